This design comes from an exercise in tuning for small area, a short achievable clock period and few clock cycles per item on the open sky130 flow, not from production work. The RTL was checked by simulation tests, not by an equivalence proof against the original design. The runs stand in the order in which they began. Some may have run side by side, so a run need not build on the results above it, and the first need not be the original design. The series may have gaps, and a smaller design here may also do less where the tests do not look. The clock cells of runs 7 and 9 to 12 come from the design's own scripts or RTL, not from TritonCTS. The flow treats the clock pin as an ideal source. Dropping or thinning the clock tree relies on that and would not hold on a real chip. Power is estimated from default activity; no workload was simulated.

`design/flow/run.sh`:
```
#!/bin/bash
# synth_recipe.tcl (not shown) runs the flow's synth.tcl, then flattens the netlist and writes it again
# the make line also repeats each setting of config.mk as NAME=value (left out here)
make -C /OpenROAD-flow-scripts/flow DESIGN_CONFIG=/design/flow/config.mk WORK_HOME=/design/flow/orfs CLKGATE_MAP_FILE= SYNTH_SCRIPT=/design/flow/synth_recipe.tcl finish
```
`design/flow/config.mk`:
```
export PLATFORM = sky130hd
export DESIGN_NAME = doc4_top
export DESIGN_NICKNAME = doc4_top
export VERILOG_FILES = /design/flow/design.v
export SDC_FILE = /design/flow/constraint.sdc
export NUM_CORES = 4
export LEC_CHECK = 0
export CAP_MARGIN = 20
export CORE_MARGIN = 2
export CORE_UTILIZATION = 30
export SLEW_MARGIN = 20
```
`design/flow/constraint.sdc`:
```
create_clock -name core_clock -period 22.0 [get_ports {clk}]
set_input_delay 4.4000 -clock core_clock [delete_from_list [all_inputs] [get_ports {clk}]]
set_output_delay 4.4000 -clock core_clock [all_outputs]
set_load 0.01 [all_outputs]
```
`design/flow/design.v`:
```
`timescale 1ns/1ps
module doc4_thr (
    input  wire [2:0]  k,
    output wire [31:0] thr
);
    genvar i;
    generate
        for (i = 0; i < 32; i = i + 1) begin : g_bit
            assign thr[i] = (k > (i / 4));
        end
    endgenerate
endmodule
module doc4_best_class (
    input  wire [31:0] n,
    output reg  [2:0]  cls
);
    wire [7:0] ge;
    genvar k;
    assign ge[0] = 1'b1;
    generate
        for (k = 1; k < 8; k = k + 1) begin : g_ge
            assign ge[k] = (|n[31:4*k]) | (&n[4*k-1:0]);
        end
    endgenerate
    always @* begin
        cls[2] = ge[4];
        cls[1] = ge[6] | (ge[2] & ~ge[4]);
        cls[0] = ge[7] | (ge[5] & ~ge[6]) | (ge[3] & ~ge[4]) | (ge[1] & ~ge[2]);
    end
endmodule
module doc4_is_perm (
    input  wire [7:0] p,
    output wire       ok
);
    wire [1:0] p0 = p[1:0];
    wire [1:0] p1 = p[3:2];
    wire [1:0] p2 = p[5:4];
    wire [1:0] p3 = p[7:6];
    assign ok = (p0 != p1) && (p0 != p2) && (p0 != p3) &&
                (p1 != p2) && (p1 != p3) && (p2 != p3);
endmodule
module doc4_perm_codec (
    input  wire [4:0] code,
    output reg  [7:0] p,
    output reg  [7:0] q,
    output wire       valid
);
    wire [1:0] a = code[4:3];
    wire [1:0] b = code[2:1];
    wire       c = code[0];
    reg  [1:0] lo, hi, f0, f1;
    integer    i;
    assign valid = (a != b);
    always @* begin
        case ((a < b) ? {a, b} : {b, a})
            4'b0001: begin lo = 2'd2; hi = 2'd3; end
            4'b0010: begin lo = 2'd1; hi = 2'd3; end
            4'b0011: begin lo = 2'd1; hi = 2'd2; end
            4'b0110: begin lo = 2'd0; hi = 2'd3; end
            4'b0111: begin lo = 2'd0; hi = 2'd2; end
            default: begin lo = 2'd0; hi = 2'd1; end
        endcase
        f0 = c ? hi : lo;
        f1 = c ? lo : hi;
        if (!valid) begin
            p = 8'hE4;
            q = 8'hE4;
        end else begin
            p = {a, b, f1, f0};
            q = 8'h00;
            for (i = 0; i < 4; i = i + 1)
                q[2*p[2*i +: 2] +: 2] = i[1:0];
        end
    end
endmodule
module doc4_sort_perm (
    input  wire [127:0] t,
    output reg  [7:0]   perm
);
    reg [15:0] lt;
    reg [1:0]  mn, mx, p, q;
    integer    i, j;
    wire l01 = t[31:0]   < t[63:32];
    wire g01 = t[31:0]   > t[63:32];
    wire l02 = t[31:0]   < t[95:64];
    wire g02 = t[31:0]   > t[95:64];
    wire l03 = t[31:0]   < t[127:96];
    wire g03 = t[31:0]   > t[127:96];
    wire l12 = t[63:32]  < t[95:64];
    wire g12 = t[63:32]  > t[95:64];
    wire l13 = t[63:32]  < t[127:96];
    wire g13 = t[63:32]  > t[127:96];
    wire l23 = t[95:64]  < t[127:96];
    wire g23 = t[95:64]  > t[127:96];
    always @* begin
        lt = 16'd0;
        lt[4*0+1] = l01; lt[4*1+0] = g01;
        lt[4*0+2] = l02; lt[4*2+0] = g02;
        lt[4*0+3] = l03; lt[4*3+0] = g03;
        lt[4*1+2] = l12; lt[4*2+1] = g12;
        lt[4*1+3] = l13; lt[4*3+1] = g13;
        lt[4*2+3] = l23; lt[4*3+2] = g23;
        mn = 2'd0;
        mx = 2'd0;
        for (i = 1; i < 4; i = i + 1) begin
            if (lt[4*i + mn]) mn = i[1:0];
            if (lt[4*mx + i]) mx = i[1:0];
        end
        if (mn == mx) mx = 2'd1;
        case ({mn, mx})
            4'h1, 4'h4: begin p = 2'd2; q = 2'd3; end
            4'h2, 4'h8: begin p = 2'd1; q = 2'd3; end
            4'h3, 4'hC: begin p = 2'd1; q = 2'd2; end
            4'h6, 4'h9: begin p = 2'd0; q = 2'd3; end
            4'h7, 4'hD: begin p = 2'd0; q = 2'd2; end
            default:    begin p = 2'd0; q = 2'd1; end
        endcase
        if (lt[4*q + p])
            perm = {mx, p, q, mn};
        else
            perm = {mx, q, p, mn};
    end
endmodule
module doc4_csa #(parameter W = 34) (
    input  wire [W-1:0] a,
    input  wire [W-1:0] b,
    input  wire [W-1:0] c,
    output wire [W-1:0] s,
    output wire [W-1:0] cy
);
    wire [W-1:0] co = (a & b) | (a & c) | (b & c);
    assign s  = a ^ b ^ c;
    assign cy = {co[W-2:0], 1'b0};
endmodule
`timescale 1ns/1ps
module doc4_stage1 (
    input  wire [3:0]   op,
    input  wire [127:0] va,
    input  wire [7:0]   pa,
    input  wire [4:0]   code,
    input  wire [2:0]   k,
    output wire [127:0] x,
    output reg  [7:0]   perm,
    output reg  [3:0]   lane_en,
    output wire         err,       
    output wire         sum_wrap
);
    localparam [3:0] OP_THR = 4'h0, OP_CLS = 4'h1, OP_SORT = 4'h2, OP_PAPPLY = 4'h3,
                     OP_PENC = 4'h4, OP_PDEC = 4'h5, OP_PINV = 4'h6, OP_DFWD = 4'h7,
                     OP_DINV = 4'h8, OP_ENC = 4'hB, OP_DEC = 4'hC;
    wire is_thr = (op == OP_THR);
    wire is_sum = (op == OP_DINV) | (op == OP_DEC) | is_thr;
    wire pa_ok;
    doc4_is_perm u_isperm (.p(pa), .ok(pa_ok));
    wire [7:0] pdec, pinv;
    wire       code_ok;
    doc4_perm_codec u_codec (.code(code), .p(pdec), .q(pinv), .valid(code_ok));
    wire [7:0] sperm;
    doc4_sort_perm u_sort (.t(va), .perm(sperm));
    wire [31:0] thr;
    doc4_thr u_thr (.k(k), .thr(thr));
    wire [33:0] m0 = {2'd0, va[31:0]};
    wire [33:0] m1 = {2'd0, va[63:32]};
    wire [33:0] m2 = {2'd0, va[95:64]};
    wire [33:0] m3 = {2'd0, va[127:96]};
    wire [33:0] t  = {2'd0, thr};
    wire [33:0] a_s, a_c, b_s, b_c, c_s, c_c;
    doc4_csa u_csa_a (.a(m0),  .b(m1),  .c(t),  .s(a_s), .cy(a_c));
    doc4_csa u_csa_b (.a(a_s), .b(a_c), .c(m2), .s(b_s), .cy(b_c));
    doc4_csa u_csa_c (.a(b_s), .b(b_c), .c(m3), .s(c_s), .cy(c_c));
    wire [31:0] s0 = (va[31:0] & {32{~is_thr}}) + thr;
    wire [31:0] s1 = a_s[31:0] + a_c[31:0];
    wire [31:0] s2 = b_s[31:0] + b_c[31:0];
    wire [33:0] s3 = c_s + c_c;
    assign sum_wrap = |s3[33:32];
    assign x = is_sum ? {s3[31:0], s2, s1, s0} : va;
    always @* begin
        case (op)
            OP_SORT, OP_ENC:           perm = sperm;
            OP_PAPPLY, OP_PENC:        perm = pa;
            OP_PINV, OP_DEC:           perm = pinv;
            OP_PDEC:                   perm = pdec;
            default:                   perm = 8'hE4;
        endcase
        case (op)
            OP_THR, OP_CLS:                             lane_en = 4'b0001;
            OP_SORT, OP_PAPPLY, OP_DFWD, OP_DINV,
            OP_ENC, OP_DEC:                             lane_en = 4'b1111;
            default:                                    lane_en = 4'b0000;
        endcase
    end
    assign err = ((op == OP_PAPPLY) | (op == OP_PENC)) ? ~pa_ok : ~code_ok;
endmodule
module doc4_base_delta (
    input  wire [31:0] y0,
    output wire [31:0] d0,
    output wire [2:0]  cls
);
    doc4_best_class u_cls (.n(y0), .cls(cls));
    wire [31:0] z = y0 + 32'd1;
    genvar n;
    generate
        for (n = 0; n < 8; n = n + 1) begin : g_nib
            assign d0[4*n +: 4] = (cls == n) ? z[4*n +: 4] - 4'd1 : z[4*n +: 4];
        end
    endgenerate
endmodule
module doc4_stage2 (
    input  wire [3:0]   op,
    input  wire [127:0] x,
    input  wire [7:0]   perm,
    input  wire [3:0]   lane_en,
    input  wire [4:0]   code,
    input  wire [2:0]   k,
    input  wire         err,
    input  wire         sum_wrap,
    output wire [127:0] vz,
    output reg  [7:0]   pz,
    output reg  [7:0]   bz,
    output reg  [7:0]   cz,
    output reg  [7:0]   st
);
    localparam [3:0] OP_THR = 4'h0, OP_CLS = 4'h1, OP_SORT = 4'h2, OP_PAPPLY = 4'h3,
                     OP_PENC = 4'h4, OP_PDEC = 4'h5, OP_PINV = 4'h6, OP_DFWD = 4'h7,
                     OP_DINV = 4'h8, OP_HPACK = 4'h9, OP_HUNPK = 4'hA, OP_ENC = 4'hB,
                     OP_DEC = 4'hC;
    wire sub = (op == OP_DFWD) | (op == OP_ENC);
    reg [127:0] y;
    integer i, j;
    always @* begin
        y = 128'd0;
        for (i = 0; i < 4; i = i + 1)
            for (j = 0; j < 4; j = j + 1)
                if (lane_en[i] && perm[2*i +: 2] == j)
                    y[32*i +: 32] = y[32*i +: 32] | x[32*j +: 32];
    end
    wire [2:0]  cls;
    wire [31:0] bd;
    doc4_base_delta u_bd (.y0(y[31:0]), .d0(bd), .cls(cls));
    wire [31:0] b1 = sub ? y[31:0]  : 32'd0;
    wire [31:0] b2 = sub ? y[63:32] : 32'd0;
    wire [31:0] b3 = sub ? y[95:64] : 32'd0;
    wire [32:0] d1 = {1'b0, y[63:32]}  - {1'b0, b1};
    wire [32:0] d2 = {1'b0, y[95:64]}  - {1'b0, b2};
    wire [32:0] d3 = {1'b0, y[127:96]} - {1'b0, b3};
    wire dwrap = d1[32] | d2[32] | d3[32];
    wire [31:0] d0 = sub ? bd : (op == OP_CLS) ? 32'd0 : y[31:0];
    assign vz = {d3[31:0], d2[31:0], d1[31:0], d0};
    wire [4:0] penc = {perm[7:4], perm[1:0] > perm[3:2]};
    always @* begin
        pz = 8'd0;
        bz = 8'd0;
        cz = 8'd0;
        st = 8'd0;
        case (op)
            OP_CLS:    cz[2:0] = cls;
            OP_SORT:   pz = perm;
            OP_PAPPLY: st[1] = err;
            OP_PENC:   begin bz[4:0] = penc; st[1] = err; end
            OP_PDEC:   begin pz = perm; st[0] = err; end
            OP_PINV:   begin pz = perm; st[0] = err; end
            OP_DFWD:   begin cz[2:0] = cls; st[2] = dwrap; end
            OP_DINV:   st[2] = sum_wrap;
            OP_HPACK:  begin bz = {k, code}; st[0] = err; end
            OP_HUNPK:  begin bz[4:0] = code; cz[2:0] = k; st[0] = err; end
            OP_ENC:    begin pz = perm; cz[2:0] = cls; bz = {cls, penc}; end
            OP_DEC:    begin
                pz = perm; bz[4:0] = code; cz[2:0] = k;
                st[0] = err; st[2] = sum_wrap;
            end
            OP_THR:    ;
            default:   st[3] = 1'b1;
        endcase
    end
endmodule
`timescale 1ns/1ps
module doc4_top (
    input  wire         clk,
    input  wire         rst,
    input  wire         in_valid,
    output wire         in_ready,
    input  wire [3:0]   op,
    input  wire [127:0] va,
    input  wire [7:0]   pa,
    input  wire [7:0]   ba,
    input  wire [7:0]   bb,
    output reg          out_valid,
    output reg  [127:0] vz,
    output reg  [7:0]   pz,
    output reg  [7:0]   bz,
    output reg  [7:0]   cz,
    output reg  [7:0]   st
);
    assign in_ready = 1'b1;
    reg         r_valid;
    reg [3:0]   r_op;
    reg [127:0] r_va;
    reg [7:0]   r_pa;
    reg [4:0]   r_code;
    reg [2:0]   r_k;
    always @(posedge clk) begin
        if (rst) r_valid <= 1'b0;
        else     r_valid <= in_valid;
        r_op   <= op;
        r_va   <= va;
        r_pa   <= pa;
        r_code <= ba[4:0];
        r_k    <= (op == 4'hC || op == 4'hA) ? ba[7:5] : bb[2:0];
    end
    wire [127:0] s1_x;
    wire [7:0]   s1_perm;
    wire [3:0]   s1_en;
    wire         s1_err, s1_wrap;
    doc4_stage1 u_s1 (
        .op(r_op), .va(r_va), .pa(r_pa), .code(r_code), .k(r_k),
        .x(s1_x), .perm(s1_perm), .lane_en(s1_en), .err(s1_err), .sum_wrap(s1_wrap)
    );
    reg         m_valid;
    reg [3:0]   m_op;
    reg [127:0] m_x;
    reg [7:0]   m_perm;
    reg [4:0]   m_code;
    reg [3:0]   m_en;
    reg [2:0]   m_k;
    reg         m_err, m_wrap;
    always @(posedge clk) begin
        if (rst) m_valid <= 1'b0;
        else     m_valid <= r_valid;
        m_op   <= r_op;
        m_x    <= s1_x;
        m_perm <= s1_perm;
        m_en   <= s1_en;
        m_code <= r_code;
        m_k    <= r_k;
        m_err  <= s1_err;
        m_wrap <= s1_wrap;
    end
    wire [127:0] f_vz;
    wire [7:0]   f_pz, f_bz, f_cz, f_st;
    doc4_stage2 u_s2 (
        .op(m_op), .x(m_x), .perm(m_perm), .lane_en(m_en), .code(m_code), .k(m_k),
        .err(m_err), .sum_wrap(m_wrap),
        .vz(f_vz), .pz(f_pz), .bz(f_bz), .cz(f_cz), .st(f_st)
    );
    always @(posedge clk) begin
        if (rst) out_valid <= 1'b0;
        else     out_valid <= m_valid;
        vz <= f_vz;
        pz <= f_pz;
        bz <= f_bz;
        cz <= f_cz;
        st <= f_st;
    end
endmodule
```
==> reports/qor.csv, run 1 <==
metric,value,unit
status,"complete, no violations",
Mapped Cells,3812,
Synth Flop Type,dfxtp_1,
Logic pwr share,52.3,%
Area Growth Syn to Fin,18.88,%
post-route ant nets,0,
Slew headroom,35.63,%
final std cells w/o fill,5625,
"Avg Cell Area, Syn",8.928,um^2
Commonest cells post-synth,"dfxtp_1, ha_1, nand2_1",
Clk network pwr share,21.0,%
post-synth cell types,99,
Worst R2R Path Depth,20,
cell count after placement,5524,
fillers,11380,
sequential fraction of the synthesis area,26.70,%
DRC,0,
"Max FO, Critical Path",15,
Hold Crit Depth,0,
clock buffer depth,3,
Starting DRT DRC Count,1850,
total length of routed wires,112600,um
Synth area leaders,"dfxtp_1, ha_1, fa_1",
Resized cells post-CTS,0,
setup bufs post-CTS,0,
CORE AREA,112500,um^2
Fmax,0.1529,GHz
Die W,340.8,um
max-slew violations,0,
vias in the first global route,28540,
power density over the cells,105.4,nW/um^2
DP HPWL,93280,um
Power Internal,2.523,mW
CTS clock-pin slew for the worst setup and hold paths,0.07,ns
Sw Pwr,1.742,mW
WL/cell,20.02,um
worst hold start,r_op[0]$_DFF_P_,
final hold violation count,0,
initial antenna violation count,11,
global-route wire length before repair,169900,um
WP data required,22.54,ns
Ports,321,
Tightest Pin Transition,0.9567,ns
Worst R2R Start,r_k[2]$_DFF_P_,
VDD IR-drop max,0.00005939,V
final setup TNS,0,ns
CP Capture Type,flop,
vias per std cell,5.207,
FP Rows,123,
CP max stage cell,a2111oi_0,
Final setup viols,0,
cts bufs inserted,52,
Synth top area share,26.70,%
fraction of layout instances using a drive strength above 1,5.752,%
CTS sink count,454,
asr flop ratio synth,0,%
Netlist Area Pre-Place,34030,um^2
Worst path max stage delay,0.66,ns
RSZ-0062 raised after global routing,no,
Final Skew,0.03451,ns
Die H,340.8,um
Yosys reg bits,454,
post-route clock period utilization,29.74,%
sw frac,40.85,%
Worst setup SP type,flop,
first-pass detailed-route iteration total,6,
Vias,29290,
Period minus WS final,6.542,ns
critical path cell sequence,buf_4 -> or3_1 -> inv_1 -> fa_1 -> inv_1 -> fa_1 -> fa_1 -> ha_1 -> a211o_1 -> a2111oi_0 -> o31ai_1 -> o21ai_1 -> a31oi_1 -> a21o_1 -> a21o_1 -> a31oi_1 -> o21ai_0 -> a211o_1 -> o21ai_0 -> a32oi_1,
top-count cell post-synth,dfxtp_1,
HP Class,flop to flop,
CTS root buf,clkbuf_16,
H-Tree Depth,2,
GR Overflow Total,0,
pin count of the biggest net entering global routing,89,
routability-driven placement congestion ratio,0.9063,
largest area contributor in the netlist,dfxtp_1,
Skew-Pair Late Insertion Delay,0.68,ns
Total GRT Usage,18.87,%
leak pwr,17.40,nW
"EDFF count, synth",0,
most frequent cell on the critical path,fa_1,
# hold bufs at CTS,0,
CP startpoint,r_k[2]$_DFF_P_,
max-cap violations,0,
port buffer count,305,
CTS tree,built,
DIE AREA,116200,um^2
Arrival @ worst endpoint,7.08,ns
power share of the sequential group,26.7,%
NumNets Final,4773,
YS warnings,6,
WS Path Type,flop to flop,
initial core utilization,30.25,%
-- per-layer routing --
layer / wire length [um] / track usage [%] / vias to the layer above / share of wire (%)
met5: 0 / 0 / - / 0
met4: 3450 / 6.094 / 0 / 3.1
met3: 6102 / 2.518 / 112 / 5.4
met2: 49670 / 30.12 / 792 / 44
met1: 53390 / 26.23 / 13910 / 47
li1: - / - / 14470 / -
-- power by group through the flow --
stage	logic, mW	registers [mW]	clock network, mW
floorplan	1.47	1.15	0
global placement	2.19	1.15	0
detailed placement	2.22	1.16	0
CTS	2.22	1.14	0.932
global route	2.46	1.16	0.958
finish	2.23	1.14	0.896
-- per-stage QoR --
step                      hold slack [ns]  area, um^2  worst slack, ns  power (mW)  utilization [%]
after floorplan                    0.3290       34080            16.81       2.616                -
after global placement             0.4103       38670            15.54       3.346            34.38
after detailed placement           0.4112       38670            15.53       3.377            34.38
after CTS                          0.4238       40450            15.45       4.298            35.95
after global routing               0.4241       40450            15.08       4.575            35.95
final                              0.4203       40460            15.46       4.265            35.96
-- area by class of cell --
| cell class | count | area [um^2] | area share [%] |
|---|---|---|---|
| Multi-Input combinational cell | 3050 | 23750 | 58.69 |
| Clock inverter | 32 | 377.9 | 0.9339 |
| Clock buffer | 64 | 1396 | 3.451 |
| Timing Repair Buffer | 331 | 3248 | 8.028 |
| Antenna cell | 5 | 12.51 | 0.03093 |
| Sequential cell | 454 | 9091 | 22.47 |
| Inverter | 189 | 709.4 | 1.753 |
| Tap cell | 1500 | 1877 | 4.639 |
-- registers in the layout (all words and copies together) (netlist names), 5 cells and up --
name,cells
m_perm,8
r_code,5
r_pa,8
vz,128
bz,8
m_code,5
r_va,128
m_x,128
pz,8
-- placed cells by master (no fill, tap or decap), types with 96 or more instances in the layout --
cell             count
clkdlybuf4s50_1    305
a21oi_1            235
a22o_1             100
xor2_1             110
ha_1               437
inv_1              187
fa_1                99
dfxtp_1            452
o21ai_0            251
nor2_1             190
xnor2_1            146
a221o_1             96
nand2_1            384
a21o_1             132
-- kinds of logic after synthesis --
family,after synthesis,synth area share [%]
and+or+nand+nor,1038,14.81
other,2,0.02207
adders and majority gates,536,21.89
AOI/OAI and AO/OA,1139,22.94
muxes,66,3.235
buffers and inverters,321,3.809
xor gates and xnor gates,256,6.588
DFF,454,26.70
-- worst max-delay path, delay by kind of cell (launching register included) --
kind	cells	cell delay (ns)
buf+inv	3	0.60
compound gates	12	3.15
flops	1	0.30
fa+ha+maj	4	1.75
simple gates	1	0.55
-- path summary, 6_finish.rpt --
kind,endpoint,slack [ns]
worst max register to register,m_wrap$_DFF_P_,15.46
worst min register to register,m_op[0]$_DFF_P_,0.42
worst min-delay path,m_op[0]$_DFF_P_,0.42
worst max-delay path,m_wrap$_DFF_P_,15.46
Testbench counts, summed over its fixed seeds: cycles 24,016, items 24,000.
==> run 2: changes to the inputs <==
==> design/flow/design.v (replaced) <==
`timescale 1ns/1ps
module doc4_class_therm (
    input  wire [31:0] n,
    output wire [6:0]  ge
);
    genvar c;
    generate
        for (c = 1; c < 8; c = c + 1) begin : g_ge
            assign ge[c-1] = (|n[31:4*c]) | (&n[4*c-1:0]);
        end
    endgenerate
endmodule
module doc4_is_perm (
    input  wire [7:0] p,
    output wire       ok
);
    wire [1:0] p0 = p[1:0];
    wire [1:0] p1 = p[3:2];
    wire [1:0] p2 = p[5:4];
    wire [1:0] p3 = p[7:6];
    assign ok = (p0 != p1) && (p0 != p2) && (p0 != p3) &&
                (p1 != p2) && (p1 != p3) && (p2 != p3);
endmodule
module doc4_perm_codec (
    input  wire [4:0] code,
    output reg  [7:0] p,
    output reg  [7:0] q,
    output wire       valid
);
    wire [1:0] a = code[4:3];
    wire [1:0] b = code[2:1];
    wire       c = code[0];
    reg  [1:0] lo, hi, f0, f1;
    integer    i;
    assign valid = (a != b);
    always @* begin
        case ((a < b) ? {a, b} : {b, a})
            4'b0001: begin lo = 2'd2; hi = 2'd3; end
            4'b0010: begin lo = 2'd1; hi = 2'd3; end
            4'b0011: begin lo = 2'd1; hi = 2'd2; end
            4'b0110: begin lo = 2'd0; hi = 2'd3; end
            4'b0111: begin lo = 2'd0; hi = 2'd2; end
            default: begin lo = 2'd0; hi = 2'd1; end
        endcase
        f0 = c ? hi : lo;
        f1 = c ? lo : hi;
        if (!valid) begin
            p = 8'hE4;
            q = 8'hE4;
        end else begin
            p = {a, b, f1, f0};
            q = 8'h00;
            for (i = 0; i < 4; i = i + 1)
                q[2*p[2*i +: 2] +: 2] = i[1:0];
        end
    end
endmodule
module doc4_sort_order (
    input  wire [127:0] t,
    output reg  [7:0]   o
);
    wire g01 = t[31:0]  > t[63:32];
    wire g02 = t[31:0]  > t[95:64];
    wire g03 = t[31:0]  > t[127:96];
    wire g12 = t[63:32] > t[95:64];
    wire g13 = t[63:32] > t[127:96];
    wire g23 = t[95:64] > t[127:96];
    wire [1:0] r1 = {1'b0, ~g01} + {1'b0, g12} + {1'b0, g13};
    wire [1:0] r2 = {1'b0, ~g02} + {1'b0, ~g12} + {1'b0, g23};
    wire [1:0] r3 = {1'b0, ~g03} + {1'b0, ~g13} + {1'b0, ~g23};
    integer r;
    always @* begin
        o = 8'd0;
        for (r = 0; r < 4; r = r + 1)
            o[2*r +: 2] = ((r1 == r) ? 2'd1 : 2'd0) | ((r2 == r) ? 2'd2 : 2'd0) |
                          ((r3 == r) ? 2'd3 : 2'd0);
    end
endmodule
module doc4_csa #(parameter W = 34) (
    input  wire [W-1:0] a,
    input  wire [W-1:0] b,
    input  wire [W-1:0] c,
    output wire [W-1:0] s,
    output wire [W-1:0] cy
);
    wire [W-1:0] co = (a & b) | (a & c) | (b & c);
    assign s  = a ^ b ^ c;
    assign cy = {co[W-2:0], 1'b0};
endmodule
module doc4_add #(parameter W = 32) (
    input  wire [W-1:0] a,
    input  wire [W-1:0] b,
    input  wire         cin,
    output wire [W-1:0] s,
    output wire         cout
);
    wire [W-1:0] p0 = a ^ b;
    wire [W-1:0] g0 = a & b;
    reg  [W-1:0] G, P, Gn, Pn;
    integer i, d, j;
    always @* begin
        G = {g0[W-1:1], g0[0] | (p0[0] & cin)};
        P = p0;
        for (d = 1; d < W; d = d * 2) begin
            Gn = G;
            Pn = P;
            for (i = 0; i < W; i = i + 1)
                if ((i / d) % 2 == 1) begin
                    j = (i / d) * d - 1;
                    Gn[i] = G[i] | (P[i] & G[j]);
                    Pn[i] = P[i] & P[j];
                end
            G = Gn;
            P = Pn;
        end
    end
    assign s    = p0 ^ {G[W-2:0], cin};
    assign cout = G[W-1];
endmodule
`timescale 1ns/1ps
module doc4_stage1 (
    input  wire [3:0]   op,
    input  wire [127:0] va,
    input  wire [7:0]   pa,
    input  wire [4:0]   code,
    input  wire [2:0]   ka,        
    input  wire [2:0]   kb,        
    output wire [127:0] x,
    output reg  [7:0]   perm,
    output wire [6:0]   tk,
    output wire [3:0]   mode,      
    output wire         err,       
    output wire         wrap1      
);
    localparam [3:0] OP_THR = 4'h0, OP_CLS = 4'h1, OP_SORT = 4'h2, OP_PAPPLY = 4'h3,
                     OP_PENC = 4'h4, OP_PDEC = 4'h5, OP_PINV = 4'h6, OP_DFWD = 4'h7,
                     OP_DINV = 4'h8, OP_HUNPK = 4'hA, OP_ENC = 4'hB, OP_DEC = 4'hC;
    wire is_sum = (op == OP_DINV) | (op == OP_DEC);
    assign mode = {(op == OP_SORT) | (op == OP_PAPPLY) | (op == OP_DFWD) | (op == OP_ENC),
                   op == OP_THR, is_sum, (op == OP_DFWD) | (op == OP_ENC)};
    wire pa_ok;
    doc4_is_perm u_isperm (.p(pa), .ok(pa_ok));
    wire [7:0] pdec, pinv;
    wire       code_ok;
    doc4_perm_codec u_codec (.code(code), .p(pdec), .q(pinv), .valid(code_ok));
    wire [7:0] sorder;
    doc4_sort_order u_sort (.t(va), .o(sorder));
    wire [2:0] k = ((op == OP_DEC) | (op == OP_HUNPK)) ? ka : kb;
    wire [6:0] tkk;
    genvar n;
    generate
        for (n = 0; n < 7; n = n + 1) begin : g_tkk
            assign tkk[n] = (k > n);
        end
    endgenerate
    wire [6:0] ge0, ge1, ge2, ge3;
    doc4_class_therm u_ge0 (.n(va[31:0]),   .ge(ge0));
    doc4_class_therm u_ge1 (.n(va[63:32]),  .ge(ge1));
    doc4_class_therm u_ge2 (.n(va[95:64]),  .ge(ge2));
    doc4_class_therm u_ge3 (.n(va[127:96]), .ge(ge3));
    assign tk = (op == OP_ENC) ? (ge0 & ge1 & ge2 & ge3) :
                ((op == OP_CLS) | (op == OP_DFWD)) ? ge0 : tkk;
    wire [31:0] thr;
    generate
        for (n = 0; n < 32; n = n + 1) begin : g_thr
            if (n < 28) assign thr[n] = tkk[n / 4];
            else        assign thr[n] = 1'b0;
        end
    endgenerate
    wire [33:0] a_s, a_c;
    doc4_csa u_csa (.a({2'd0, va[31:0]}), .b({2'd0, va[63:32]}), .c({2'd0, thr}),
                    .s(a_s), .cy(a_c));
    wire [33:0] h;
    wire        h_co;
    doc4_add #(.W(34)) u_add_h (.a(a_s), .b(a_c), .cin(1'b0), .s(h), .cout(h_co));
    wire [31:0] g;
    wire        g_co;
    doc4_add #(.W(32)) u_add_g (.a(va[95:64]), .b(va[127:96]), .cin(1'b0), .s(g), .cout(g_co));
    assign wrap1 = h[33] | h[32] | g_co;
    assign x = {is_sum ? g : va[127:96], va[95:64], is_sum ? h[31:0] : va[63:32], va[31:0]};
    always @* begin
        case (op)
            OP_SORT, OP_ENC:           perm = sorder;
            OP_PAPPLY, OP_PENC:        perm = pa;
            OP_PINV, OP_DEC:           perm = pinv;
            OP_PDEC:                   perm = pdec;
            default:                   perm = 8'hE4;
        endcase
    end
    assign err = ((op == OP_PAPPLY) | (op == OP_PENC)) ? ~pa_ok : ~code_ok;
endmodule
module doc4_stage2 (
    input  wire [3:0]   op,
    input  wire [127:0] x,
    input  wire [7:0]   perm,
    input  wire [4:0]   code,
    input  wire [6:0]   tk,
    input  wire [3:0]   mode,
    input  wire         err,
    input  wire         wrap1,
    output wire [127:0] vz,
    output reg  [7:0]   pz,
    output reg  [7:0]   bz,
    output reg  [7:0]   cz,
    output reg  [7:0]   st
);
    localparam [3:0] OP_THR = 4'h0, OP_CLS = 4'h1, OP_SORT = 4'h2, OP_PAPPLY = 4'h3,
                     OP_PENC = 4'h4, OP_PDEC = 4'h5, OP_PINV = 4'h6, OP_DFWD = 4'h7,
                     OP_DINV = 4'h8, OP_HPACK = 4'h9, OP_HUNPK = 4'hA, OP_ENC = 4'hB,
                     OP_DEC = 4'hC;
    wire sub    = mode[0];
    wire is_sum = mode[1];
    wire is_thr = mode[2];
    wire en_all = mode[3];
    wire [2:0] k = {tk[3], tk[5] | (tk[1] & ~tk[3]),
                    tk[6] | (tk[4] & ~tk[5]) | (tk[2] & ~tk[3]) | (tk[0] & ~tk[1])};
    wire [31:0] thr;
    genvar n;
    generate
        for (n = 0; n < 32; n = n + 1) begin : g_thr
            if (n < 28) assign thr[n] = tk[n / 4];
            else        assign thr[n] = 1'b0;
        end
    endgenerate
    reg [3:0] sa [0:3];    
    reg [3:0] sb [0:3];    
    integer i, j;
    always @* begin
        for (i = 0; i < 4; i = i + 1) begin
            for (j = 0; j < 4; j = j + 1) begin
                sa[i][j] = (en_all && perm[2*i +: 2] == j) ||
                           (is_sum && (j == 0 ? perm[2*i +: 2] == 0 : j == 1 && perm[2*i +: 2] != 0));
                sb[i][j] = (is_sum && perm[2*i +: 2] == j && j != 1) ||
                           (is_thr && i == 0 && j == 0);
            end
        end
    end
    reg [127:0] a, b;
    always @* begin
        a = 128'd0;
        b = 128'd0;
        for (i = 0; i < 4; i = i + 1) begin
            for (j = 0; j < 4; j = j + 1)
                if (sa[i][j]) a[32*i +: 32] = a[32*i +: 32] | x[32*j +: 32];
            if (sb[i][0]) b[32*i +: 32] = b[32*i +: 32] | thr;
            if (sb[i][2]) b[32*i +: 32] = b[32*i +: 32] | x[95:64];
            if (sb[i][3]) b[32*i +: 32] = b[32*i +: 32] | x[127:96];
            if (sub) b[32*i +: 32] = b[32*i +: 32] | ((i == 0) ? ~thr : ~a[32*(i-1) +: 32]);
        end
    end
    wire [3:0] co;
    genvar l;
    generate
        for (l = 0; l < 4; l = l + 1) begin : g_lane
            doc4_add #(.W(32)) u_add (.a(a[32*l +: 32]), .b(b[32*l +: 32]), .cin(sub),
                                      .s(vz[32*l +: 32]), .cout(co[l]));
        end
    endgenerate
    wire dwrap = ~co[1] | ~co[2] | ~co[3];
    wire swrap = wrap1 | (co[0] & sb[0][3]) | (co[1] & sb[1][3]) |
                         (co[2] & sb[2][3]) | (co[3] & sb[3][3]);
    wire e32 = (a[127:96] == a[95:64]);
    wire e21 = (a[95:64] == a[63:32]);
    reg [7:0] sperm;
    always @* begin
        if (!e32)      sperm = perm;
        else if (!e21) sperm = {perm[5:4], perm[7:6], perm[3:0]};
        else           sperm = {perm[3:2], perm[7:6], perm[5:4], perm[1:0]};
    end
    wire [4:0] penc  = {perm[7:4], perm[1:0] > perm[3:2]};
    wire [4:0] spenc = {sperm[7:4], sperm[1:0] > sperm[3:2]};
    always @* begin
        pz = 8'd0;
        bz = 8'd0;
        cz = 8'd0;
        st = 8'd0;
        case (op)
            OP_CLS:    cz[2:0] = k;
            OP_SORT:   pz = sperm;
            OP_PAPPLY: st[1] = err;
            OP_PENC:   begin bz[4:0] = penc; st[1] = err; end
            OP_PDEC:   begin pz = perm; st[0] = err; end
            OP_PINV:   begin pz = perm; st[0] = err; end
            OP_DFWD:   begin cz[2:0] = k; st[2] = dwrap; end
            OP_DINV:   st[2] = swrap;
            OP_HPACK:  begin bz = {k, code}; st[0] = err; end
            OP_HUNPK:  begin bz[4:0] = code; cz[2:0] = k; st[0] = err; end
            OP_ENC:    begin pz = sperm; cz[2:0] = k; bz = {k, spenc}; end
            OP_DEC:    begin
                pz = perm; bz[4:0] = code; cz[2:0] = k;
                st[0] = err; st[2] = swrap;
            end
            OP_THR:    ;
            default:   st[3] = 1'b1;
        endcase
    end
endmodule
`timescale 1ns/1ps
module doc4_top (
    input  wire         clk,
    input  wire         rst,
    input  wire         in_valid,
    output wire         in_ready,
    input  wire [3:0]   op,
    input  wire [127:0] va,
    input  wire [7:0]   pa,
    input  wire [7:0]   ba,
    input  wire [7:0]   bb,
    output reg          out_valid,
    output reg  [127:0] vz,
    output reg  [7:0]   pz,
    output reg  [7:0]   bz,
    output reg  [7:0]   cz,
    output reg  [7:0]   st
);
    assign in_ready = 1'b1;
    reg         r_valid;
    reg [3:0]   r_op;
    reg [127:0] r_va;
    reg [7:0]   r_pa, r_ba;
    reg [2:0]   r_bb;
    always @(posedge clk) begin
        if (rst) r_valid <= 1'b0;
        else     r_valid <= in_valid;
        r_op <= op;
        r_va <= va;
        r_pa <= pa;
        r_ba <= ba;
        r_bb <= bb[2:0];
    end
    wire [127:0] s1_x;
    wire [7:0]   s1_perm;
    wire [6:0]   s1_tk;
    wire [3:0]   s1_mode;
    wire         s1_err, s1_wrap;
    doc4_stage1 u_s1 (
        .op(r_op), .va(r_va), .pa(r_pa), .code(r_ba[4:0]), .ka(r_ba[7:5]), .kb(r_bb),
        .x(s1_x), .perm(s1_perm), .tk(s1_tk), .mode(s1_mode), .err(s1_err), .wrap1(s1_wrap)
    );
    reg         m_valid;
    reg [3:0]   m_op;
    reg [127:0] m_x;
    reg [7:0]   m_perm;
    reg [4:0]   m_code;
    reg [6:0]   m_tk;
    reg [3:0]   m_mode;
    reg         m_err, m_wrap;
    always @(posedge clk) begin
        if (rst) m_valid <= 1'b0;
        else     m_valid <= r_valid;
        m_op   <= r_op;
        m_x    <= s1_x;
        m_perm <= s1_perm;
        m_code <= r_ba[4:0];
        m_tk   <= s1_tk;
        m_mode <= s1_mode;
        m_err  <= s1_err;
        m_wrap <= s1_wrap;
    end
    wire [127:0] f_vz;
    wire [7:0]   f_pz, f_bz, f_cz, f_st;
    doc4_stage2 u_s2 (
        .op(m_op), .x(m_x), .perm(m_perm), .code(m_code), .tk(m_tk), .mode(m_mode),
        .err(m_err), .wrap1(m_wrap),
        .vz(f_vz), .pz(f_pz), .bz(f_bz), .cz(f_cz), .st(f_st)
    );
    always @(posedge clk) begin
        if (rst) out_valid <= 1'b0;
        else     out_valid <= m_valid;
        vz <= f_vz;
        pz <= f_pz;
        bz <= f_bz;
        cz <= f_cz;
        st <= f_st;
    end
endmodule
--- a/design/flow/config.mk
+++ b/design/flow/config.mk
@@ -8,4 +8,4 @@
 export CAP_MARGIN = 20
 export CORE_MARGIN = 2
-export CORE_UTILIZATION = 30
+export CORE_UTILIZATION = 60
 export SLEW_MARGIN = 20
==> reports/qor.csv, run 2 <==
metric,value,unit,change
DRC,0,,unchanged
Skew-Pair Late Insertion Delay,0.62,ns,was 0.68 ns
FF-to-FF End,st[2]$_DFF_P_,,was m_wrap$_DFF_P_
first-pass detailed-route iteration total,14,,was 6
Slew headroom,24.08,%,was 35.63%
power density over the cells,79.67,nW/um^2,was 105.4 nW/um^2
gr busiest metal,met2,,unchanged
Period minus WS final,6.790,ns,was 6.542 ns
GR Util met3,17.01,%,was 2.518%
CTS tree,built,,unchanged
fraction of layout instances using a drive strength above 1,6.051,%,was 5.752%
leak pwr,17.11,nW,was 17.40 nW
cell count after placement,4757,,was 5524
Synth top area share,27.38,%,was 26.70%
Worst R2R Start,m_mode[1]$_DFF_P_,,was r_k[2]$_DFF_P_
port buffer count,305,,unchanged
Hold Crit Depth,1,,was 0
# hold bufs at CTS,0,,unchanged
VDD IR-drop max,0.00008137,V,was 0.00005939 V
initial antenna violation count,5,,was 11
max-cap violations,0,,unchanged
most frequent cells in the layout,"dfxtp_1, ha_1, nand2_1, clkdlybuf4s50_1, a21oi_1",,"was dfxtp_1, ha_1, nand2_1, clkdlybuf4s50_1, o21ai_0"
Synth Flop Type,dfxtp_1,,unchanged
Area Growth Syn to Fin,14.72,%,was 18.88%
sequential fraction of the synthesis area,27.38,%,was 26.70%
Commonest cells post-synth,"dfxtp_1, ha_1, nand2_1",,unchanged
WL/cell,28.90,um,was 20.02 um
Fmax,0.1473,GHz,was 0.1529 GHz
Die W,241.5,um,was 340.8 um
WS Path Type,flop to flop,,unchanged
met1 usage,58.75,%,was 26.23%
Mapped Cells,3892,,was 3812
GRT met2 Usage,66.24,%,was 30.12%
post-synth cell types,82,,was 99
setup bufs post-CTS,0,,unchanged
total length of routed wires,139800,um,was 112600 um
final std cells w/o fill,4839,,was 5625
CORE AREA,56060,um^2,was 112500 um^2
Resized cells post-CTS,0,,unchanged
max-slew violations,0,,unchanged
Arrival @ worst endpoint,7.32,ns,was 7.08 ns
Worst R2R Path Depth,16,,was 20
post-route ant nets,0,,unchanged
routability-driven placement congestion ratio,1.101,,was 0.9063
RSZ-0062 raised after global routing,no,,unchanged
biggest regs,"m_x (128), r_va (128), vz (128)",,unchanged
clock buffer depth,3,,unchanged
HP Class,flop to flop,,unchanged
fillers,4262,,was 11380
Final Skew,0.02186,ns,was 0.03451 ns
GR Overflow Total,0,,unchanged
top-count cell post-synth,dfxtp_1,,unchanged
Final setup viols,0,,unchanged
Ports,321,,unchanged
global-route wire length before repair,206600,um,was 169900 um
pin count of the biggest net entering global routing,96,,was 89
DP HPWL,102800,um,was 93280 um
vias per std cell,7.312,,was 5.207
hold path endpoint,m_valid$_SDFF_PP0_,,was m_op[0]$_DFF_P_
CTS root buf,clkbuf_16,,unchanged
WP data required,22.53,ns,was 22.54 ns
DIE AREA,58330,um^2,was 116200 um^2
Yosys reg bits,463,,was 454
status,"complete, no violations",,unchanged
"commonest non-fill, non-tap cell in the layout",dfxtp_1,,unchanged
NumNets Final,4658,,was 4773
H-Tree Depth,2,,unchanged
final hold violation count,0,,unchanged
vias in the first global route,33670,,was 28540
Netlist Area Pre-Place,33850,um^2,was 34030 um^2
cts bufs inserted,45,,was 52
Vias,35380,,was 29290
register-to-register setup slack,15.21,ns,was 15.46 ns
"Avg Cell Area, Syn",8.698,um^2,was 8.928 um^2
Die H,241.5,um,was 340.8 um
Starting DRT DRC Count,6230,,was 1850
CTS clock-pin slew for the worst setup and hold paths,0.07,ns,about the same
initial core utilization,60.38,%,was 30.25%
final setup TNS,0,ns,unchanged
"EDFF count, synth",0,,unchanged
"Max FO, Critical Path",69,,was 15
Total GRT Usage,45.77,%,was 18.87%
post-route clock period utilization,30.87,%,was 29.74%
YS warnings,9,,was 6
Tightest Pin Transition,1.110,ns,was 0.9567 ns
worst hold start,r_valid$_SDFF_PP0_,,was r_op[0]$_DFF_P_
Synth area leaders,"dfxtp_1, ha_1, fa_1",,unchanged
FP Rows,87,,was 123
largest area contributor in the netlist,dfxtp_1,,unchanged
CTS sink count,463,,was 454
CP Capture Type,flop,,unchanged
asr flop ratio synth,0,%,unchanged
Worst setup SP type,flop,,unchanged
[run 2: changes by cell type after synthesis, moves of 73 or more]
cell      delta
a221oi_1   +108
a22o_1      -94
a32o_1      +80
a32oi_1     +78
clkbuf_1    +75
nand2_1     -73
o211ai_1    +93
o21ai_0     -87
[run 2: per-stage QoR]
stage | hold WS (ns) | cell area, um^2 | power [mW] | util, % | setup WS (ns)
2_1_floorplan | 0.3290 | 33880 | 1.723 | - | 17.20
3_3_place_gp | 0.4308 | 37210 | 2.158 | 66.37 | 15.72
3_5_place_dp | 0.4352 | 37210 | 2.195 | 66.37 | 15.61
4_1_cts | 0.4475 | 38830 | 3.037 | 69.26 | 15.57
5_1_grt | 0.4635 | 38830 | 3.195 | 69.27 | 15.11
6_report | 0.4539 | 38830 | 3.094 | 69.27 | 15.21
[run 2: kinds of logic (layout without fill, tap and decap cells)]
kind of cell	after synthesis	count (layout)	share of synthesized area [%]
AOI/OAI and AO/OA	1336	1336	28.47
xor gates and xnor gates	155	155	4.010
and+or+nand+nor	918	918	13.13
other	2	11	0.02219
DFF	463	463	27.38
adders and majority gates	451	451	18.08
muxes	102	102	3.330
buffers and inverters	465	647	5.581
[run 2: how the worst max path moves through the flow]
stage / startpoint / to / slack (ns) / cells past startpoint
global route: m_mode[1]$_DFF_P_ / st[2]$_DFF_P_ / 15.11 / 16
global placement: m_mode[1]$_DFF_P_ / st[2]$_DFF_P_ / 15.72 / 16
floorplan: r_op[0]$_DFF_P_ / m_x[63]$_DFF_P_ / 17.20 / 16
finish: m_mode[1]$_DFF_P_ / st[2]$_DFF_P_ / 15.21 / 16
CTS: m_mode[1]$_DFF_P_ / st[2]$_DFF_P_ / 15.57 / 16
detailed placement: m_mode[1]$_DFF_P_ / st[2]$_DFF_P_ / 15.61 / 16
[run 2: area by class of cell]
cell class / instances / area, um^2 / area share, %
antenna: 1 / 2.502 / 0.006444
clock buffer: 60 / 1274 / 3.280
clock inverter: 20 / 345.3 / 0.8892
inverter: 217 / 814.5 / 2.097
multi-input combinational: 2972 / 22790 / 58.68
sequential: 463 / 9275 / 23.88
tap: 756 / 945.9 / 2.436
timing repair buffer: 350 / 3388 / 8.725
[run 2: per-layer routing]
metal  vias up  share of wire (%)
li1      15120                  -
met1     16570                 37
met2      3015                 40
met3       663                 16
met4         8                6.7
met5         -              0.079
[run 2: where the power goes]
part           internal [mW]  switching [mW]  leakage [nW]
combinational          0.494           0.678          12.4
sequential             0.956           0.124          3.89
clock                  0.493           0.349         0.784
[run 2: critical path: stages (launching register included)]
cell      delay, ns
dfxtp_4        0.95
or2_4          0.51
buf_4          0.63
buf_4          0.71
a32o_1         0.33
nor2_1         0.07
inv_1          0.15
ha_1           0.16
o211ai_1       0.09
nor3_1         0.42
nand3_1        0.24
a211oi_1       0.55
a21oi_1        0.32
o31ai_1        0.54
a31oi_1        0.21
or4b_2         0.66
o221ai_1       0.09
Testbench counts for the RTL of run 2, summed over its fixed seeds: cycles 24,016, items 24,000.
==> run 3: changes to the inputs <==
==> design/flow/flow/run.sh (new file) <==
#!/bin/bash
# Standard layout with two changes to how it is made:
#  - ORFS's timing repair aims at a 5.4 ns period (setup margin 16.6 ns on
#    the 22 ns clock) rather than at the clock period;
#  - ports are buffered with sky130_fd_sc_hd__buf_1 (timing repair sizes
#    them up where needed) instead of the delay cell buffer_ports picks.
set -euo pipefail
bash standard.sh SETUP_SLACK_MARGIN=16.6 \
    "BUFFER_PORTS_ARGS=-buffer_cell sky130_fd_sc_hd__buf_1" finish > standard.log 2>&1
==> design/flow/standard.sh (new file) <==
#!/bin/bash
# synth_recipe.tcl (not shown) runs the flow's synth.tcl, then flattens the netlist and writes it again
# the make line also repeats each setting of config.mk as NAME=value (left out here)
make -C /OpenROAD-flow-scripts/flow DESIGN_CONFIG=/design/flow/config.mk WORK_HOME=/design/flow/orfs CLKGATE_MAP_FILE= SYNTH_SCRIPT=/design/flow/synth_recipe.tcl "${@:-finish}"
--- a/design/flow/config.mk
+++ b/design/flow/config.mk
@@ -8,4 +8,4 @@
 export CAP_MARGIN = 20
 export CORE_MARGIN = 2
-export CORE_UTILIZATION = 60
+export CORE_UTILIZATION = 40
 export SLEW_MARGIN = 20
removed: design/flow/run.sh
==> reports/qor.csv, run 3 <==
metric,value,unit,change
total length of routed wires,135700,um,was 139800 um
vias per std cell,6.265,,was 7.312
Placement Setup Slack,15.53,ns,was 15.61 ns
DRC,0,,unchanged
met1 usage,43.31,%,was 58.75%
Die H,294.9,um,was 241.5 um
Mapped Cells,3892,,unchanged
post-synthesis mux area share,3.330,%,unchanged
VDD IR-drop max,0.00005684,V,was 0.00008137 V
# hold bufs at CTS,0,,unchanged
"commonest non-fill, non-tap cell in the layout",ha_1,,was dfxtp_1
fillers,8196,,was 4262
WL/cell,25.91,um,was 28.90 um
Adder-Cell Fraction of Synth Area,18.08,%,unchanged
routability-driven placement congestion ratio,1.028,,was 1.101
vias in the first global route,30510,,was 33670
Die W,294.9,um,was 241.5 um
Slew headroom,8.102,%,was 24.08%
Ports,321,,unchanged
first-pass detailed-route iteration total,8,,was 14
multi-input logic area,22910,um^2,was 22790 um^2
Area Growth Syn to Fin,13.64,%,was 14.72%
Period minus WS final,5.465,ns,was 6.790 ns
max-cap violations,0,,unchanged
Compound-Gate Fraction of Synth Area,28.47,%,unchanged
Synth top area share,27.38,%,unchanged
initial core utilization,40.45,%,was 60.38%
initial antenna violation count,0,,was 5
CTS clock-pin slew for the worst setup and hold paths,0.07,ns,about the same
Starting DRT DRC Count,4533,,was 6230
"CP delay by family, top",flip-flops,,was compound AO/OA/AOI/OAI gates
GRT met2 Usage,43.51,%,was 66.24%
gr busiest metal,met2,,unchanged
clock buffer depth,3,,unchanged
post-synth cell types,82,,unchanged
total power,3.037,mW,was 3.094 mW
Skew-Pair Late Insertion Delay,0.62,ns,about the same
status,"complete, no violations",,unchanged
CTS root buf,clkbuf_16,,unchanged
critical path cell sequence,buf_6,,was or2_4 -> buf_4 -> buf_4 -> a32o_1 -> nor2_1 -> inv_1 -> ha_1 -> o211ai_1 -> nor3_1 -> nand3_1 -> a211oi_1 -> a21oi_1 -> o31ai_1 -> a31oi_1 -> or4b_2 -> o221ai_1
Final setup viols,0,,unchanged
Synth area leaders,"dfxtp_1, ha_1, fa_1",,unchanged
H-Tree Depth,2,,unchanged
"Avg Cell Area, Syn",8.698,um^2,unchanged
"EDFF count, synth",0,,unchanged
DP HPWL,105100,um,was 102800 um
port buffer count,305,,unchanged
CP Capture Type,output pin,,was flop
asr flop ratio synth,0,%,unchanged
post-route ant nets,0,,unchanged
Commonest cells post-synth,"dfxtp_1, ha_1, nand2_1",,unchanged
most frequent cells in the layout,"ha_1, dfxtp_1, nand2_1, a21oi_1, inv_1",,"was dfxtp_1, ha_1, nand2_1, clkdlybuf4s50_1, a21oi_1"
Fmax,0.1830,GHz,was 0.1473 GHz
sequential cell area,9371,um^2,was 9275 um^2
placed cell areas,35820,um^2,was 37210 um^2
Worst path max stage delay,0.33,ns,was 0.95 ns
GR Util met3,6.711,%,was 17.01%
"Max FO, Critical Path",1,,was 69
"Worst Setup Slack, final",16.53,ns,was 15.21 ns
fraction of layout instances using a drive strength above 1,12.58,%,was 6.051%
HP Class,flop to flop,,unchanged
FP Rows,106,,was 87
Netlist Area Pre-Place,33850,um^2,unchanged
max-slew violations,0,,unchanged
CORE AREA,83690,um^2,was 56060 um^2
power density over the cells,78.94,nW/um^2,was 79.67 nW/um^2
WP data required,17.60,ns,was 22.53 ns
Worst setup SP type,flop,,unchanged
pin count of the biggest net entering global routing,96,,unchanged
Vias,32800,,was 35380
Antenna diodes,0,,was 1
Yosys reg bits,463,,unchanged
final hold slack,0.4375,ns,was 0.4539 ns
CTS sink count,463,,unchanged
Final Instance Area,38470,um^2,was 38830 um^2
WS Path Type,flop to output pin,,was flop to flop
Synth Flop Type,dfxtp_1,,unchanged
simple-gate portion of the synthesized area,13.13,%,unchanged
RSZ-0062 raised after global routing,yes,,was no
largest area contributor in the netlist,dfxtp_1,,unchanged
biggest regs,"m_x (128), r_va (128), vz (128)",,unchanged
DIE AREA,86970,um^2,was 58330 um^2
global-route wire length before repair,198300,um,was 206600 um
Total GRT Usage,30.30,%,was 45.77%
GR Overflow Total,0,,unchanged
CTS tree,built,,unchanged
post-route clock period utilization,24.84,%,was 30.87%
xor and xnor area share after synthesis,4.010,%,unchanged
sequential fraction of the synthesis area,27.38,%,unchanged
final hold violation count,0,,unchanged
cts bufs inserted,48,,was 45
Arrival @ worst endpoint,1.07,ns,was 7.32 ns
Buf/Inv on CP,1,,was 3
largest family of logic cells by synthesized area,compound AO/OA/AOI/OAI gates,,unchanged
CP max stage cell,dfxtp_2,,was dfxtp_4
Final Skew,0.02350,ns,was 0.02186 ns
NumNets Final,4674,,was 4658
YS warnings,9,,unchanged
top-count cell post-synth,dfxtp_1,,unchanged
leak pwr,17.09,nW,was 17.11 nW
final setup TNS,0,ns,unchanged
Tightest Pin Transition,1.378,ns,was 1.110 ns
## run 3: cell counts after synthesis
Identical to the previous run, type by type.
## run 3: cell families (layout without fill, tap and decap cells)
family / after synthesis / in the layout
muxes: 102 / 102
and+or+nand+nor: 918 / 918
AOI/OAI and AO/OA: 1336 / 1336
buffers and inverters: 465 / 667
other: 2 / 10
xor gates and xnor gates: 155 / 155
DFF: 463 / 463
adders and majority gates: 451 / 451
## run 3: cell type report
type	instances	share of cell area, %
repair buffers	363	5.939
flip-flops and latches	463	24.36
clock inverters	25	0.8554
multi-input cells	2972	59.56
inverters	217	2.124
well taps	1134	3.688
clock buffers	62	3.470
## run 3: power by group
group	leakage, nW	total (mW)	switching, mW	internal [mW]
combinational	12.4	1.10	0.651	0.444
sequential	3.91	1.09	0.121	0.964
clock	0.809	0.856	0.353	0.503
total	17.1	3.04	1.13	1.91
## run 3: routing by layer
metal,wire length (um),up-vias
met5,0,-
met4,6471,0
met3,14530,291
met2,55170,1961
met1,59480,15400
li1,-,15150
## run 3: per-stage QoR
stage,std cells,utilization (%)
floorplan,3900,-
global placement,5143,42.81
detailed placement,5143,42.81
CTS,5235,45.51
global route,5236,45.97
finish,5236,45.97
## run 3: final timing paths
path,from,endpoint,cells after the start,slack [ns]
hold / removal,r_va[81]$_DFF_P_,m_x[81]$_DFF_P_,0,0.44
setup / recovery,vz[127]$_DFF_P_,vz[127],1,16.53
setup reg to reg,m_mode[1]$_DFF_P_,st[2]$_DFF_P_,19,16.66
hold reg to reg,r_va[81]$_DFF_P_,m_x[81]$_DFF_P_,0,0.44
## run 3: what timing repair did
action,in CTS,in global routing
gates resized for setup,249,99
setup buffers,5,1
pin swaps,1,2
hold endpoints to repair,0,0
setup endpoints to repair,190,175
==> run 4: changes to the inputs <==
--- a/design/flow/config.mk
+++ b/design/flow/config.mk
@@ -9,3 +9,5 @@
 export CORE_MARGIN = 2
 export CORE_UTILIZATION = 40
+export CTS_CLUSTER_DIAMETER = 150
+export CTS_CLUSTER_SIZE = 30
 export SLEW_MARGIN = 20
==> reports/qor.csv, run 4 <==
metric,value,unit,change
fillers,8297,,was 8196
VDD IR-drop max,0.00007855,V,was 0.00005684 V
"Avg Cell Area, Syn",8.698,um^2,unchanged
clock buffer depth,3,,unchanged
CTS sink count,463,,unchanged
NumNets Final,4646,,was 4674
max-cap violations,0,,unchanged
cell count after placement,5143,,unchanged
total length of routed wires,134500,um,was 135700 um
critical path cell sequence,buf_6,,unchanged
Synth Flop Type,dfxtp_1,,unchanged
GR Overflow Total,0,,unchanged
final core occ,44.67,%,was 45.97%
asr flop ratio synth,0,%,unchanged
biggest regs,"m_x (128), r_va (128), vz (128)",,unchanged
DRC,0,,unchanged
Worst setup SP type,flop,,unchanged
Buf/Inv on CP,1,,unchanged
total power,2.632,mW,was 3.037 mW
Area Growth Syn to Fin,10.44,%,was 13.64%
FP Rows,106,,unchanged
WS Path Type,flop to output pin,,unchanged
initial antenna violation count,0,,unchanged
status,"complete, no violations",,unchanged
most frequent cells in the layout,"dfxtp_1, ha_1, nand2_1, a21oi_1, inv_1",,"was ha_1, dfxtp_1, nand2_1, a21oi_1, inv_1"
final hold violation count,0,,unchanged
Netlist Area Pre-Place,33850,um^2,unchanged
pin count of the biggest net entering global routing,96,,unchanged
routability-driven placement congestion ratio,1.028,,unchanged
"Worst Setup Slack, final",16.52,ns,was 16.53 ns
Synth area leaders,"dfxtp_1, ha_1, fa_1",,unchanged
vias in the first global route,30150,,was 30510
Worst path max stage delay,0.34,ns,was 0.33 ns
leak pwr,16.56,nW,was 17.09 nW
CORE AREA,83690,um^2,unchanged
HP Class,flop to flop,,unchanged
Arrival @ worst endpoint,1.08,ns,was 1.07 ns
Ports,321,,unchanged
Tightest Pin Transition,1.420,ns,was 1.378 ns
Placement Setup Slack,15.53,ns,unchanged
global-route wire length before repair,196500,um,was 198300 um
post-route clock period utilization,24.91,%,was 24.84%
"Max FO, Critical Path",1,,unchanged
final hold slack,0.4373,ns,was 0.4375 ns
"EDFF count, synth",0,,unchanged
FF-to-FF End,bz[0]$_DFF_P_,,was st[2]$_DFF_P_
register-to-register setup slack,16.65,ns,was 16.66 ns
final setup TNS,0,ns,unchanged
CTS root buf,clkbuf_16,,unchanged
fraction of layout instances using a drive strength above 1,11.33,%,was 12.58%
cts bufs inserted,20,,was 48
initial core utilization,40.45,%,unchanged
Fmax,0.1825,GHz,was 0.1830 GHz
sequential fraction of the synthesis area,27.38,%,unchanged
max-slew violations,0,,unchanged
Die W,294.9,um,unchanged
placed cell areas,35820,um^2,unchanged
post-synth cell types,82,,unchanged
RSZ-0062 raised after global routing,yes,,unchanged
WL/cell,25.99,um,was 25.91 um
Yosys reg bits,463,,unchanged
Starting DRT DRC Count,4411,,was 4533
Antenna diodes,0,,unchanged
YS warnings,9,,unchanged
CP max stage cell,dfxtp_2,,unchanged
Skew-Pair Late Insertion Delay,0.62,ns,about the same
# hold bufs at CTS,0,,unchanged
CTS tree,built,,unchanged
Slew headroom,5.326,%,was 8.102%
vias per std cell,6.262,,was 6.265
Synth top area share,27.38,%,unchanged
Worst R2R Path Depth,16,,was 19
Vias,32410,,was 32800
"commonest non-fill, non-tap cell in the layout",dfxtp_1,,was ha_1
first-pass detailed-route iteration total,10,,was 8
Final Skew,0.03508,ns,was 0.02350 ns
Total GRT Usage,29.93,%,was 30.30%
Final Instance Area,37390,um^2,was 38470 um^2
Worst R2R Start,m_perm[7]$_DFF_P_,,was m_mode[1]$_DFF_P_
DIE AREA,86970,um^2,unchanged
"CP delay by family, top",flip-flops,,unchanged
Levels on crit path,1,,unchanged
Final setup viols,0,,unchanged
WP data required,17.60,ns,about the same
Period minus WS final,5.479,ns,was 5.465 ns
final std cells w/o fill,5175,,was 5236
post-route ant nets,0,,unchanged
Die H,294.9,um,unchanged
power density over the cells,70.40,nW/um^2,was 78.94 nW/um^2
H-Tree Depth,1,,was 2
CP Capture Type,output pin,,unchanged
Commonest cells post-synth,"dfxtp_1, ha_1, nand2_1",,unchanged
largest area contributor in the netlist,dfxtp_1,,unchanged
port buffer count,305,,unchanged
DP HPWL,105100,um,unchanged
CTS clock-pin slew for the worst setup and hold paths,0.11,ns,was 0.07 ns
top-count cell post-synth,dfxtp_1,,unchanged
CP startpoint,vz[127]$_DFF_P_,,unchanged
Mapped Cells,3892,,unchanged
CP endpoint,vz[127],,unchanged
[run 4: cell counts after synthesis]
Identical to the previous run, type by type.
[run 4: area by class of cell]
type | instances | area (um^2) | area share (%)
clock buffers | 23 | 543.0 | 1.452
flip-flops and latches | 463 | 9365 | 25.05
well taps | 1134 | 1419 | 3.795
multi-input cells | 2972 | 22920 | 61.32
repair buffers | 363 | 2265 | 6.058
clock inverters | 3 | 52.55 | 0.1406
inverters | 217 | 817.0 | 2.185
[run 4: power by group]
| group | total, mW | switching, mW | internal [mW] | leakage [nW] |
|---|---|---|---|---|
| logic | 1.09 | 0.650 | 0.441 | 12.4 |
| clock network | 0.458 | 0.277 | 0.181 | 0.291 |
| registers | 1.08 | 0.120 | 0.962 | 3.91 |
[run 4: cells by family (layout without fill, tap and decap cells)]
logic type	Yosys count	after routing	synth area share [%]
compound gates	1336	1336	28.47
xor+xnor	155	155	4.010
fa+ha+maj	451	451	18.08
buf+inv	465	606	5.581
flops	463	463	27.38
mux	102	102	3.330
other cells	2	10	0.02219
simple gates	918	918	13.13
[run 4: timing repair]
item	4_1_cts	5_1_grt
setup endpoints to repair	191	173
setup buffers	5	1
cloned	0	0
resized for setup	247	97
pin swaps	1	3
[run 4: layer usage]
metal,GRT usage [%],part of all wire (%),up-vias
met5,0,0,-
met4,12.21,4.8,0
met3,6.395,11,279
met2,42.92,40,1851
met1,43.12,44,15210
li1,-,-,15070
[run 4: worst min path at each step]
| stage | endpoint | depth (start not counted) | startpoint | slack (ns) |
|---|---|---|---|---|
| after floorplan | m_code[3]$_DFF_P_ | 0 | r_ba[3]$_DFF_P_ | 0.33 |
| after global placement | m_valid$_SDFF_PP0_ | 1 | r_valid$_SDFF_PP0_ | 0.42 |
| after detailed placement | bz[0]$_DFF_P_ | 1 | m_code[0]$_DFF_P_ | 0.42 |
| after CTS | m_x[81]$_DFF_P_ | 0 | r_va[81]$_DFF_P_ | 0.45 |
| after global routing | bz[0]$_DFF_P_ | 1 | m_code[0]$_DFF_P_ | 0.46 |
| final | m_x[81]$_DFF_P_ | 0 | r_va[81]$_DFF_P_ | 0.44 |
==> run 5: changes to the inputs <==
--- a/design/flow/design.v
+++ b/design/flow/design.v
@@ -60,10 +60,11 @@
     output reg  [7:0]   o
 );
-    wire g01 = t[31:0]  > t[63:32];
-    wire g02 = t[31:0]  > t[95:64];
-    wire g03 = t[31:0]  > t[127:96];
-    wire g12 = t[63:32] > t[95:64];
-    wire g13 = t[63:32] > t[127:96];
-    wire g23 = t[95:64] > t[127:96];
+    wire g01, g02, g03, g12, g13, g23;
+    doc4_gt u_g01 (.a(t[31:0]),  .b(t[63:32]),  .gt(g01));
+    doc4_gt u_g02 (.a(t[31:0]),  .b(t[95:64]),  .gt(g02));
+    doc4_gt u_g03 (.a(t[31:0]),  .b(t[127:96]), .gt(g03));
+    doc4_gt u_g12 (.a(t[63:32]), .b(t[95:64]),  .gt(g12));
+    doc4_gt u_g13 (.a(t[63:32]), .b(t[127:96]), .gt(g13));
+    doc4_gt u_g23 (.a(t[95:64]), .b(t[127:96]), .gt(g23));
     wire [1:0] r1 = {1'b0, ~g01} + {1'b0, g12} + {1'b0, g13};
     wire [1:0] r2 = {1'b0, ~g02} + {1'b0, ~g12} + {1'b0, g23};
@@ -118,16 +119,30 @@
     assign cout = G[W-1];
 endmodule
+module doc4_gt (
+    input  wire [31:0] a,
+    input  wire [31:0] b,
+    output reg         gt
+);
+    integer i;
+    always @* begin
+        gt = 1'b0;
+        for (i = 0; i < 32; i = i + 1)
+            gt = (a[i] & ~b[i]) | (~(a[i] ^ b[i]) & gt);
+    end
+endmodule
 `timescale 1ns/1ps
 module doc4_stage1 (
     input  wire [3:0]   op,
+    input  wire         is_sum,    
     input  wire [127:0] va,
     input  wire [7:0]   pa,
     input  wire [4:0]   code,
-    input  wire [2:0]   ka,        
-    input  wire [2:0]   kb,        
+    input  wire [2:0]   k,         
     output wire [127:0] x,
     output reg  [7:0]   perm,
     output wire [6:0]   tk,
     output wire [3:0]   mode,      
+    output reg  [15:0]  sa,        
+    output reg  [11:0]  sb,        
     output wire         err,       
     output wire         wrap1      
@@ -136,5 +151,4 @@
                      OP_PENC = 4'h4, OP_PDEC = 4'h5, OP_PINV = 4'h6, OP_DFWD = 4'h7,
                      OP_DINV = 4'h8, OP_HUNPK = 4'hA, OP_ENC = 4'hB, OP_DEC = 4'hC;
-    wire is_sum = (op == OP_DINV) | (op == OP_DEC);
     assign mode = {(op == OP_SORT) | (op == OP_PAPPLY) | (op == OP_DFWD) | (op == OP_ENC),
                    op == OP_THR, is_sum, (op == OP_DFWD) | (op == OP_ENC)};
@@ -146,5 +160,4 @@
     wire [7:0] sorder;
     doc4_sort_order u_sort (.t(va), .o(sorder));
-    wire [2:0] k = ((op == OP_DEC) | (op == OP_HUNPK)) ? ka : kb;
     wire [6:0] tkk;
     genvar n;
@@ -164,10 +177,12 @@
     generate
         for (n = 0; n < 32; n = n + 1) begin : g_thr
-            if (n < 28) assign thr[n] = tkk[n / 4];
+            if (n < 28) assign thr[n] = tkk[n / 4] & is_sum;
             else        assign thr[n] = 1'b0;
         end
     endgenerate
+    wire [31:0] m0 = va[31:0]  & {32{is_sum}};
+    wire [31:0] m2 = va[95:64] & {32{is_sum}};
     wire [33:0] a_s, a_c;
-    doc4_csa u_csa (.a({2'd0, va[31:0]}), .b({2'd0, va[63:32]}), .c({2'd0, thr}),
+    doc4_csa u_csa (.a({2'd0, m0}), .b({2'd0, va[63:32]}), .c({2'd0, thr}),
                     .s(a_s), .cy(a_c));
     wire [33:0] h;
@@ -176,7 +191,7 @@
     wire [31:0] g;
     wire        g_co;
-    doc4_add #(.W(32)) u_add_g (.a(va[95:64]), .b(va[127:96]), .cin(1'b0), .s(g), .cout(g_co));
+    doc4_add #(.W(32)) u_add_g (.a(m2), .b(va[127:96]), .cin(1'b0), .s(g), .cout(g_co));
     assign wrap1 = h[33] | h[32] | g_co;
-    assign x = {is_sum ? g : va[127:96], va[95:64], is_sum ? h[31:0] : va[63:32], va[31:0]};
+    assign x = {g, va[95:64], h[31:0], va[31:0]};
     always @* begin
         case (op)
@@ -189,4 +204,15 @@
     end
     assign err = ((op == OP_PAPPLY) | (op == OP_PENC)) ? ~pa_ok : ~code_ok;
+    integer i, j;
+    always @* begin
+        for (i = 0; i < 4; i = i + 1) begin
+            for (j = 0; j < 4; j = j + 1)
+                sa[4*i+j] = (mode[3] && perm[2*i +: 2] == j) ||
+                            (is_sum && (j == 0 ? perm[2*i +: 2] == 0 : j == 1 && perm[2*i +: 2] != 0));
+            sb[3*i+0] = (is_sum && perm[2*i +: 2] == 0) || (mode[2] && i == 0);
+            sb[3*i+1] = is_sum && perm[2*i +: 2] == 2;
+            sb[3*i+2] = is_sum && perm[2*i +: 2] == 3;
+        end
+    end
 endmodule
 module doc4_stage2 (
@@ -197,4 +223,6 @@
     input  wire [6:0]   tk,
     input  wire [3:0]   mode,
+    input  wire [15:0]  sa,
+    input  wire [11:0]  sb,
     input  wire         err,
     input  wire         wrap1,
@@ -210,7 +238,4 @@
                      OP_DEC = 4'hC;
     wire sub    = mode[0];
-    wire is_sum = mode[1];
-    wire is_thr = mode[2];
-    wire en_all = mode[3];
     wire [2:0] k = {tk[3], tk[5] | (tk[1] & ~tk[3]),
                     tk[6] | (tk[4] & ~tk[5]) | (tk[2] & ~tk[3]) | (tk[0] & ~tk[1])};
@@ -223,17 +248,5 @@
         end
     endgenerate
-    reg [3:0] sa [0:3];    
-    reg [3:0] sb [0:3];    
     integer i, j;
-    always @* begin
-        for (i = 0; i < 4; i = i + 1) begin
-            for (j = 0; j < 4; j = j + 1) begin
-                sa[i][j] = (en_all && perm[2*i +: 2] == j) ||
-                           (is_sum && (j == 0 ? perm[2*i +: 2] == 0 : j == 1 && perm[2*i +: 2] != 0));
-                sb[i][j] = (is_sum && perm[2*i +: 2] == j && j != 1) ||
-                           (is_thr && i == 0 && j == 0);
-            end
-        end
-    end
     reg [127:0] a, b;
     always @* begin
@@ -242,8 +255,8 @@
         for (i = 0; i < 4; i = i + 1) begin
             for (j = 0; j < 4; j = j + 1)
-                if (sa[i][j]) a[32*i +: 32] = a[32*i +: 32] | x[32*j +: 32];
-            if (sb[i][0]) b[32*i +: 32] = b[32*i +: 32] | thr;
-            if (sb[i][2]) b[32*i +: 32] = b[32*i +: 32] | x[95:64];
-            if (sb[i][3]) b[32*i +: 32] = b[32*i +: 32] | x[127:96];
+                if (sa[4*i+j]) a[32*i +: 32] = a[32*i +: 32] | x[32*j +: 32];
+            if (sb[3*i+0]) b[32*i +: 32] = b[32*i +: 32] | thr;
+            if (sb[3*i+1]) b[32*i +: 32] = b[32*i +: 32] | x[95:64];
+            if (sb[3*i+2]) b[32*i +: 32] = b[32*i +: 32] | x[127:96];
             if (sub) b[32*i +: 32] = b[32*i +: 32] | ((i == 0) ? ~thr : ~a[32*(i-1) +: 32]);
         end
@@ -258,6 +271,6 @@
     endgenerate
     wire dwrap = ~co[1] | ~co[2] | ~co[3];
-    wire swrap = wrap1 | (co[0] & sb[0][3]) | (co[1] & sb[1][3]) |
-                         (co[2] & sb[2][3]) | (co[3] & sb[3][3]);
+    wire swrap = wrap1 | (co[0] & sb[2]) | (co[1] & sb[5]) |
+                         (co[2] & sb[8]) | (co[3] & sb[11]);
     wire e32 = (a[127:96] == a[95:64]);
     wire e21 = (a[95:64] == a[63:32]);
@@ -317,15 +330,18 @@
     reg         r_valid;
     reg [3:0]   r_op;
+    reg         r_sum;       
     reg [127:0] r_va;
-    reg [7:0]   r_pa, r_ba;
-    reg [2:0]   r_bb;
+    reg [7:0]   r_pa;
+    reg [4:0]   r_code;
+    reg [2:0]   r_k;
     always @(posedge clk) begin
         if (rst) r_valid <= 1'b0;
         else     r_valid <= in_valid;
         r_op <= op;
+        r_sum <= (op == 4'h8) | (op == 4'hC);
         r_va <= va;
         r_pa <= pa;
-        r_ba <= ba;
-        r_bb <= bb[2:0];
+        r_code <= ba[4:0];
+        r_k <= (op == 4'hC || op == 4'hA) ? ba[7:5] : bb[2:0];
     end
     wire [127:0] s1_x;
@@ -333,8 +349,10 @@
     wire [6:0]   s1_tk;
     wire [3:0]   s1_mode;
+    wire [15:0]  s1_sa;
+    wire [11:0]  s1_sb;
     wire         s1_err, s1_wrap;
     doc4_stage1 u_s1 (
-        .op(r_op), .va(r_va), .pa(r_pa), .code(r_ba[4:0]), .ka(r_ba[7:5]), .kb(r_bb),
-        .x(s1_x), .perm(s1_perm), .tk(s1_tk), .mode(s1_mode), .err(s1_err), .wrap1(s1_wrap)
+        .op(r_op), .is_sum(r_sum), .va(r_va), .pa(r_pa), .code(r_code), .k(r_k),
+        .x(s1_x), .perm(s1_perm), .tk(s1_tk), .mode(s1_mode), .sa(s1_sa), .sb(s1_sb), .err(s1_err), .wrap1(s1_wrap)
     );
     reg         m_valid;
@@ -345,4 +363,6 @@
     reg [6:0]   m_tk;
     reg [3:0]   m_mode;
+    reg [15:0]  m_sa;
+    reg [11:0]  m_sb;
     reg         m_err, m_wrap;
     always @(posedge clk) begin
@@ -352,7 +372,9 @@
         m_x    <= s1_x;
         m_perm <= s1_perm;
-        m_code <= r_ba[4:0];
+        m_code <= r_code;
         m_tk   <= s1_tk;
         m_mode <= s1_mode;
+        m_sa   <= s1_sa;
+        m_sb   <= s1_sb;
         m_err  <= s1_err;
         m_wrap <= s1_wrap;
@@ -361,5 +383,5 @@
     wire [7:0]   f_pz, f_bz, f_cz, f_st;
     doc4_stage2 u_s2 (
-        .op(m_op), .x(m_x), .perm(m_perm), .code(m_code), .tk(m_tk), .mode(m_mode),
+        .op(m_op), .x(m_x), .perm(m_perm), .code(m_code), .tk(m_tk), .mode(m_mode), .sa(m_sa), .sb(m_sb),
         .err(m_err), .wrap1(m_wrap),
         .vz(f_vz), .pz(f_pz), .bz(f_bz), .cz(f_cz), .st(f_st)
--- a/design/flow/config.mk
+++ b/design/flow/config.mk
@@ -9,5 +9,5 @@
 export CORE_MARGIN = 2
 export CORE_UTILIZATION = 40
-export CTS_CLUSTER_DIAMETER = 150
-export CTS_CLUSTER_SIZE = 30
+export CTS_CLUSTER_DIAMETER = 120
+export CTS_CLUSTER_SIZE = 24
 export SLEW_MARGIN = 20
==> reports/qor.csv, run 5 <==
metric,value,unit,change
CP endpoint,vz[127],,unchanged
total power,2.547,mW,was 2.632 mW
post-route clock period utilization,24.90,%,was 24.91%
Mapped Cells,3385,,was 3892
WP data required,17.60,ns,about the same
FF-to-FF End,st[2]$_DFF_P_,,was bz[0]$_DFF_P_
routability-driven placement congestion ratio,0.9659,,was 1.028
"EDFF count, synth",0,,unchanged
Total GRT Usage,25.34,%,was 29.93%
global-route wire length before repair,153400,um,was 196500 um
leak pwr,15.62,nW,was 16.56 nW
CORE AREA,75820,um^2,was 83690 um^2
YS warnings,8,,was 9
Vias,26990,,was 32410
Synth top area share,31.77,%,was 27.38%
Yosys reg bits,486,,was 463
Sw Pwr,926.6,uW,was 1.047 mW
top-count cell post-synth,dfxtp_1,,unchanged
"commonest non-fill, non-tap cell in the layout",dfxtp_1,,unchanged
H-Tree Depth,1,,unchanged
final hold slack,0.4373,ns,about the same
GR Overflow Total,0,,unchanged
Worst path max stage delay,0.36,ns,was 0.34 ns
VDD IR-drop max,0.00006160,V,was 0.00007855 V
DRC,0,,unchanged
Commonest cells post-synth,"dfxtp_1, ha_1, a22oi_1",,"was dfxtp_1, ha_1, nand2_1"
Worst R2R Start,m_mode[0]$_DFF_P_,,was m_perm[7]$_DFF_P_
sw frac,36.38,%,was 39.79%
largest area contributor in the netlist,dfxtp_1,,unchanged
Buf/Inv on CP,1,,unchanged
Logic pwr share,33.0,%,was 41.5%
Synth Flop Type,dfxtp_1,,unchanged
Tightest Pin Transition,0.9496,ns,was 1.420 ns
Antenna diodes,0,,unchanged
CP startpoint,vz[127]$_DFF_P_,,unchanged
fraction of layout instances using a drive strength above 1,8.670,%,was 11.33%
CP max stage cell,dfxtp_2,,unchanged
power share of the sequential group,44.9,%,was 41.1%
Worst setup SP type,flop,,unchanged
Power Internal,1.621,mW,was 1.585 mW
HP Class,flop to flop,,unchanged
Area Growth Syn to Fin,10.96,%,was 10.44%
Die W,280.7,um,was 294.9 um
"Max FO, Critical Path",1,,unchanged
Arrival @ worst endpoint,1.08,ns,about the same
WL/cell,22.80,um,was 25.99 um
critical path cell sequence,buf_6,,unchanged
Period minus WS final,5.479,ns,about the same
port buffer count,305,,unchanged
Fmax,0.1825,GHz,about the same
vias per std cell,5.942,,was 6.262
NumNets Final,4161,,was 4646
CTS clock-pin slew for the worst setup and hold paths,0.09,ns,was 0.11 ns
max-cap violations,0,,unchanged
vias in the first global route,25110,,was 30150
sequential fraction of the synthesis area,31.77,%,was 27.38%
Starting DRT DRC Count,3508,,was 4411
Levels on crit path,1,,unchanged
initial core utilization,40.39,%,was 40.45%
first-pass detailed-route iteration total,13,,was 10
FP Rows,101,,was 106
power density over the cells,74.97,nW/um^2,was 70.40 nW/um^2
"Worst Setup Slack, final",16.52,ns,about the same
cts bufs inserted,27,,was 20
biggest regs,"m_x (128), r_va (128), vz (128)",,unchanged
clock buffer depth,3,,unchanged
DP HPWL,82990,um,was 105100 um
CTS root buf,clkbuf_16,,unchanged
setup bufs post-CTS,0,,was 5
Final setup viols,0,,unchanged
pin count of the biggest net entering global routing,86,,was 96
CP Capture Type,output pin,,unchanged
RSZ-0062 raised after global routing,yes,,unchanged
total length of routed wires,103500,um,was 134500 um
post-route ant nets,0,,unchanged
register-to-register setup slack,16.84,ns,was 16.65 ns
CTS sink count,486,,was 463
Synth area leaders,"dfxtp_1, ha_1, a22oi_1",,"was dfxtp_1, ha_1, fa_1"
"CP delay by family, top",flip-flops,,unchanged
max-slew violations,0,,unchanged
Slew headroom,36.46,%,was 5.326%
final setup TNS,0,ns,unchanged
Ports,321,,unchanged
Skew-Pair Late Insertion Delay,0.62,ns,about the same
"Avg Cell Area, Syn",9.047,um^2,was 8.698 um^2
initial antenna violation count,0,,unchanged
Clk network pwr share,22.1,%,was 17.4%
Placement Setup Slack,16.34,ns,was 15.53 ns
asr flop ratio synth,0,%,unchanged
CTS tree,built,,unchanged
final hold violation count,0,,unchanged
WS Path Type,flop to output pin,,unchanged
Final Skew,0.02661,ns,was 0.03508 ns
status,"complete, no violations",,unchanged
Die H,280.7,um,was 294.9 um
Worst R2R Path Depth,16,,unchanged
DIE AREA,78790,um^2,was 86970 um^2
post-synth cell types,85,,was 82
most frequent cells in the layout,"dfxtp_1, ha_1, a22oi_1, nand2_1, o21ai_0",,"was dfxtp_1, ha_1, nand2_1, a21oi_1, inv_1"
Netlist Area Pre-Place,30630,um^2,was 33850 um^2
==> run 5: kinds of logic after synthesis <==
| group | Yosys count | synth area share [%] |
|---|---|---|
| flip-flops | 486 | 31.77 |
| adder cells (fa/ha/maj) | 444 | 19.66 |
| multiplexers | 11 | 0.3759 |
| buffers and inverters | 399 | 5.037 |
| XOR/XNOR | 211 | 6.034 |
| AO/OA/AOI/OAI | 1050 | 24.65 |
| AND/OR/NAND/NOR | 782 | 12.45 |
| other | 2 | 0.02452 |
==> run 5: stage by stage <==
stage,util (%),instance area (um^2),cells
detailed placement,42.83,32480,4507
finish,44.82,33980,4542
floorplan,-,30660,3393
global placement,42.83,32480,4507
CTS,44.47,33720,4542
global route,44.82,33980,4542
==> run 5: layout make-up <==
cell class                      instances  area [um^2]
Fill cell                            7475        41840
Multi-Input combinational cell       2508        19410
Sequential cell                       486         9807
Timing Repair Buffer                  338         1971
Tap cell                              978         1224
Inverter                              197        740.7
Clock buffer                           28        679.4
Clock inverter                          7        145.1
==> run 5: how the worst min path moves through the flow <==
stage / depth (start not counted) / startpoint / slack [ns] / to
floorplan: 0 / r_code[0]$_DFF_P_ / 0.33 / m_code[0]$_DFF_P_
global placement: 0 / r_va[94]$_DFF_P_ / 0.41 / m_x[94]$_DFF_P_
detailed placement: 0 / r_va[94]$_DFF_P_ / 0.41 / m_x[94]$_DFF_P_
CTS: 0 / r_va[94]$_DFF_P_ / 0.43 / m_x[94]$_DFF_P_
global route: 0 / r_va[94]$_DFF_P_ / 0.44 / m_x[94]$_DFF_P_
finish: 0 / r_va[94]$_DFF_P_ / 0.44 / m_x[94]$_DFF_P_
==> run 5: power groups by stage <==
| stage | Clock [mW] | Combinational (mW) | Sequential [mW] |
|---|---|---|---|
| floorplan | 0 | 0.479 | 1.13 |
| global placement | 0 | 0.758 | 1.15 |
| detailed placement | 0 | 0.764 | 1.15 |
| CTS | 0.587 | 0.811 | 1.13 |
| global route | 0.613 | 0.914 | 1.16 |
| finish | 0.564 | 0.840 | 1.14 |
==> run 5: per-layer routing <==
metal  track usage [%]  wire length, um
met3             3.217             9140
met5                 0                0
met4             6.472             2669
met2             37.47            42900
met1             38.46            48830
==> run 5: repair_timing <==
action / CTS / global route
hold buffers: 0 / 0
resized for setup: 214 / 69
endpoints found under the setup margin: 153 / 155
Testbench counts for the RTL of run 5, summed over its fixed seeds: cycles 24,016, items 24,000.
==> run 6: changes to the inputs <==
==> design/flow/flow/run.sh (replaced) <==
#!/bin/bash
# Standard layout with two changes to how it is made:
#  - ORFS's timing repair aims at a 5.6 ns period (setup margin 16.4 ns on
#    the 22 ns clock) rather than at the clock period;
#  - ports are buffered with sky130_fd_sc_hd__buf_1 (timing repair sizes
#    them up where needed) instead of the delay cell buffer_ports picks.
set -euo pipefail
bash standard.sh SETUP_SLACK_MARGIN=16.4 \
    "BUFFER_PORTS_ARGS=-buffer_cell sky130_fd_sc_hd__buf_1" finish > standard.log 2>&1
==> reports/qor.csv, run 6 <==
metric,value,unit,change
top-count cell post-synth,dfxtp_1,,unchanged
Slew headroom,36.87,%,was 36.46%
Netlist Area Pre-Place,30630,um^2,unchanged
DRC,0,,unchanged
most frequent cells in the layout,"dfxtp_1, ha_1, buf_1, a22oi_1, nand2_1",,"was dfxtp_1, ha_1, a22oi_1, nand2_1, o21ai_0"
fraction of layout instances using a drive strength above 1,2.778,%,was 8.670%
GR Overflow Total,0,,unchanged
Die H,280.7,um,unchanged
post-route clock period utilization,25.11,%,was 24.90%
Final setup viols,0,,unchanged
first-pass detailed-route iteration total,12,,was 13
CTS clock-pin slew for the worst setup and hold paths,0.09,ns,about the same
initial core utilization,40.39,%,unchanged
"CP delay by family, top",flip-flops,,unchanged
total length of routed wires,103500,um,about the same
Mapped Cells,3385,,unchanged
CP max stage cell,dfxtp_1,,was dfxtp_2
Fmax,0.1810,GHz,was 0.1825 GHz
setup bufs post-CTS,0,,unchanged
Worst setup SP type,flop,,unchanged
RSZ-0062 raised after global routing,no,,was yes
Arrival @ worst endpoint,1.12,ns,was 1.08 ns
routability-driven placement congestion ratio,0.9659,,unchanged
FP Rows,101,,unchanged
sequential fraction of the synthesis area,31.77,%,unchanged
WL/cell,22.79,um,was 22.80 um
Tightest Pin Transition,0.9434,ns,was 0.9496 ns
"commonest non-fill, non-tap cell in the layout",dfxtp_1,,unchanged
Total GRT Usage,25.31,%,was 25.34%
Die W,280.7,um,unchanged
cts bufs inserted,27,,unchanged
"Max FO, Critical Path",1,,unchanged
post-synth cell types,85,,unchanged
YS warnings,8,,unchanged
H-Tree Depth,1,,unchanged
initial antenna violation count,0,,unchanged
final setup TNS,0,ns,unchanged
max-slew violations,0,,unchanged
leak pwr,14.99,nW,was 15.62 nW
Commonest cells post-synth,"dfxtp_1, ha_1, a22oi_1",,unchanged
largest area contributor in the netlist,dfxtp_1,,unchanged
Skew-Pair Late Insertion Delay,0.62,ns,about the same
vias per std cell,5.947,,was 5.942
# hold bufs at CTS,0,,unchanged
vias in the first global route,25080,,was 25110
CTS sink count,486,,unchanged
CTS root buf,clkbuf_16,,unchanged
status,"complete, no violations",,unchanged
Area Growth Syn to Fin,8.816,%,was 10.96%
Synth Flop Type,dfxtp_1,,unchanged
"EDFF count, synth",0,,unchanged
total power,2.471,mW,was 2.547 mW
Starting DRT DRC Count,3318,,was 3508
Synth top area share,31.77,%,unchanged
Antenna diodes,0,,unchanged
global-route wire length before repair,153000,um,was 153400 um
Ports,321,,unchanged
CTS tree,built,,unchanged
max-cap violations,0,,unchanged
Buf/Inv on CP,1,,unchanged
asr flop ratio synth,0,%,unchanged
critical path cell sequence,buf_1,,was buf_6
final hold violation count,0,,unchanged
port buffer count,305,,unchanged
VDD IR-drop max,0.00006126,V,was 0.00006160 V
"Avg Cell Area, Syn",9.047,um^2,unchanged
HP Class,flop to flop,,unchanged
Yosys reg bits,486,,unchanged
CP Capture Type,output pin,,unchanged
WP data required,17.60,ns,about the same
Synth area leaders,"dfxtp_1, ha_1, a22oi_1",,unchanged
pin count of the biggest net entering global routing,86,,unchanged
CORE AREA,75820,um^2,unchanged
Final Skew,0.02805,ns,was 0.02661 ns
post-route ant nets,0,,unchanged
NumNets Final,4161,,unchanged
biggest regs,"m_x (128), r_va (128), vz (128)",,unchanged
DIE AREA,78790,um^2,unchanged
DP HPWL,82990,um,unchanged
Worst path max stage delay,0.36,ns,about the same
clock buffer depth,3,,unchanged
power density over the cells,74.16,nW/um^2,was 74.97 nW/um^2
WS Path Type,flop to output pin,,unchanged
Period minus WS final,5.524,ns,was 5.479 ns
Vias,27010,,was 26990
-- run 6: routing by layer --
layer	GRT usage (%)	part of all wire, %	vias to the layer above
li1	-	-	12850
met1	38.44	47	12670
met2	37.37	41	1351
met3	3.209	9.1	146
met4	6.486	2.7	0
met5	0	0	-
-- run 6: what timing repair did --
action                                  4_1_cts  5_1_grt
gates resized for setup                       4        5
endpoints found under the setup margin        4        6
endpoints found under the hold margin         0        0
-- run 6: cells by family after synthesis --
family	after synthesis	synth area share (%)
AO/OA/AOI/OAI	1050	24.65
AND/OR/NAND/NOR	782	12.45
flip-flops	486	31.77
adder cells (fa/ha/maj)	444	19.66
buffers and inverters	399	5.037
XOR/XNOR	211	6.034
multiplexers	11	0.3759
other	2	0.02452
-- run 6: stage by stage --
| step | util, % | hold slack [ns] | cell area [um^2] | setup WS [ns] | instances |
|---|---|---|---|---|---|
| finish | 43.95 | 0.4391 | 33330 | 16.48 | 4542 |
| global route | 43.95 | 0.4448 | 33330 | 16.41 | 4542 |
| CTS | 43.93 | 0.4313 | 33310 | 16.41 | 4542 |
| detailed placement | 42.83 | 0.4148 | 32480 | 16.34 | 4507 |
| global placement | 42.83 | 0.4125 | 32480 | 16.36 | 4507 |
| floorplan | - | 0.3290 | 30660 | 16.89 | 3393 |
-- run 6: final cells by class --
class / instances / area [um^2]
sequential: 486 / 9731
tap: 978 / 1224
inverter: 197 / 740.7
timing repair buffer: 338 / 1398
clock buffer: 28 / 679.4
multi-input combinational: 2508 / 19410
fill: 7564 / 42500
clock inverter: 7 / 145.1
-- run 6: final timing paths --
path	start	cells after the start	slack [ns]	end
max	vz[33]$_DFF_P_	1	16.48	vz[33]
min	r_va[94]$_DFF_P_	0	0.44	m_x[94]$_DFF_P_
max reg2reg	m_sa[4]$_DFF_P_	17	16.81	st[2]$_DFF_P_
min reg2reg	r_va[94]$_DFF_P_	0	0.44	m_x[94]$_DFF_P_
-- run 6: report_power, final --
group,total [mW],internal (mW),switching (mW)
registers,1.13,1.01,0.118
logic,0.778,0.287,0.491
clock network,0.564,0.253,0.311
==> run 7: changes to the inputs <==
==> design/flow/flow/run.sh (replaced) <==
#!/bin/bash
# Standard layout with three changes to how it is made:
#  - the clock tree is flow/clock_tree.tcl's two-level tree (clock port ->
#    4 clkbuf_16 roots -> 32 clkbuf_16 leaves -> flip-flops) instead of
#    TritonCTS's three-level one; the rest of the standard flow then runs on it;
#  - ORFS's timing repair aims at a 5.35 ns period (setup margin 16.65 ns on
#    the 22 ns clock) rather than at the clock period;
#  - ports are buffered with sky130_fd_sc_hd__buf_1 (timing repair sizes
#    them up where needed) instead of the delay cell buffer_ports picks.
set -euo pipefail
M="SETUP_SLACK_MARGIN=16.65"
B="BUFFER_PORTS_ARGS=-buffer_cell sky130_fd_sc_hd__buf_1"
R=orfs/results/$FLOW_PLATFORM/doc4_top/base
bash standard.sh "$M" "$B" place > standard_place.log 2>&1
LIB=$FLOW_HOME/platforms/$FLOW_PLATFORM/lib/sky130_fd_sc_hd__tt_025C_1v80.lib \
PLATFORM_DIR=$FLOW_HOME/platforms/$FLOW_PLATFORM \
IN_ODB=$R/3_place.odb IN_SDC=$R/3_place.sdc NLEAF=32 \
OUT_ODB=$R/4_1_cts.odb OUT_SDC=$R/4_cts.sdc \
    openroad -no_init -exit flow/clock_tree.tcl > clock_tree.log 2>&1
bash standard.sh "$M" "$B" finish > standard_finish.log 2>&1
==> design/flow/flow/clock_tree.tcl (new file) <==
# A two-level clock tree, built in place of TritonCTS's: the clock port
# drives NROOT clkbuf_16 roots (one per quadrant of the leaves), each root
# drives the leaf clkbuf_16 of its quadrant, and each leaf drives one cluster
# of flip-flops (k-means on their placed locations). Every flip-flop sees
# the same two buffer stages.
# Reads: LIB, IN_ODB, IN_SDC, NLEAF; writes OUT_ODB, OUT_SDC.
read_liberty $::env(LIB)
read_db $::env(IN_ODB)
read_sdc $::env(IN_SDC)
source $::env(PLATFORM_DIR)/setRC.tcl

set db [ord::get_db]
set block [ord::get_db_block]
set clk [$block findNet clk]
set bufm [$db findMaster sky130_fd_sc_hd__clkbuf_16]
set K $::env(NLEAF)

set sinks {}
set xs {}
set ys {}
foreach it [$clk getITerms] {
  set bb [[$it getInst] getBBox]
  lappend sinks $it
  lappend xs [expr {([$bb xMin] + [$bb xMax]) / 2.0}]
  lappend ys [expr {([$bb yMin] + [$bb yMax]) / 2.0}]
}
set n [llength $sinks]
puts "clock sinks: $n"

# k-means, seeded with sinks spread through the list sorted by x then y.
set order [lsort -integer -indices -command {apply {{a b} {
  upvar xs xs
  expr {[lindex $xs $a] < [lindex $xs $b] ? -1 : ([lindex $xs $a] > [lindex $xs $b] ? 1 : 0)}
}}} [lsearch -all $sinks *]]
set cx {}
set cy {}
for {set c 0} {$c < $K} {incr c} {
  set i [lindex $order [expr {int(($c + 0.5) * $n / $K)}]]
  lappend cx [lindex $xs $i]
  lappend cy [lindex $ys $i]
}
for {set iter 0} {$iter < 40} {incr iter} {
  set asg {}
  for {set i 0} {$i < $n} {incr i} {
    set best 0
    set bd 1e30
    for {set c 0} {$c < $K} {incr c} {
      set d [expr {abs([lindex $xs $i] - [lindex $cx $c]) + abs([lindex $ys $i] - [lindex $cy $c])}]
      if {$d < $bd} { set bd $d; set best $c }
    }
    lappend asg $best
  }
  set sx [lrepeat $K 0.0]; set sy [lrepeat $K 0.0]; set sn [lrepeat $K 0]
  for {set i 0} {$i < $n} {incr i} {
    set c [lindex $asg $i]
    lset sx $c [expr {[lindex $sx $c] + [lindex $xs $i]}]
    lset sy $c [expr {[lindex $sy $c] + [lindex $ys $i]}]
    lset sn $c [expr {[lindex $sn $c] + 1}]
  }
  for {set c 0} {$c < $K} {incr c} {
    if {[lindex $sn $c] > 0} {
      lset cx $c [expr {[lindex $sx $c] / [lindex $sn $c]}]
      lset cy $c [expr {[lindex $sy $c] / [lindex $sn $c]}]
    }
  }
}
puts "cluster sizes: $sn"

# Quadrants of the leaves, around their mean.
set mx 0.0; set my 0.0; set kk 0
for {set c 0} {$c < $K} {incr c} {
  if {[lindex $sn $c] > 0} { set mx [expr {$mx + [lindex $cx $c]}]; set my [expr {$my + [lindex $cy $c]}]; incr kk }
}
set mx [expr {$mx / $kk}]; set my [expr {$my / $kk}]

proc place_at {inst x y} {
  $inst setLocation [expr {int($x)}] [expr {int($y)}]
  $inst setPlacementStatus PLACED
}

set roots {}
for {set q 0} {$q < 4} {incr q} {
  set qx 0.0; set qy 0.0; set qn 0
  for {set c 0} {$c < $K} {incr c} {
    if {[lindex $sn $c] == 0} continue
    set cq [expr {([lindex $cx $c] >= $mx ? 1 : 0) + ([lindex $cy $c] >= $my ? 2 : 0)}]
    if {$cq == $q} { set qx [expr {$qx + [lindex $cx $c]}]; set qy [expr {$qy + [lindex $cy $c]}]; incr qn }
  }
  if {$qn == 0} { lappend roots {}; continue }
  set r [odb::dbInst_create $block $bufm clkbuf_root_$q]
  place_at $r [expr {$qx / $qn}] [expr {$qy / $qn}]
  set rn [odb::dbNet_create $block clknet_root_$q]
  $rn setSigType CLOCK
  [$r findITerm A] connect $clk
  [$r findITerm X] connect $rn
  lappend roots $rn
}

set leafnets {}
for {set c 0} {$c < $K} {incr c} {
  if {[lindex $sn $c] == 0} { lappend leafnets {}; continue }
  set cq [expr {([lindex $cx $c] >= $mx ? 1 : 0) + ([lindex $cy $c] >= $my ? 2 : 0)}]
  set l [odb::dbInst_create $block $bufm clkbuf_leaf_$c]
  place_at $l [lindex $cx $c] [lindex $cy $c]
  set ln [odb::dbNet_create $block clknet_leaf_$c]
  $ln setSigType CLOCK
  [$l findITerm A] connect [lindex $roots $cq]
  [$l findITerm X] connect $ln
  lappend leafnets $ln
}
for {set i 0} {$i < $n} {incr i} {
  set it [lindex $sinks $i]
  $it disconnect
  $it connect [lindex $leafnets [lindex $asg $i]]
}
$clk setSigType CLOCK

detailed_placement
check_placement
set_propagated_clock [all_clocks]
estimate_parasitics -placement
report_clock_latency
puts "clock sinks moved: $n"
set ms 0
foreach pin [get_pins -hierarchical */CLK] { set s [get_property $pin slew_max]; if {$s > $ms} {set ms $s} }
puts "MAXCLKSLEW $ms"
report_checks -to [all_outputs] -format end
report_worst_slack -max
report_checks -path_delay max -format end
report_worst_slack -min
write_db $::env(OUT_ODB)
write_sdc $::env(OUT_SDC)
--- a/design/flow/config.mk
+++ b/design/flow/config.mk
@@ -9,5 +9,3 @@
 export CORE_MARGIN = 2
 export CORE_UTILIZATION = 40
-export CTS_CLUSTER_DIAMETER = 120
-export CTS_CLUSTER_SIZE = 24
 export SLEW_MARGIN = 20
==> reports/qor.csv, run 7 <==
metric,value,unit,change
"Max FO, Critical Path",1,,unchanged
"CP delay by family, top",flip-flops,,unchanged
asr flop ratio synth,0,%,unchanged
most frequent cells in the layout,"dfxtp_1, ha_1, buf_1, a22oi_1, nand2_1",,unchanged
Die W,280.7,um,unchanged
FP Rows,101,,unchanged
Antenna diodes,0,,unchanged
Total GRT Usage,24.97,%,was 25.31%
register-to-register setup slack,17.02,ns,was 16.81 ns
WP data required,17.60,ns,about the same
post-route clock period utilization,24.05,%,was 25.11%
first-pass detailed-route iteration total,10,,was 12
"commonest non-fill, non-tap cell in the layout",dfxtp_1,,unchanged
NumNets Final,4170,,was 4161
Clk network pwr share,22.8,%,about the same
Buf/Inv on CP,1,,unchanged
CP Capture Type,output pin,,unchanged
GR Overflow Total,0,,unchanged
routability-driven placement congestion ratio,0.9659,,unchanged
Starting DRT DRC Count,3412,,was 3318
post-route ant nets,0,,unchanged
cell count after placement,4507,,unchanged
initial antenna violation count,0,,unchanged
Die H,280.7,um,unchanged
RSZ-0062 raised after global routing,yes,,was no
final std cells w/o fill,4543,,was 4542
Sw Pwr,884.3,uW,was 920.1 uW
WS Path Type,flop to output pin,,unchanged
DP HPWL,82990,um,unchanged
global-route wire length before repair,152500,um,was 153000 um
Area Growth Syn to Fin,9.123,%,was 8.816%
Arrival @ worst endpoint,0.89,ns,was 1.12 ns
"Avg Cell Area, Syn",9.047,um^2,unchanged
final setup TNS,0,ns,unchanged
Synth top area share,31.77,%,unchanged
Final setup viols,0,,unchanged
top-count cell post-synth,dfxtp_1,,unchanged
Vias,27010,,about the same
Worst setup SP type,flop,,unchanged
Fmax,0.1890,GHz,was 0.1810 GHz
"EDFF count, synth",0,,unchanged
vias per std cell,5.945,,was 5.947
sw frac,35.76,%,was 37.23%
CTS clock-pin slew for the worst setup and hold paths,0.09,ns,about the same
CORE AREA,75820,um^2,unchanged
Worst path max stage delay,0.33,ns,was 0.36 ns
vias in the first global route,25140,,was 25080
CP max stage cell,dfxtp_1,,unchanged
final hold violation count,0,,unchanged
power density over the cells,73.98,nW/um^2,was 74.16 nW/um^2
port buffer count,305,,unchanged
fraction of layout instances using a drive strength above 1,3.029,%,was 2.778%
HP Class,flop to flop,,unchanged
Netlist Area Pre-Place,30630,um^2,unchanged
Skew-Pair Late Insertion Delay,0.42,ns,was 0.62 ns
VDD IR-drop max,0.00006265,V,was 0.00006126 V
Synth area leaders,"dfxtp_1, ha_1, a22oi_1",,unchanged
Mapped Cells,3385,,unchanged
Tightest Pin Transition,0.9244,ns,was 0.9434 ns
Ports,321,,unchanged
post-synth cell types,85,,unchanged
status,"complete, no violations",,unchanged
leak pwr,15.06,nW,was 14.99 nW
total power,2.473,mW,was 2.471 mW
max-cap violations,0,,unchanged
pin count of the biggest net entering global routing,86,,unchanged
Yosys reg bits,486,,unchanged
critical path cell sequence,buf_1,,unchanged
sequential fraction of the synthesis area,31.77,%,unchanged
WL/cell,22.65,um,was 22.79 um
total length of routed wires,102900,um,was 103500 um
max-slew violations,0,,unchanged
Commonest cells post-synth,"dfxtp_1, ha_1, a22oi_1",,unchanged
DIE AREA,78790,um^2,unchanged
initial core utilization,40.39,%,unchanged
Slew headroom,38.14,%,was 36.87%
DRC,0,,unchanged
Logic pwr share,31.5,%,about the same
biggest regs,"m_x (128), r_va (128), vz (128)",,unchanged
YS warnings,8,,unchanged
Synth Flop Type,dfxtp_1,,unchanged
Final Skew,0.1228,ns,was 0.02805 ns
Period minus WS final,5.291,ns,was 5.524 ns
largest area contributor in the netlist,dfxtp_1,,unchanged
Power Internal,1.588,mW,was 1.551 mW
power share of the sequential group,45.7,%,about the same
run 7: cell counts after synthesis:
No cell type changed its count.
run 7: cells by family after synthesis:
logic type,count (synthesis),share of synthesized area [%]
AOI/OAI and AO/OA,1050,24.65
and+or+nand+nor,782,12.45
DFF,486,31.77
adders and majority gates,444,19.66
buffers and inverters,399,5.037
xor gates and xnor gates,211,6.034
muxes,11,0.3759
other,2,0.02452
run 7: per-layer routing:
metal	global-route usage, %	part of all wire [%]	vias to the layer above
met1	38.15	47	12670
met4	6.198	3.0	0
li1	-	-	12850
met2	37.10	41	1343
met3	2.619	8.9	148
met5	0	0	-
run 7: path summary, 6_finish.rpt:
kind	from	endpoint	depth (start not counted)
worst min register to register	r_va[72]$_DFF_P_	m_x[72]$_DFF_P_	0
worst max register to register	m_mode[0]$_DFF_P_	st[2]$_DFF_P_	16
worst min-delay path	r_va[72]$_DFF_P_	m_x[72]$_DFF_P_	0
worst max-delay path	vz[47]$_DFF_P_	vz[47]	1
run 7: per-stage QoR:
stage	hold WS, ns	util, %	setup WS (ns)	cell area, um^2
2_1_floorplan	0.3290	-	16.89	30660
3_3_place_gp	0.4125	42.83	16.36	32480
3_5_place_dp	0.4148	42.83	16.34	32480
5_1_grt	0.4224	44.08	16.65	33420
6_report	0.4254	44.08	16.71	33420
run 7: cell type report:
type	count	area, um^2
repair buffers	338	1409
inverters	197	740.7
plain buffers	36	900.9
multi-input cells	2508	19410
well taps	978	1224
fillers	7551	42400
flip-flops and latches	486	9731
run 7: power by group through the flow:
stage | clock network (mW) | logic, mW | registers (mW)
finish | 0.564 | 0.778 | 1.13
global route | 0.612 | 0.852 | 1.14
detailed placement | 0 | 0.764 | 1.15
global placement | 0 | 0.758 | 1.15
floorplan | 0 | 0.479 | 1.13
==> run 8: changes to the inputs <==
==> design/flow/flow/run.sh (replaced) <==
#!/bin/bash
# Standard layout with two changes to how it is made:
#  - ORFS's timing repair aims at a 5.6 ns period (setup margin 16.4 ns on
#    the 22 ns clock) rather than at the clock period;
#  - ports are buffered with sky130_fd_sc_hd__buf_1 (timing repair sizes
#    them up where needed) instead of the delay cell buffer_ports picks.
set -euo pipefail
bash standard.sh SETUP_SLACK_MARGIN=16.4 \
    "BUFFER_PORTS_ARGS=-buffer_cell sky130_fd_sc_hd__buf_1" finish > standard.log 2>&1
--- a/design/flow/config.mk
+++ b/design/flow/config.mk
@@ -8,4 +8,6 @@
 export CAP_MARGIN = 20
 export CORE_MARGIN = 2
-export CORE_UTILIZATION = 40
+export CORE_UTILIZATION = 50
+export CTS_CLUSTER_DIAMETER = 120
+export CTS_CLUSTER_SIZE = 24
 export SLEW_MARGIN = 20
removed: design/flow/flow/clock_tree.tcl
==> reports/qor.csv, run 8 <==
metric,value,unit,change
status,"complete, no violations",,unchanged
RSZ-0062 raised after global routing,no,,was yes
YS warnings,8,,unchanged
met1 usage,49.70,%,was 38.15%
"EDFF count, synth",0,,unchanged
GRT met2 Usage,49.68,%,was 37.10%
Synth top area share,31.77,%,unchanged
Die H,251.5,um,was 280.7 um
gr busiest metal,met1,,unchanged
HP Class,flop to flop,,unchanged
CTS root buf,clkbuf_16,,
global-route wire length before repair,163400,um,was 152500 um
Slew headroom,25.44,%,was 38.14%
CTS clock-pin slew for the worst setup and hold paths,0.09,ns,about the same
initial antenna violation count,2,,was 0
Worst path max stage delay,0.32,ns,was 0.33 ns
final hold violation count,0,,unchanged
setup bufs post-CTS,0,,
final core occ,54.45,%,was 44.08%
Tightest Pin Transition,1.116,ns,was 0.9244 ns
clock buffer depth,3,,
cts bufs inserted,24,,
Fmax,0.1811,GHz,was 0.1890 GHz
Arrival @ worst endpoint,1.12,ns,was 0.89 ns
WP data required,17.60,ns,about the same
total length of routed wires,109800,um,was 102900 um
DRC,0,,unchanged
post-route clock period utilization,25.10,%,was 24.05%
vias per std cell,6.459,,was 5.945
DP HPWL,87890,um,was 82990 um
post-route ant nets,0,,unchanged
"commonest non-fill, non-tap cell in the layout",dfxtp_1,,unchanged
Synth Flop Type,dfxtp_1,,unchanged
Period minus WS final,5.522,ns,was 5.291 ns
vias in the first global route,26990,,was 25140
WL/cell,25.29,um,was 22.65 um
post-synth cell types,85,,unchanged
cell count after placement,4312,,was 4507
first-pass detailed-route iteration total,12,,was 10
pin count of the biggest net entering global routing,86,,unchanged
Buf/Inv on CP,1,,unchanged
final std cells w/o fill,4341,,was 4543
CORE AREA,60470,um^2,was 75820 um^2
Commonest cells post-synth,"dfxtp_1, ha_1, a22oi_1",,unchanged
FP Rows,90,,was 101
Yosys reg bits,486,,unchanged
NumNets Final,4159,,was 4170
Netlist Area Pre-Place,30630,um^2,unchanged
Ports,321,,unchanged
sequential fraction of the synthesis area,31.77,%,unchanged
max-slew violations,0,,unchanged
DIE AREA,63250,um^2,was 78790 um^2
asr flop ratio synth,0,%,unchanged
Total GRT Usage,33.67,%,was 24.97%
Final Instance Area,32930,um^2,was 33420 um^2
Mapped Cells,3385,,unchanged
initial core utilization,50.65,%,was 40.39%
CTS sink count,486,,
"Max FO, Critical Path",1,,unchanged
placed cell areas,32240,um^2,was 32480 um^2
GR Util met3,5.705,%,was 2.619%
CTS tree,built,,
Antenna diodes,0,,unchanged
Skew-Pair Late Insertion Delay,0.60,ns,was 0.42 ns
top-count cell post-synth,dfxtp_1,,unchanged
Area Growth Syn to Fin,7.521,%,was 9.123%
critical path cell sequence,buf_1,,unchanged
Worst setup SP type,flop,,unchanged
routability-driven placement congestion ratio,1.008,,was 0.9659
port buffer count,305,,unchanged
VDD IR-drop max,0.00007681,V,was 0.00006265 V
leak pwr,14.91,nW,was 15.06 nW
GR Overflow Total,0,,unchanged
fillers,5538,,was 7551
CP max stage cell,dfxtp_1,,unchanged
largest area contributor in the netlist,dfxtp_1,,unchanged
most frequent cells in the layout,"dfxtp_1, ha_1, buf_1, a22oi_1, nand2_1",,unchanged
Synth area leaders,"dfxtp_1, ha_1, a22oi_1",,unchanged
max-cap violations,0,,unchanged
"Avg Cell Area, Syn",9.047,um^2,unchanged
Final Skew,0.01856,ns,was 0.1228 ns
power density over the cells,73.06,nW/um^2,was 73.98 nW/um^2
Starting DRT DRC Count,3779,,was 3412
Final setup viols,0,,unchanged
CP Capture Type,output pin,,unchanged
Vias,28040,,was 27010
fraction of layout instances using a drive strength above 1,2.613,%,was 3.029%
Die W,251.5,um,was 280.7 um
final setup TNS,0,ns,unchanged
"CP delay by family, top",flip-flops,,unchanged
WS Path Type,flop to output pin,,unchanged
biggest regs,"m_x (128), r_va (128), vz (128)",,unchanged
H-Tree Depth,1,,
[run 8: cell counts after synthesis]
Identical to the previous run, type by type.
[run 8: report_power, final]
part           total (mW)  leakage, nW  switching [mW]  internal, mW
Clock               0.485        0.324           0.278         0.207
Sequential           1.13         4.08           0.123          1.01
Combinational       0.788         10.5           0.499         0.288
[run 8: final timing paths]
check        slack (ns)                   end  cells past startpoint          startpoint
max               16.48                vz[61]                      1      vz[61]$_DFF_P_
min                0.44  out_valid$_SDFF_PP0_                      1  m_valid$_SDFF_PP0_
max reg2reg       16.65         st[2]$_DFF_P_                     17     m_sa[4]$_DFF_P_
min reg2reg        0.44  out_valid$_SDFF_PP0_                      1  m_valid$_SDFF_PP0_
[run 8: logic make-up after synthesis]
group	count (synthesis)	synth area share [%]
AO/OA/AOI/OAI	1050	24.65
XOR/XNOR	211	6.034
adder cells (fa/ha/maj)	444	19.66
buffers and inverters	399	5.037
flip-flops	486	31.77
multiplexers	11	0.3759
other	2	0.02452
AND/OR/NAND/NOR	782	12.45
[run 8: layer usage]
| metal | routed length [um] | share of wire (%) |
|---|---|---|
| met1 | 49600 | 45 |
| met2 | 45220 | 41 |
| met5 | 13 | 0.012 |
| met3 | 11120 | 10 |
| met4 | 3829 | 3.5 |
[run 8: timing repair]
action	in CTS	in global routing
setup endpoints to repair	0	8
hold buffers	0	0
endpoints found under the hold margin	0	0
gates resized for setup	0	6
[run 8: cell type report]
type | count | area [um^2] | share of cell area (%)
Sequential cell | 486 | 9732 | 29.55
Tap cell | 782 | 978.4 | 2.971
Clock buffer | 26 | 639.4 | 1.942
Timing Repair Buffer | 339 | 1404 | 4.263
Inverter | 197 | 739.5 | 2.246
Multi-Input combinational cell | 2508 | 19410 | 58.96
Clock inverter | 3 | 21.27 | 0.06459
[run 8: through the flow]
stage | power [mW] | worst slack, ns | hold WS (ns)
floorplan | 1.609 | 16.89 | 0.3290
global placement | 1.896 | 16.43 | 0.4178
detailed placement | 1.915 | 16.37 | 0.4292
CTS | 2.398 | 16.43 | 0.4419
global route | 2.528 | 16.38 | 0.4556
finish | 2.406 | 16.48 | 0.4363
==> run 9: changes to the inputs <==
==> design/flow/flow/run.sh (replaced) <==
#!/bin/bash
# Standard layout with three changes to how it is made:
#  - the clock tree is flow/clock_tree.tcl's two-level tree (clock port ->
#    4 clkbuf_16 roots -> 32 clkbuf_16 leaves -> flip-flops) instead of
#    TritonCTS's three-level one; the rest of the standard flow then runs on it;
#  - ORFS's timing repair aims at a 5.35 ns period (setup margin 16.65 ns on
#    the 22 ns clock) rather than at the clock period;
#  - ports are buffered with sky130_fd_sc_hd__buf_1 (timing repair sizes
#    them up where needed) instead of the delay cell buffer_ports picks.
set -euo pipefail
M="SETUP_SLACK_MARGIN=16.65"
B="BUFFER_PORTS_ARGS=-buffer_cell sky130_fd_sc_hd__buf_1"
R=orfs/results/$FLOW_PLATFORM/doc4_top/base
bash standard.sh "$M" "$B" place > standard_place.log 2>&1
LIB=$FLOW_HOME/platforms/$FLOW_PLATFORM/lib/sky130_fd_sc_hd__tt_025C_1v80.lib \
PLATFORM_DIR=$FLOW_HOME/platforms/$FLOW_PLATFORM \
IN_ODB=$R/3_place.odb IN_SDC=$R/3_place.sdc NLEAF=32 \
OUT_ODB=$R/4_1_cts.odb OUT_SDC=$R/4_cts.sdc \
    openroad -no_init -exit flow/clock_tree.tcl > clock_tree.log 2>&1
bash standard.sh "$M" "$B" finish > standard_finish.log 2>&1
==> design/flow/flow/clock_tree.tcl: back to that of run 7 <==
--- a/design/flow/config.mk
+++ b/design/flow/config.mk
@@ -9,5 +9,3 @@
 export CORE_MARGIN = 2
 export CORE_UTILIZATION = 50
-export CTS_CLUSTER_DIAMETER = 120
-export CTS_CLUSTER_SIZE = 24
 export SLEW_MARGIN = 20
==> reports/qor.csv, run 9 <==
metric,value,unit,change
status,"complete, no violations",,unchanged
critical path cell sequence,buf_1,,unchanged
vias in the first global route,27020,,was 26990
Period minus WS final,5.291,ns,was 5.522 ns
Synth top area share,31.77,%,unchanged
DP HPWL,87890,um,unchanged
global-route wire length before repair,163200,um,was 163400 um
fraction of layout instances using a drive strength above 1,2.916,%,was 2.613%
DRC,0,,unchanged
top-count cell post-synth,dfxtp_1,,unchanged
Arrival @ worst endpoint,0.89,ns,was 1.12 ns
first-pass detailed-route iteration total,11,,was 12
Yosys reg bits,486,,unchanged
Die H,251.5,um,unchanged
CP max stage cell,dfxtp_1,,unchanged
largest area contributor in the netlist,dfxtp_1,,unchanged
Synth Flop Type,dfxtp_1,,unchanged
VDD IR-drop max,0.00005799,V,was 0.00007681 V
"EDFF count, synth",0,,unchanged
NumNets Final,4171,,was 4159
biggest regs,"m_x (128), r_va (128), vz (128)",,unchanged
WL/cell,25.26,um,was 25.29 um
Commonest cells post-synth,"dfxtp_1, ha_1, a22oi_1",,unchanged
CORE AREA,60470,um^2,unchanged
Total GRT Usage,33.40,%,was 33.67%
WP data required,17.60,ns,about the same
final hold violation count,0,,unchanged
"commonest non-fill, non-tap cell in the layout",dfxtp_1,,unchanged
final core occ,54.88,%,was 54.45%
Starting DRT DRC Count,3730,,was 3779
HP Class,flop to flop,,unchanged
DIE AREA,63250,um^2,unchanged
post-route clock period utilization,24.05,%,was 25.10%
leak pwr,15.04,nW,was 14.91 nW
vias per std cell,6.431,,was 6.459
register-to-register setup slack,16.80,ns,was 16.65 ns
port buffer count,305,,unchanged
final setup TNS,0,ns,unchanged
Ports,321,,unchanged
RSZ-0062 raised after global routing,yes,,was no
post-route ant nets,0,,unchanged
Die W,251.5,um,unchanged
WS Path Type,flop to output pin,,unchanged
pin count of the biggest net entering global routing,86,,unchanged
Mapped Cells,3385,,unchanged
CP Capture Type,output pin,,unchanged
Skew-Pair Late Insertion Delay,0.41,ns,was 0.60 ns
routability-driven placement congestion ratio,1.008,,unchanged
"Avg Cell Area, Syn",9.047,um^2,unchanged
CTS clock-pin slew for the worst setup and hold paths,0.07,ns,was 0.09 ns
"Max FO, Critical Path",1,,unchanged
Netlist Area Pre-Place,30630,um^2,unchanged
FP Rows,90,,unchanged
GR Overflow Total,0,,unchanged
total power,2.483,mW,was 2.406 mW
initial core utilization,50.65,%,unchanged
Worst path max stage delay,0.34,ns,was 0.32 ns
Slew headroom,25.61,%,was 25.44%
sequential fraction of the synthesis area,31.77,%,unchanged
Worst setup SP type,flop,,unchanged
power density over the cells,74.83,nW/um^2,was 73.06 nW/um^2
Final setup viols,0,,unchanged
Buf/Inv on CP,1,,unchanged
initial antenna violation count,2,,unchanged
Fmax,0.1890,GHz,was 0.1811 GHz
max-cap violations,0,,unchanged
YS warnings,8,,unchanged
Vias,27960,,was 28040
Synth area leaders,"dfxtp_1, ha_1, a22oi_1",,unchanged
Area Growth Syn to Fin,8.367,%,was 7.521%
total length of routed wires,109800,um,about the same
post-synth cell types,85,,unchanged
"CP delay by family, top",flip-flops,,unchanged
Final Skew,0.09396,ns,was 0.01856 ns
most frequent cells in the layout,"dfxtp_1, ha_1, buf_1, a22oi_1, nand2_1",,unchanged
Antenna diodes,0,,unchanged
asr flop ratio synth,0,%,unchanged
Tightest Pin Transition,1.113,ns,was 1.116 ns
max-slew violations,0,,unchanged
run 9: cell types whose count changed in the layout (fill, tap and decap cells not counted), sizes merged:
cell	delta
clkbuf	+10
inv	-1
clkinvlp	-1
clkinv	-1
run 9: metrics by stage:
stage	hold slack (ns)	std cells	instance area (um^2)	worst slack, ns
final	0.4380	4348	33190	16.71
after global routing	0.4308	4348	33190	16.58
after detailed placement	0.4292	4312	32240	16.37
after global placement	0.4178	4312	32240	16.43
after floorplan	0.3290	3393	30660	16.89
run 9: worst paths after layout:
check | start | end | cells past startpoint
max | vz[28]$_DFF_P_ | vz[28] | 1
min | r_va[87]$_DFF_P_ | m_x[87]$_DFF_P_ | 0
max reg2reg | m_sa[4]$_DFF_P_ | st[2]$_DFF_P_ | 17
min reg2reg | r_va[87]$_DFF_P_ | m_x[87]$_DFF_P_ | 0
run 9: per-layer routing:
layer / vias up / GRT usage, % / wire (um)
met4: 2 / 10.00 / 3590
met1: 13330 / 49.68 / 49830
met2: 1568 / 49.51 / 45200
li1: 12870 / - / -
met5: - / 0 / 13
met3: 183 / 5.179 / 11200
run 9: report_power, final:
group	internal, mW	switching (mW)	total [mW]
sequential	1.01	0.123	1.14
clock	0.288	0.272	0.561
combinational	0.289	0.499	0.788
run 9: cells by family after synthesis:
logic type / Yosys count / share of synthesized area (%)
compound gates: 1050 / 24.65
simple gates: 782 / 12.45
flops: 486 / 31.77
fa+ha+maj: 444 / 19.66
buf+inv: 399 / 5.037
xor+xnor: 211 / 6.034
mux: 11 / 0.3759
other cells: 2 / 0.02452
run 9: area by class of cell:
class	instances	area (um^2)
well taps	782	978.4
plain buffers	36	900.9
fillers	5527	27280
inverters	197	739.5
multi-input cells	2508	19430
flip-flops and latches	486	9732
repair buffers	339	1404
==> run 10: changes to the inputs <==
--- a/design/flow/flow/run.sh
+++ b/design/flow/flow/run.sh
@@ -4,10 +4,10 @@
 #    4 clkbuf_16 roots -> 32 clkbuf_16 leaves -> flip-flops) instead of
 #    TritonCTS's three-level one; the rest of the standard flow then runs on it;
-#  - ORFS's timing repair aims at a 5.35 ns period (setup margin 16.65 ns on
+#  - ORFS's timing repair aims at a 5.15 ns period (setup margin 16.85 ns on
 #    the 22 ns clock) rather than at the clock period;
 #  - ports are buffered with sky130_fd_sc_hd__buf_1 (timing repair sizes
 #    them up where needed) instead of the delay cell buffer_ports picks.
 set -euo pipefail
-M="SETUP_SLACK_MARGIN=16.65"
+M="SETUP_SLACK_MARGIN=16.85"
 B="BUFFER_PORTS_ARGS=-buffer_cell sky130_fd_sc_hd__buf_1"
 R=orfs/results/$FLOW_PLATFORM/doc4_top/base
==> reports/qor.csv, run 10 <==
metric,value,unit,change
status,"complete, no violations",,unchanged
global-route wire length before repair,163200,um,unchanged
Arrival @ worst endpoint,5.56,ns,was 0.89 ns
Slew headroom,25.70,%,was 25.61%
Die W,251.5,um,unchanged
DP HPWL,87890,um,unchanged
Mapped Cells,3385,,unchanged
total length of routed wires,110300,um,was 109800 um
final setup TNS,0,ns,unchanged
Commonest cells post-synth,"dfxtp_1, ha_1, a22oi_1",,unchanged
routability-driven placement congestion ratio,1.008,,unchanged
Tightest Pin Transition,1.112,ns,was 1.113 ns
vias per std cell,6.473,,was 6.431
vias in the first global route,27020,,unchanged
Final setup viols,0,,unchanged
Period minus WS final,5.238,ns,was 5.291 ns
Antenna diodes,0,,unchanged
RSZ-0062 raised after global routing,yes,,unchanged
WS Path Type,flop to flop,,was flop to output pin
YS warnings,8,,unchanged
final core occ,55.97,%,was 54.88%
most frequent cells in the layout,"dfxtp_1, ha_1, a22oi_1, nand2_1, o21ai_0",,"was dfxtp_1, ha_1, buf_1, a22oi_1, nand2_1"
biggest regs,"m_x (128), r_va (128), vz (128)",,unchanged
Yosys reg bits,486,,unchanged
VDD IR-drop max,0.00005802,V,was 0.00005799 V
CP Capture Type,flop,,was output pin
"EDFF count, synth",0,,unchanged
FP Rows,90,,unchanged
NumNets Final,4172,,was 4171
fraction of layout instances using a drive strength above 1,8.943,%,was 2.916%
critical path cell sequence,buf_4 -> a22o_1 -> a221oi_2 -> a21boi_0 -> fa_1 -> inv_1 -> fa_1 -> a211oi_1 -> o21ai_1 -> a31oi_1 -> o31ai_1 -> a221oi_2 -> o21ai_1 -> a2111oi_0 -> or3_1 -> a31oi_1 -> nand4b_1,,was buf_1
post-route ant nets,0,,unchanged
Netlist Area Pre-Place,30630,um^2,unchanged
Worst path max stage delay,0.59,ns,was 0.34 ns
Worst R2R Path Depth,17,,unchanged
fillers,5456,,was 5527
register-to-register setup slack,16.76,ns,was 16.80 ns
Area Growth Syn to Fin,10.52,%,was 8.367%
final hold slack,0.4293,ns,was 0.4380 ns
WL/cell,25.37,um,was 25.26 um
port buffer count,305,,unchanged
"Avg Cell Area, Syn",9.047,um^2,unchanged
CORE AREA,60470,um^2,unchanged
initial antenna violation count,2,,unchanged
Vias,28150,,was 27960
Final Skew,0.09412,ns,was 0.09396 ns
max-slew violations,0,,unchanged
DIE AREA,63250,um^2,unchanged
pin count of the biggest net entering global routing,86,,unchanged
asr flop ratio synth,0,%,unchanged
first-pass detailed-route iteration total,9,,was 11
Ports,321,,unchanged
post-synth cell types,85,,unchanged
final hold violation count,0,,unchanged
Synth top area share,31.77,%,unchanged
Hold Crit Depth,0,,unchanged
"commonest non-fill, non-tap cell in the layout",dfxtp_1,,unchanged
Worst setup SP type,flop,,unchanged
top-count cell post-synth,dfxtp_1,,unchanged
Die H,251.5,um,unchanged
power density over the cells,75.53,nW/um^2,was 74.83 nW/um^2
sequential fraction of the synthesis area,31.77,%,unchanged
Total GRT Usage,33.40,%,unchanged
Synth Flop Type,dfxtp_1,,unchanged
Starting DRT DRC Count,3796,,was 3730
CP max stage cell,o31ai_1,,was dfxtp_1
largest area contributor in the netlist,dfxtp_1,,unchanged
initial core utilization,50.65,%,unchanged
WP data required,22.32,ns,was 17.60 ns
GR Overflow Total,0,,unchanged
post-route clock period utilization,23.81,%,was 24.05%
Fmax,0.1909,GHz,was 0.1890 GHz
DRC,0,,unchanged
Skew-Pair Late Insertion Delay,0.41,ns,about the same
"Max FO, Critical Path",32,,was 1
CTS clock-pin slew for the worst setup and hold paths,0.07,ns,about the same
max-cap violations,0,,unchanged
HP Class,flop to flop,,unchanged
Synth area leaders,"dfxtp_1, ha_1, a22oi_1",,unchanged
leak pwr,15.67,nW,was 15.04 nW
==> run 10: cell counts after synthesis <==
Identical to the previous run, type by type.
==> run 10: layout make-up <==
| class | instances | area [um^2] | area share, % |
|---|---|---|---|
| plain buffers | 36 | 900.9 | 2.662 |
| well taps | 782 | 978.4 | 2.891 |
| flip-flops and latches | 486 | 9804 | 28.97 |
| multi-input cells | 2508 | 19460 | 57.48 |
| repair buffers | 340 | 1968 | 5.815 |
| inverters | 197 | 739.5 | 2.185 |
==> run 10: critical path: cells and delay by family (launching register included) <==
kind	cells	cell delay, ns
buf+inv	2	0.35
flops	1	0.29
fa+ha+maj	2	0.79
compound gates	11	3.21
simple gates	2	0.52
==> run 10: logic make-up (layout without fill, tap and decap cells) <==
group | count (synthesis) | count (layout) | share of synthesized area [%]
fa+ha+maj | 444 | 444 | 19.66
simple gates | 782 | 782 | 12.45
buf+inv | 399 | 573 | 5.037
flops | 486 | 486 | 31.77
other cells | 2 | 10 | 0.02452
xor+xnor | 211 | 211 | 6.034
compound gates | 1050 | 1050 | 24.65
mux | 11 | 11 | 0.3759
==> run 10: worst paths after layout <==
check                                      start         endpoint
worst max-delay path             m_sa[4]$_DFF_P_    st[2]$_DFF_P_
worst min-delay path            r_va[87]$_DFF_P_  m_x[87]$_DFF_P_
worst max register to register   m_sa[4]$_DFF_P_    st[2]$_DFF_P_
worst min register to register  r_va[87]$_DFF_P_  m_x[87]$_DFF_P_
==> run 10: through the flow <==
stage	power [mW]	setup slack, ns	cell area [um^2]	cells
floorplan	1.609	16.89	30660	3393
global placement	1.896	16.43	32240	4312
detailed placement	1.915	16.37	32240	4312
global route	2.679	16.70	33850	4349
finish	2.557	16.76	33850	4349
==> run 10: layer usage <==
metal  GRT usage [%]  wire length, um  up-vias
met5               0               13        -
met4           10.00             3738        2
met3           5.179            11460      207
met2           49.51            45710     1625
met1           49.68            49400    13450
li1                -                -    12870
==> run 10: power by group <==
part,internal (mW),switching (mW)
clock network,0.288,0.272
registers,1.02,0.129
logic,0.347,0.502
==> run 11: changes to the inputs <==
==> design/flow/flow/run.sh (replaced) <==
#!/bin/bash
# Standard layout with three changes to how it is made:
#  - the clock tree is flow/clock_tree.tcl's two-level tree (clock port ->
#    4 clkbuf_16 roots -> 24 clkbuf_16 leaves -> flip-flops) instead of
#    TritonCTS's three-level one; the rest of the standard flow then runs on it;
#  - ORFS's timing repair aims at a 5.35 ns period (setup margin 16.65 ns on
#    the 22 ns clock) rather than at the clock period;
#  - ports are buffered with sky130_fd_sc_hd__buf_1 (timing repair sizes
#    them up where needed) instead of the delay cell buffer_ports picks.
set -euo pipefail
M="SETUP_SLACK_MARGIN=16.65"
B="BUFFER_PORTS_ARGS=-buffer_cell sky130_fd_sc_hd__buf_1"
R=orfs/results/$FLOW_PLATFORM/doc4_top/base
bash standard.sh "$M" "$B" place > standard_place.log 2>&1
LIB=$FLOW_HOME/platforms/$FLOW_PLATFORM/lib/sky130_fd_sc_hd__tt_025C_1v80.lib \
PLATFORM_DIR=$FLOW_HOME/platforms/$FLOW_PLATFORM \
IN_ODB=$R/3_place.odb IN_SDC=$R/3_place.sdc NLEAF=24 \
OUT_ODB=$R/4_1_cts.odb OUT_SDC=$R/4_cts.sdc \
    openroad -no_init -exit flow/clock_tree.tcl > clock_tree.log 2>&1
bash standard.sh "$M" "$B" finish > standard_finish.log 2>&1
--- a/design/flow/config.mk
+++ b/design/flow/config.mk
@@ -8,4 +8,4 @@
 export CAP_MARGIN = 20
 export CORE_MARGIN = 2
-export CORE_UTILIZATION = 50
+export CORE_UTILIZATION = 40
 export SLEW_MARGIN = 20
==> reports/qor.csv, run 11 <==
metric,value,unit,change
DIE AREA,78790,um^2,was 63250 um^2
port buffer count,305,,unchanged
Commonest cells post-synth,"dfxtp_1, ha_1, a22oi_1",,unchanged
Worst setup SP type,flop,,unchanged
max-slew violations,0,,unchanged
vias in the first global route,25040,,was 27020
WS Path Type,flop to output pin,,was flop to flop
most frequent cells in the layout,"dfxtp_1, ha_1, buf_1, a22oi_1, nand2_1",,"was dfxtp_1, ha_1, a22oi_1, nand2_1, o21ai_0"
final setup TNS,0,ns,unchanged
"EDFF count, synth",0,,unchanged
WL/cell,22.67,um,was 25.37 um
CTS clock-pin slew for the worst setup and hold paths,0.11,ns,was 0.07 ns
Worst path max stage delay,0.36,ns,was 0.59 ns
vias per std cell,5.922,,was 6.473
NumNets Final,4162,,was 4172
Arrival @ worst endpoint,0.88,ns,was 5.56 ns
post-route clock period utilization,24.02,%,was 23.81%
initial core utilization,40.39,%,was 50.65%
Area Growth Syn to Fin,8.486,%,was 10.52%
Vias,26860,,was 28150
initial antenna violation count,0,,was 2
pin count of the biggest net entering global routing,86,,unchanged
DRC,0,,unchanged
final hold violation count,0,,unchanged
Buf/Inv on CP,1,,was 2
HP Class,flop to flop,,unchanged
YS warnings,8,,unchanged
global-route wire length before repair,152200,um,was 163200 um
register-to-register setup slack,16.97,ns,was 16.76 ns
fraction of layout instances using a drive strength above 1,2.530,%,was 8.943%
sequential fraction of the synthesis area,31.77,%,unchanged
fillers,7597,,was 5456
"Avg Cell Area, Syn",9.047,um^2,unchanged
DP HPWL,82990,um,was 87890 um
Mapped Cells,3385,,unchanged
post-route ant nets,0,,unchanged
CP Capture Type,output pin,,was flop
CP max stage cell,dfxtp_1,,was o31ai_1
first-pass detailed-route iteration total,9,,unchanged
critical path cell sequence,buf_1,,was buf_4 -> a22o_1 -> a221oi_2 -> a21boi_0 -> fa_1 -> inv_1 -> fa_1 -> a211oi_1 -> o21ai_1 -> a31oi_1 -> o31ai_1 -> a221oi_2 -> o21ai_1 -> a2111oi_0 -> or3_1 -> a31oi_1 -> nand4b_1
Total GRT Usage,24.92,%,was 33.40%
Hold Crit Depth,0,,unchanged
routability-driven placement congestion ratio,0.9659,,was 1.008
largest area contributor in the netlist,dfxtp_1,,unchanged
Die H,280.7,um,was 251.5 um
total length of routed wires,102800,um,was 110300 um
final hold slack,0.3755,ns,was 0.4293 ns
VDD IR-drop max,0.00005955,V,was 0.00005802 V
Starting DRT DRC Count,3273,,was 3796
Levels on crit path,1,,was 17
power density over the cells,72.18,nW/um^2,was 75.53 nW/um^2
WP data required,17.60,ns,was 22.32 ns
Fmax,0.1893,GHz,was 0.1909 GHz
Synth Flop Type,dfxtp_1,,unchanged
RSZ-0062 raised after global routing,no,,was yes
biggest regs,"m_x (128), r_va (128), vz (128)",,unchanged
asr flop ratio synth,0,%,unchanged
post-synth cell types,85,,unchanged
leak pwr,14.93,nW,was 15.67 nW
max-cap violations,0,,unchanged
Netlist Area Pre-Place,30630,um^2,unchanged
"commonest non-fill, non-tap cell in the layout",dfxtp_1,,unchanged
Final setup viols,0,,unchanged
status,"complete, no violations",,unchanged
Worst R2R Path Depth,17,,unchanged
Yosys reg bits,486,,unchanged
GR Overflow Total,0,,unchanged
Ports,321,,unchanged
CORE AREA,75820,um^2,was 60470 um^2
top-count cell post-synth,dfxtp_1,,unchanged
Tightest Pin Transition,0.9787,ns,was 1.112 ns
Period minus WS final,5.284,ns,was 5.238 ns
Synth top area share,31.77,%,unchanged
Final Skew,0.09539,ns,was 0.09412 ns
FP Rows,101,,was 90
Skew-Pair Late Insertion Delay,0.40,ns,was 0.41 ns
"CP delay by family, top",flip-flops,,was compound AO/OA/AOI/OAI gates
Slew headroom,34.51,%,was 25.70%
Die W,280.7,um,was 251.5 um
"Max FO, Critical Path",1,,was 32
Synth area leaders,"dfxtp_1, ha_1, a22oi_1",,unchanged
## run 11: cell count changes in the layout (fill, tap and decap cells not counted), moves of 3 or more
cell | previous run | this run
buf_1 | 153 | 305
buf_2 | 91 | 0
buf_6 | 58 | 1
clkbuf_16 | 36 | 28
clkbuf_2 | 3 | 0
dfxtp_1 | 426 | 486
dfxtp_2 | 60 | 0
## run 11: metal layers
layer / up-vias / wire [um] / global-route usage, %
li1: 12840 / - / -
met1: 12620 / 48920 / 38.25
met2: 1275 / 42340 / 37.02
met3: 125 / 8820 / 2.693
met4: 0 / 2754 / 5.608
met5: - / 0 / 0
## run 11: final timing paths
check / from / to
worst min-delay path: r_code[3]$_DFF_P_ / m_code[3]$_DFF_P_
worst min register to register: r_code[3]$_DFF_P_ / m_code[3]$_DFF_P_
worst max register to register: m_sa[4]$_DFF_P_ / st[2]$_DFF_P_
worst max-delay path: vz[127]$_DFF_P_ / vz[127]
## run 11: logic make-up after synthesis
kind of cell             Yosys count  share of synthesized area, %
XOR/XNOR                         211                         6.034
AO/OA/AOI/OAI                   1050                         24.65
multiplexers                      11                        0.3759
other                              2                       0.02452
AND/OR/NAND/NOR                  782                         12.45
buffers and inverters            399                         5.037
flip-flops                       486                         31.77
adder cells (fa/ha/maj)          444                         19.66
## run 11: report_power, final
part	internal [mW]	leakage (nW)	switching, mW
clock network	0.228	0.345	0.263
registers	1.01	4.08	0.118
logic	0.287	10.5	0.491
total	1.53	14.9	0.872
## run 11: area by class of cell
type                    count  area, um^2  area share (%)
multi-input cells        2508       19430           58.48
plain buffers              28       700.7           2.109
repair buffers            338        1396           4.203
inverters                 197       740.7           2.229
flip-flops and latches    486        9729           29.28
well taps                 978        1224           3.683
diodes                      1       2.502        0.007532
## run 11: metrics by stage
stage | total power, mW | util [%] | setup WS, ns | cells | instance area [um^2]
finish | 2.398 | 43.82 | 16.72 | 4536 | 33220
global route | 2.532 | 43.82 | 16.64 | 4535 | 33220
detailed placement | 1.911 | 42.83 | 16.34 | 4507 | 32480
global placement | 1.905 | 42.83 | 16.36 | 4507 | 32480
floorplan | 1.609 | - | 16.89 | 3393 | 30660
==> run 12: changes to the inputs <==
--- a/design/flow/flow/run.sh
+++ b/design/flow/flow/run.sh
@@ -2,5 +2,5 @@
 # Standard layout with three changes to how it is made:
 #  - the clock tree is flow/clock_tree.tcl's two-level tree (clock port ->
-#    4 clkbuf_16 roots -> 24 clkbuf_16 leaves -> flip-flops) instead of
+#    4 clkbuf_16 roots -> 48 clkbuf_16 leaves -> flip-flops) instead of
 #    TritonCTS's three-level one; the rest of the standard flow then runs on it;
 #  - ORFS's timing repair aims at a 5.35 ns period (setup margin 16.65 ns on
@@ -15,5 +15,5 @@
 LIB=$FLOW_HOME/platforms/$FLOW_PLATFORM/lib/sky130_fd_sc_hd__tt_025C_1v80.lib \
 PLATFORM_DIR=$FLOW_HOME/platforms/$FLOW_PLATFORM \
-IN_ODB=$R/3_place.odb IN_SDC=$R/3_place.sdc NLEAF=24 \
+IN_ODB=$R/3_place.odb IN_SDC=$R/3_place.sdc NLEAF=48 \
 OUT_ODB=$R/4_1_cts.odb OUT_SDC=$R/4_cts.sdc \
     openroad -no_init -exit flow/clock_tree.tcl > clock_tree.log 2>&1
==> reports/qor.csv, run 12 <==
metric,value,unit,change
largest family of logic cells by synthesized area,compound AO/OA/AOI/OAI gates,,unchanged
most frequent cells in the layout,"dfxtp_1, ha_1, buf_1, a22oi_1, nand2_1",,unchanged
CP max stage cell,dfxtp_1,,unchanged
leak pwr,15.23,nW,was 14.93 nW
Worst setup SP type,flop,,unchanged
first-pass detailed-route iteration total,12,,was 9
Die W,280.7,um,unchanged
post-synth cell types,85,,unchanged
xor and xnor area share after synthesis,6.034,%,unchanged
VDD IR-drop max,0.00005648,V,was 0.00005955 V
vias per std cell,5.943,,was 5.922
fraction of layout instances using a drive strength above 1,3.211,%,was 2.530%
biggest regs,"m_x (128), r_va (128), vz (128)",,unchanged
"Avg Cell Area, Syn",9.047,um^2,unchanged
Fmax,0.1886,GHz,was 0.1893 GHz
largest area contributor in the netlist,dfxtp_1,,unchanged
GR Overflow Total,0,,unchanged
multi-input logic area,19430,um^2,about the same
Final setup viols,0,,unchanged
Netlist Area Pre-Place,30630,um^2,unchanged
post-synthesis mux area share,0.3759,%,unchanged
max-slew violations,0,,unchanged
Slew headroom,36.99,%,was 34.51%
CTS clock-pin slew for the worst setup and hold paths,0.07,ns,was 0.11 ns
DP HPWL,82990,um,unchanged
NumNets Final,4186,,was 4162
max-cap violations,0,,unchanged
CORE AREA,75820,um^2,unchanged
Logic pwr share,29.6,%,was 32.4%
Tightest Pin Transition,0.9417,ns,was 0.9787 ns
sequential cell area,9729,um^2,unchanged
vias in the first global route,25350,,was 25040
fillers,7524,,was 7597
WS Path Type,flop to output pin,,unchanged
power density over the cells,77.56,nW/um^2,was 72.18 nW/um^2
top-count cell post-synth,dfxtp_1,,unchanged
power share of the sequential group,43.2,%,was 47.1%
pin count of the biggest net entering global routing,86,,unchanged
global-route wire length before repair,153400,um,was 152200 um
WL/cell,22.72,um,was 22.67 um
"commonest non-fill, non-tap cell in the layout",dfxtp_1,,unchanged
WP data required,17.60,ns,about the same
"EDFF count, synth",0,,unchanged
Area Growth Syn to Fin,10.43,%,was 8.486%
asr flop ratio synth,0,%,unchanged
sequential fraction of the synthesis area,31.77,%,unchanged
Power Internal,1.709,mW,was 1.526 mW
Vias,27090,,was 26860
Period minus WS final,5.303,ns,was 5.284 ns
Total GRT Usage,25.12,%,was 24.92%
post-route ant nets,0,,unchanged
Buf/Inv on CP,1,,unchanged
"Max FO, Critical Path",1,,unchanged
Antenna diodes,0,,was 1
final core occ,44.60,%,was 43.82%
DIE AREA,78790,um^2,unchanged
total length of routed wires,103600,um,was 102800 um
Yosys reg bits,486,,unchanged
DRC,0,,unchanged
CP Capture Type,output pin,,unchanged
simple-gate portion of the synthesized area,12.45,%,unchanged
initial core utilization,40.39,%,unchanged
port buffer count,305,,unchanged
initial antenna violation count,0,,unchanged
Synth Flop Type,dfxtp_1,,unchanged
"Worst Setup Slack, final",16.70,ns,was 16.72 ns
Commonest cells post-synth,"dfxtp_1, ha_1, a22oi_1",,unchanged
Skew-Pair Late Insertion Delay,0.45,ns,was 0.40 ns
sw frac,34.83,%,was 36.37%
Arrival @ worst endpoint,0.90,ns,was 0.88 ns
Die H,280.7,um,unchanged
RSZ-0062 raised after global routing,no,,unchanged
Sw Pwr,913.6,uW,was 872.3 uW
Adder-Cell Fraction of Synth Area,19.66,%,unchanged
HP Class,flop to flop,,unchanged
FP Rows,101,,unchanged
Synth top area share,31.77,%,unchanged
Ports,321,,unchanged
Placement Setup Slack,16.34,ns,unchanged
"CP delay by family, top",flip-flops,,unchanged
Clk network pwr share,27.2,%,was 20.5%
Starting DRT DRC Count,3603,,was 3273
register-to-register setup slack,16.98,ns,was 16.97 ns
Compound-Gate Fraction of Synth Area,24.65,%,unchanged
routability-driven placement congestion ratio,0.9659,,unchanged
Worst path max stage delay,0.35,ns,was 0.36 ns
Synth area leaders,"dfxtp_1, ha_1, a22oi_1",,unchanged
Final Skew,0.07250,ns,was 0.09539 ns
YS warnings,8,,unchanged
post-route clock period utilization,24.10,%,was 24.02%
Mapped Cells,3385,,unchanged
critical path cell sequence,buf_1,,unchanged
status,"complete, no violations",,unchanged
final setup TNS,0,ns,unchanged
final hold violation count,0,,unchanged
run 12: cell counts after synthesis:
Identical to the previous run, type by type.
run 12: path summary, 6_finish.rpt:
| kind | startpoint | to | cells after the start |
|---|---|---|---|
| worst max-delay path | vz[33]$_DFF_P_ | vz[33] | 1 |
| worst max register to register | m_sa[4]$_DFF_P_ | st[2]$_DFF_P_ | 17 |
| worst min register to register | r_va[94]$_DFF_P_ | m_x[94]$_DFF_P_ | 0 |
| worst min-delay path | r_va[94]$_DFF_P_ | m_x[94]$_DFF_P_ | 0 |
run 12: kinds of logic (layout without fill, tap and decap cells):
kind of cell               count (synthesis)  after routing
AOI/OAI and AO/OA                       1050           1050
and+or+nand+nor                          782            782
DFF                                      486            486
adders and majority gates                444            444
buffers and inverters                    399            587
xor gates and xnor gates                 211            211
muxes                                     11             11
other                                      2             10
run 12: cell type report:
| class | instances | share of cell area [%] |
|---|---|---|
| Buffer | 52 | 3.848 |
| Multi-Input combinational cell | 2508 | 57.44 |
| Tap cell | 978 | 3.618 |
| Timing Repair Buffer | 338 | 4.136 |
| Inverter | 197 | 2.190 |
| Sequential cell | 486 | 28.77 |
run 12: routing by layer:
metal  vias to the layer above  part of all wire (%)  track usage, %
li1                      12880                     -               -
met1                     12700                    47           38.17
met2                      1360                    41           37.22
met3                       152                   9.3           3.018
met4                         0                   2.9           6.390
met5                         -                     0               0
run 12: through the flow:
| step | cells | area, um^2 | hold WS, ns | total power, mW |
|---|---|---|---|---|
| 2_1_floorplan | 3393 | 30660 | 0.3290 | 1.609 |
| 3_3_place_gp | 4507 | 32480 | 0.4125 | 1.905 |
| 3_5_place_dp | 4507 | 32480 | 0.4148 | 1.911 |
| 5_1_grt | 4559 | 33820 | 0.3807 | 2.762 |
| 6_report | 4559 | 33820 | 0.3958 | 2.623 |
run 12: power by group through the flow:
stage / clock network [mW] / registers [mW] / logic (mW)
finish: 0.713 / 1.13 / 0.778
global route: 0.766 / 1.14 / 0.851
detailed placement: 0 / 1.15 / 0.764
global placement: 0 / 1.15 / 0.758
floorplan: 0 / 1.13 / 0.479

## static timing again, ports no longer ideal
In the flow no input, the clock included, has a driving cell. The finished layouts below were timed again as built, in two steps. Step 1 assumes that a clkbuf_16 drives the clock port and a buf_2 every other input. Step 2 moves the port delays by t, midway between the first and last clock arrival at a register: inputs arrive t later, outputs are due t later. That takes back most of the time a late clock gives input paths. Three values: no drivers, after step 1, after step 2; two values: the first two.
| run | t, ns | setup slack, ns | worst register clock-pin slew, ns |
|---|---|---|---|
| run 1 | 0.728 | 15.458 / 15.458 / 15.458 | 0.07 / 0.07 |
| run 2 | 0.678 | 15.210 / 15.210 / 15.210 | 0.07 / 0.07 |
| run 3 | 0.673 | 16.535 / 16.472 / 16.661 | 0.07 / 0.07 |
| run 4 | 0.673 | 16.521 / 16.453 / 16.654 | 0.11 / 0.11 |
| run 5 | 0.680 | 16.521 / 16.452 / 16.417 | 0.10 / 0.10 |
| run 6 | 0.679 | 16.476 / 16.407 / 16.408 | 0.10 / 0.10 |
| run 7 | 0.514 | 16.709 / 16.554 / 16.384 | 0.09 / 0.09 |
| run 8 | 0.657 | 16.478 / 16.415 / 16.417 | 0.10 / 0.10 |
| run 9 | 0.508 | 16.709 / 16.561 / 16.389 | 0.09 / 0.09 |
| run 10 | 0.508 | 16.762 / 16.618 / 16.549 | 0.09 / 0.09 |
| run 11 | 0.514 | 16.716 / 16.560 / 16.366 | 0.11 / 0.11 |
| run 12 | 0.563 | 16.697 / 16.545 / 16.327 | 0.08 / 0.08 |
After both steps every run listed still meets setup and hold. The setup slack of run 12, which loses most, moves by -0.152 ns with the drivers and by -0.370 ns with both steps.
